From an optimization exercise on the open Yosys and OpenROAD flow, aimed at small area, a short achievable clock period and few clock cycles; shortcuts taken in it are not production practice. In this exercise RTL edits were held to simulation tests only and were not proved equivalent to the original. Order is by start time. A run may have started before the one above it ended, and the first run may already hold edits. Not every run is shown, and edits may drop behaviour that the tests do not exercise. No activity file was given, so power comes from the tool's default toggle rates.

[flow/design.v]
module modarith (
    input  wire        clk,
    input  wire        rst,
    input  wire        start,
    input  wire [1:0]  op,
    input  wire [31:0] a,
    input  wire [31:0] b,
    input  wire [31:0] m,
    output wire        ready,
    output reg         done,
    output reg  [31:0] result,
    output reg         fault,
    output reg  [3:0]  cause
);
    localparam OP_MULMOD = 2'd0;
    localparam OP_POWMOD = 2'd1;
    localparam OP_MODINV = 2'd2;
    localparam OP_NORM   = 2'd3;
    localparam [3:0] CAUSE_NONE         = 4'd0;
    localparam [3:0] CAUSE_MODULUS_ZERO = 4'd3;
    localparam [3:0] CAUSE_MODULUS_RANGE= 4'd4;
    localparam [3:0] CAUSE_NOT_COPRIME  = 4'd5;
    localparam [4:0] S_IDLE      = 5'd0;
    localparam [4:0] S_CHECK     = 5'd1;
    localparam [4:0] S_DIV       = 5'd2;
    localparam [4:0] S_MM        = 5'd3;
    localparam [4:0] S_MUL_GO    = 5'd4;
    localparam [4:0] S_MUL_END   = 5'd5;
    localparam [4:0] S_POW_INIT  = 5'd6;
    localparam [4:0] S_POW_BIT   = 5'd7;
    localparam [4:0] S_POW_MULD  = 5'd8;
    localparam [4:0] S_POW_SQR   = 5'd9;
    localparam [4:0] S_POW_SQRD  = 5'd10;
    localparam [4:0] S_INV_INIT  = 5'd11;
    localparam [4:0] S_INV_LOOP  = 5'd12;
    localparam [4:0] S_INV_Q     = 5'd13;
    localparam [4:0] S_INV_T     = 5'd14;
    localparam [4:0] S_NORM_FIN  = 5'd15;
    reg [4:0]  state;
    reg [1:0]  op_q;
    reg [31:0] a_q, b_q, m_q;
    wire [31:0] mod = (op_q == OP_MODINV) ? b_q : m_q;
    reg [31:0] div_q;        
    reg [32:0] div_r;        
    reg [31:0] div_d;        
    reg [5:0]  div_cnt;
    reg [4:0]  div_ret;
    wire [32:0] div_sh   = {div_r[31:0], div_q[31]};
    wire [33:0] div_diff = {1'b0, div_sh} - {2'b00, div_d};
    wire        div_ge   = ~div_diff[33];
    reg [31:0] mm_t;
    reg [31:0] mm_b;
    reg [31:0] mm_acc;
    reg [5:0]  mm_cnt;
    reg [4:0]  mm_ret;
    function [31:0] add_mod;
        input [31:0] x;
        input [31:0] y;
        input [31:0] md;
        reg   [32:0] s;
        begin
            s = {1'b0, x} + {1'b0, y};
            if (s >= {1'b0, md})
                add_mod = s[31:0] - md;
            else
                add_mod = s[31:0];
        end
    endfunction
    wire [31:0] mm_acc_next = mm_b[0] ? add_mod(mm_acc, mm_t, mod) : mm_acc;
    wire [31:0] mm_t_next   = add_mod(mm_t, mm_t, mod);
    reg [31:0] pw_r;         
    reg [31:0] pw_s;         
    reg [31:0] pw_e;         
    reg [5:0]  pw_cnt;
    reg [31:0] iv_r0, iv_r1;
    reg [31:0] iv_t0, iv_t1;
    reg [31:0] iv_rem;
    wire [31:0] iv_t_new = (iv_t0 >= mm_acc) ? (iv_t0 - mm_acc)
                                             : (iv_t0 - mm_acc + b_q);
    wire [31:0] norm_mag = a_q[31] ? (~a_q + 32'd1) : a_q;
    assign ready = (state == S_IDLE);
    always @(posedge clk) begin
        if (rst) begin
            state <= S_IDLE;
            done  <= 1'b0;
        end else begin
            done <= 1'b0;
            case (state)
                S_IDLE: begin
                    if (start) begin
                        op_q  <= op;
                        a_q   <= a;
                        b_q   <= b;
                        m_q   <= m;
                        state <= S_CHECK;
                    end
                end
                S_CHECK: begin
                    case (op_q)
                        OP_MULMOD, OP_POWMOD: begin
                            if (m_q == 32'd0)
                                finish_fault(CAUSE_MODULUS_ZERO);
                            else if (m_q[31])
                                finish_fault(CAUSE_MODULUS_RANGE);
                            else
                                start_div(a_q, m_q, (op_q == OP_MULMOD) ? S_MUL_GO : S_POW_INIT);
                        end
                        OP_MODINV: begin
                            if (b_q == 32'd0)
                                finish_fault(CAUSE_MODULUS_ZERO);
                            else if (b_q[31])
                                finish_fault(CAUSE_MODULUS_RANGE);
                            else
                                start_div(a_q, b_q, S_INV_INIT);
                        end
                        default: begin  
                            if (m_q == 32'd0)
                                finish_fault(CAUSE_MODULUS_ZERO);
                            else
                                start_div(norm_mag, m_q, S_NORM_FIN);
                        end
                    endcase
                end
                S_DIV: begin
                    if (div_ge) begin
                        div_r <= div_diff[32:0];
                        div_q <= {div_q[30:0], 1'b1};
                    end else begin
                        div_r <= div_sh;
                        div_q <= {div_q[30:0], 1'b0};
                    end
                    div_cnt <= div_cnt + 6'd1;
                    if (div_cnt == 6'd31)
                        state <= div_ret;
                end
                S_MM: begin
                    mm_acc <= mm_acc_next;
                    mm_t   <= mm_t_next;
                    mm_b   <= {1'b0, mm_b[31:1]};
                    mm_cnt <= mm_cnt + 6'd1;
                    if (mm_cnt == 6'd31)
                        state <= mm_ret;
                end
                S_MUL_GO: begin
                    start_mm(div_r[31:0], b_q, S_MUL_END);
                end
                S_MUL_END: begin
                    finish_ok(mm_acc);
                end
                S_POW_INIT: begin
                    pw_s   <= div_r[31:0];
                    pw_r   <= (m_q == 32'd1) ? 32'd0 : 32'd1;
                    pw_e   <= b_q;
                    pw_cnt <= 6'd0;
                    state  <= S_POW_BIT;
                end
                S_POW_BIT: begin
                    if (pw_cnt == 6'd32)
                        finish_ok(pw_r);
                    else if (pw_e[0])
                        start_mm(pw_s, pw_r, S_POW_MULD);
                    else
                        state <= S_POW_SQR;
                end
                S_POW_MULD: begin
                    pw_r  <= mm_acc;
                    state <= S_POW_SQR;
                end
                S_POW_SQR: begin
                    start_mm(pw_s, pw_s, S_POW_SQRD);
                end
                S_POW_SQRD: begin
                    pw_s   <= mm_acc;
                    pw_e   <= {1'b0, pw_e[31:1]};
                    pw_cnt <= pw_cnt + 6'd1;
                    state  <= S_POW_BIT;
                end
                S_INV_INIT: begin
                    iv_r0 <= b_q;
                    iv_r1 <= div_r[31:0];
                    iv_t0 <= 32'd0;
                    iv_t1 <= (b_q == 32'd1) ? 32'd0 : 32'd1;
                    state <= S_INV_LOOP;
                end
                S_INV_LOOP: begin
                    if (iv_r1 == 32'd0) begin
                        if (iv_r0 == 32'd1)
                            finish_ok(iv_t0);
                        else
                            finish_fault(CAUSE_NOT_COPRIME);
                    end else begin
                        start_div(iv_r0, iv_r1, S_INV_Q);
                    end
                end
                S_INV_Q: begin
                    iv_rem <= div_r[31:0];
                    start_mm(iv_t1, div_q, S_INV_T);
                end
                S_INV_T: begin
                    iv_t0 <= iv_t1;
                    iv_t1 <= iv_t_new;
                    iv_r0 <= iv_r1;
                    iv_r1 <= iv_rem;
                    state <= S_INV_LOOP;
                end
                S_NORM_FIN: begin
                    if (a_q[31] && (div_r[31:0] != 32'd0))
                        finish_ok(m_q - div_r[31:0]);
                    else
                        finish_ok(div_r[31:0]);
                end
                default: state <= S_IDLE;
            endcase
        end
    end
    task start_div;
        input [31:0] n;
        input [31:0] d;
        input [4:0]  ret;
        begin
            div_q   <= n;
            div_d   <= d;
            div_r   <= 33'd0;
            div_cnt <= 6'd0;
            div_ret <= ret;
            state   <= S_DIV;
        end
    endtask
    task start_mm;
        input [31:0] t;
        input [31:0] bits;
        input [4:0]  ret;
        begin
            mm_t   <= t;
            mm_b   <= bits;
            mm_acc <= 32'd0;
            mm_cnt <= 6'd0;
            mm_ret <= ret;
            state  <= S_MM;
        end
    endtask
    task finish_ok;
        input [31:0] value;
        begin
            result <= value;
            fault  <= 1'b0;
            cause  <= CAUSE_NONE;
            done   <= 1'b1;
            state  <= S_IDLE;
        end
    endtask
    task finish_fault;
        input [3:0] c;
        begin
            fault <= 1'b1;
            cause <= c;
            done  <= 1'b1;
            state <= S_IDLE;
        end
    endtask
endmodule
[flow/constraint.sdc]
create_clock -name core_clock -period 8.0 [get_ports {clk}]
set_input_delay 1.6000 -clock core_clock [delete_from_list [all_inputs] [get_ports {clk}]]
set_output_delay 1.6000 -clock core_clock [all_outputs]
set_load 0.01 [all_outputs]
[flow/run.sh]
#!/bin/bash
# synth_recipe.tcl (not shown) runs the flow's synth.tcl, then flattens the netlist and writes it again
# the make line also repeats each setting of config.mk as NAME=value (left out here)
make -C /OpenROAD-flow-scripts/flow DESIGN_CONFIG=/design/flow/config.mk WORK_HOME=/design/flow/orfs CLKGATE_MAP_FILE= SYNTH_SCRIPT=/design/flow/synth_recipe.tcl finish
[flow/config.mk]
export PLATFORM = sky130hd
export DESIGN_NAME = modarith
export DESIGN_NICKNAME = modarith
export VERILOG_FILES = /design/flow/design.v
export SDC_FILE = /design/flow/constraint.sdc
export NUM_CORES = 4
export LEC_CHECK = 0
export CAP_MARGIN = 20
export CORE_MARGIN = 2
export CORE_UTILIZATION = 40
export PLACE_DENSITY = 0.6
export SLEW_MARGIN = 20
==> metrics.csv, run 1 <==
stage,metric,value,unit
setup_path,r2r setup slk,1.77,ns
setup_path,CP peak stage delay,0.52,ns
final_layout,Final Cell Area,43900,sq um
worst_hold_path,Hold Path Origin,pw_e[25],
sta,Final Hold Vio Count,0,
synth,top cell type's share of synthesized area,47.5,%
synth,warnings from Yosys,1,
synth,Unique masters post-synth,81,
setup_path,"Critical Path, Cell by Cell",ha_1 -> fa_1 -> a21oi_1 -> o211ai_1 -> a21o_1 -> a41o_1 -> a21boi_1 -> nand2b_1 -> nand2b_1 -> a21oi_1 -> xnor2_1 -> ha_1 -> nand4_1 -> nor3_1 -> nand2_1 -> o31ai_1 -> a221o_1 -> a41oi_1 -> o31ai_4 -> buf_4 -> mux2i_1 -> nor2_1,
detailed_routing,Initial DRT Pass Iterations,14,
global_route,global-route usage over all layers,29.4,%
synth,largest family of logic cells by synthesized area,compound AO/OA/AOI/OAI gates,
setup_path,CP bufs+invs,1,
synth,Post-synth top cells,"edfxtp_1 (607), nand2_1 (476), nor2_1 (396), a21oi_1 (318), o21ai_0 (309)",
setup_path,slowest stage cell on the critical path,buf_4,
placement,Final GP Congestion,1.02,
floorplan,core area,95000,sq um
clocking,CTS tree,done,
detailed_routing,DRT iter0 DRCs,5173,
global_route,vias in the first global route,30800,
global_route,first-pass GRT wire length,212000,um
global_route,global route overflow,0,
sta,Hold Slack,0.508,ns
global_route,pin count of the biggest net entering global routing,129,
clocking,CTS H-Tree Depth,3,
detailed_routing,DR vias/cell,6.18,
clocking,"CTS clk-pin slew, worst paths",0.06,ns
global_route,initial antenna violation count,4,
floorplan,Initial Utilization,40.4,%
clocking,cts hold-fix bufs,0,
sta,final max-slew violation count,0,
sta,RSZ-0062 raised after global routing,no,
floorplan,width of the die,314,um
status,status,finished clean,
detailed_routing,Residual DRC,0,
floorplan,Die ar.,98400,sq um
clocking,post-CTS sizing,0,
clocking,clock sink count,612,
clocking,CTS buffer count,73,
synth,most common cell in the netlist,edfxtp_1,
floorplan,IO Pins,140,
sta,Max Freq,161,MHz
synth,Mapped Cells,3894,
run,max-cap viol count,0,
placement,Placed Area,41500,sq um
setup_path,crit path kind,flip-flop to flip-flop,
setup_path,Critical R2R Launch,mm_acc[0],
pwr,pwr/cell area,281,nW/um^2
synth,ys async rst share,0,%
sta,Setup WS post-layout,1.77,ns
clocking,clk root buf,clkbuf_16,
sta,worst slew pin tran,1.12,ns
floorplan,Rows,113,
synth,XOR/XNOR share of the synthesized area,5.20,%
detailed_routing,WL final,148000,um
setup_path,CP required,8.35,ns
floorplan,Die H,314,um
pwr,Leak,16.8,nW
final_layout,Layout area overhead,14.4,%
synth,register area share after synthesis,47.8,%
detailed_routing,Avg WL per Cell,27.7,um
sta,Final Critical Period,6.23,ns
synth,mux cell area share after synthesis,3.01,%
worst_hold_path,Hold Crit Class,flip-flop to flip-flop,
setup_path,Crit Reg-Reg Endpoint,mm_acc[7],
setup_path,reg2reg path depth,22,
setup_path,crit end category,flip-flop,
final_layout,share of layout cells above drive strength 1,6.19,%
synth,post-synthesis area per instance,9.85,sq um
placement,setup slack at placement,1.91,ns
clocking,post-CTS setup buffers,0,
placement,DP Wirelength,112000,um
synth,"area leader, netlist",edfxtp_1,
sta,clk_skew,0.0272,ns
worst_hold_path,Worst Hold End,pw_e[24],
synth,Compound-Gate Fraction of Synth Area,18.2,%
setup_path,worst-path fanout max,35,
setup_path,CP arrival,6.57,ns
final_layout,diode count,0,
synth,total nets after synthesis,4229,
worst_hold_path,WHS Path Cells,2,
clocking,insertion delay to the later sink of the worst-skew pair,0.65,ns
sta,Final setup viols,0,
sta,period utilization,77.8,%
synth,ys flop type,edfxtp_1,
sta,Setup TNS,0,ns
clocking,CTS Buffer Depth,3,
synth,Synth Register Bits,612,
setup_path,Crit path max-delay family,compound AO/OA/AOI/OAI gates,
synth,post-synthesis simple-gate area fraction,14.7,%
synth,post-synthesis adder-cell area fraction,7.77,%
synth,Synth area leaders,"edfxtp_1 (48%), ha_1 (7.4%), nand2_1 (4.7%)",
synth,synthesized area,38400,sq um
detailed_routing,vias,33100,
sta,Worst slew margin,25.2,%
placement,number of port buffers,138,
synth,count of flip-flops with a built-in enable after synthesis,607,
detailed_routing,Final ANT Viol Nets,0,
final_layout,nets,4363,
setup_path,CP startpoint kind,flip-flop,
pwr,Worst VDD drop,157,uV
## report_power, final
part / switching [mW] / total (mW) / internal, mW
clock network: 1.46 / 3.35 / 1.89
logic: 2.91 / 4.63 / 1.72
registers: 0.319 / 4.36 / 4.04
total: 4.69 / 12.3 / 7.64
## kinds of logic after synthesis
group	Yosys count
other	1
AO/OA/AOI/OAI	1107
adder cells (fa/ha/maj)	234
flip-flops	612
XOR/XNOR	228
multiplexers	115
buffers and inverters	328
AND/OR/NAND/NOR	1269
## layer usage
layer	wire, um	global-route usage [%]
met4	6400	11.7
met2	61700	42.5
met5	0	0
met1	60200	41.8
met3	20200	7.84
## stage by stage
stage	util (%)	total power, mW	std cells
after floorplan	-	7.44	3894
after global placement	43.7	8.88	5217
after detailed placement	43.7	8.90	5217
after CTS	46.2	12.2	5350
after global routing	46.2	12.9	5351
final	46.2	12.3	5351
## cell type report
class	instances	area [sq um]
Multi-Input combinational cell	2954	19000
Inverter	155	582
Sequential cell	612	18300
Tap cell	1265	1580
Fill cell	9017	51100
Clock buffer	86	1920
Clock inverter	47	413
Timing Repair Buffer	232	2110
## cells in the final DEF, fill, tap and decap left out, types with 75 or more instances in the layout
cell type	Yosys	layout
inv_1	155	155
xnor2_1	140	140
nand2_1	476	473
clkbuf_16	0	75
ha_1	227	227
nor2_1	396	386
a21oi_1	318	315
nand3_1	78	77
clkdlybuf4s50_1	0	138
o21ai_0	309	308
edfxtp_1	607	607
mux2i_1	112	112
buf_4	7	92
a21o_1	110	110
xor2_1	88	88
## tightest hold or removal path, delay by kind of cell (launching register included)
kind             cells  cell delay [ns]
flip-flops           1             0.32
AND/OR/NAND/NOR      2             0.08
## how the worst max path moves through the flow
stage / from / end / slack (ns) / cells past startpoint
floorplan: rst / iv_r0[0] / 0.28 / 2
global placement: mm_acc[0] / mm_acc[28] / 2.03 / 22
detailed placement: mm_acc[0] / mm_acc[14] / 1.91 / 22
CTS: mm_acc[0] / mm_acc[14] / 1.88 / 22
global route: mm_acc[0] / mm_acc[7] / 1.39 / 22
finish: mm_acc[0] / mm_acc[7] / 1.77 / 22
Testbench counts, summed over its fixed seeds: cycles 288,177.
==> inputs of run 2 (changes only) <==
==> flow/design.v (replaced) <==
module modarith (
    input  wire        clk,
    input  wire        rst,
    input  wire        start,
    input  wire [1:0]  op,
    input  wire [31:0] a,
    input  wire [31:0] b,
    input  wire [31:0] m,
    output wire        ready,
    output reg         done,
    output wire [31:0] result,
    output reg         fault,
    output reg  [3:0]  cause
);
    localparam OP_MULMOD = 2'd0;
    localparam OP_POWMOD = 2'd1;
    localparam OP_MODINV = 2'd2;
    localparam OP_NORM   = 2'd3;
    localparam K  = 3;           
    localparam ND = 11;          
    localparam [3:0] S_IDLE  = 4'd0;
    localparam [3:0] S_CHECK = 4'd1;
    localparam [3:0] S_DIV   = 4'd2;    
    localparam [3:0] S_ENORM = 4'd3;    
    localparam [3:0] S_PSET  = 4'd4;    
    localparam [3:0] S_MUL   = 4'd5;    
    localparam [3:0] S_PCPA  = 4'd6;    
    localparam [3:0] S_NEXT  = 4'd7;    
    localparam [3:0] S_FIX   = 4'd8;    
    localparam [3:0] S_FOLD  = 4'd9;    
    localparam [3:0] S_EA    = 4'd10;   
    localparam [3:0] S_EB    = 4'd11;   
    localparam [3:0] S_ET    = 4'd12;   
    reg [3:0]  state;
    reg        rdy;
    reg [1:0]  op_q;
    reg        md;          
    reg        fin;         
    reg        mulnext;     
    reg        neg;         
    reg [3:0]  ret;         
    reg [6:0]  cnt;
    reg [4:0]  ecnt;        
    reg [31:0] mr;          
    reg [31:0] e;           
    reg [32:0] ar;          
    reg [32:0] x;           
    reg [32:0] y;           
    reg [32:0] ss;          
    reg [32:0] sc;          
    assign ready  = rdy;
    assign result = ss[31:0];
    wire mont = ~md;
    reg  [33:0] lv_s, lv_c, s1, c1, s2, c2, pp, qm;
    reg  [K-1:0] pbits;
    reg  [32:0] mul_ss, mul_sc;
    integer j;
    always @* begin
        lv_s = {1'b0, ss};
        lv_c = {1'b0, sc};
        for (j = 0; j < K; j = j + 1) begin
            pp = y[j] ? {1'b0, x} : 34'd0;
            s1 = lv_s ^ lv_c ^ pp;
            c1 = ((lv_s & lv_c) | (lv_s & pp) | (lv_c & pp)) << 1;
            qm = (mont & s1[0]) ? {2'b00, mr} : 34'd0;
            s2 = s1 ^ c1 ^ qm;
            c2 = ((s1 & c1) | (s1 & qm) | (c1 & qm)) << 1;
            pbits[j] = s2[0];
            lv_s = s2 >> 1;
            lv_c = c2 >> 1;
        end
        mul_ss = lv_s[32:0];
        mul_sc = lv_c[32:0];
    end
    localparam [2:0] A_SS = 3'd0, A_SSB = 3'd1, A_AR = 3'd2, A_NSS = 3'd3;
    localparam [2:0] B_SC = 3'd0, B_NM = 3'd1, B_M = 3'd2, B_NX = 3'd3, B_NY = 3'd4, B_E = 3'd5;
    wire        nb = x[31] ^ neg;             
    reg  [2:0]  asel, bsel;
    reg  [34:0] opa, opb;
    reg         cin;
    always @* begin
        asel = A_SS; bsel = B_SC; cin = 1'b0;
        case (state)
            S_DIV:  begin asel = A_SSB; bsel = B_NM; cin = 1'b1; end
            S_FIX:  begin asel = A_SS;  bsel = B_NM; cin = 1'b1; end
            S_FOLD: begin asel = A_NSS; bsel = B_M;  end
            S_EA, S_EB: begin
                    if (x == 33'd0) begin asel = A_AR; bsel = B_E; end
                    else begin asel = A_SS; bsel = B_NX; cin = 1'b1; end
                end
            S_ET:   begin asel = A_AR;  bsel = B_NY; cin = 1'b1; end
            default: ;
        endcase
        case (asel)
            A_SSB:   opa = {2'b00, ss[31:0], nb};
            A_AR:    opa = {{2{ar[32]}}, ar};
            A_NSS:   opa = {3'b000, ~ss[31:0]};
            default: opa = {2'b00, ss};
        endcase
        case (bsel)
            B_NM:    opb = ~{3'b000, mr};
            B_M:     opb = {3'b000, mr};
            B_NX:    opb = ~{2'b00, x};
            B_NY:    opb = ~{{2{y[32]}}, y};
            B_E:     opb = ar[32] ? {3'b000, e} : 35'd0;
            default: opb = {2'b00, sc};
        endcase
    end
    wire [34:0] sum = opa + opb + {34'd0, cin};
    wire        ge  = ~sum[34];
    wire e_shift = ~e[31] & ((state == S_ENORM) | (ret == S_PSET));
    wire        x_zero = (x == 33'd0);
    wire        ss_one = (ss == 33'd1);
    always @(posedge clk) begin
        if (rst) begin
            state <= S_IDLE;
            rdy   <= 1'b1;
            done  <= 1'b0;
        end else begin
            done <= 1'b0;
            case (state)
                S_IDLE: begin
                    op_q <= op;
                    x    <= {1'b0, a};
                    y    <= {1'b0, b};
                    e    <= b;
                    mr   <= m;
                    if (start) begin
                        rdy   <= 1'b0;
                        state <= S_CHECK;
                    end
                end
                S_CHECK: begin
                    sc   <= 33'd0;
                    fin  <= 1'b0;
                    mulnext <= 1'b0;
                    neg  <= 1'b0;
                    md   <= (op_q == OP_MULMOD) | ~mr[0];
                    ecnt <= 5'd31;
                    case (op_q)
                        OP_MULMOD: begin
                            if (mr == 32'd0)   finish_fault(4'd3);
                            else if (mr[31])   finish_fault(4'd4);
                            else begin
                                ss    <= 33'd0;
                                cnt   <= ND - 1;
                                state <= S_MUL;
                            end
                        end
                        OP_POWMOD: begin
                            if (mr == 32'd0)   finish_fault(4'd3);
                            else if (mr[31])   finish_fault(4'd4);
                            else if (e == 32'd0) begin
                                ss <= (mr == 32'd1) ? 33'd0 : 33'd1;
                                finish_ok;
                            end else if (mr[0]) begin
                                ss    <= 33'd0;
                                y     <= 33'd0;
                                cnt   <= 7'd64;
                                ret   <= S_PSET;
                                state <= S_DIV;
                            end else begin
                                ss    <= x;
                                state <= S_ENORM;
                            end
                        end
                        OP_MODINV: begin
                            if (e == 32'd0)    finish_fault(4'd3);
                            else if (e[31])    finish_fault(4'd4);
                            else begin
                                ss    <= {1'b0, e};
                                ar    <= 33'd0;
                                y     <= 33'd1;
                                cnt   <= 7'd0;
                                state <= S_EA;
                            end
                        end
                        default: begin
                            if (mr == 32'd0)   finish_fault(4'd3);
                            else begin
                                neg   <= x[31];
                                ss    <= 33'd0;
                                cnt   <= 7'd31;
                                ret   <= S_FOLD;
                                state <= S_DIV;
                            end
                        end
                    endcase
                end
                S_DIV: begin
                    ss  <= ge ? sum[32:0] : {ss[31:0], nb};
                    x   <= {x[31:0], y[32]};
                    y   <= {y[31:0], 1'b0};
                    cnt <= cnt - 7'd1;
                    if (e_shift) begin
                        e    <= {e[30:0], 1'b0};
                        ecnt <= ecnt - 5'd1;
                    end
                    if (cnt == 7'd0) begin
                        if (ret == S_FOLD) begin
                            if (!neg) finish_ok;
                            else state <= S_FOLD;
                        end else if (ret == S_IDLE) begin
                            finish_ok;
                        end else begin
                            state <= ret;
                        end
                    end
                end
                S_ENORM: begin
                    if (e_shift) begin
                        e    <= {e[30:0], 1'b0};
                        ecnt <= ecnt - 5'd1;
                    end else begin
                        state <= S_PSET;
                    end
                end
                S_PSET, S_NEXT: begin
                    if (state == S_PSET)
                        ar <= sum[32:0];
                    ss <= 33'd0;
                    sc <= 33'd0;
                    cnt <= ND - 1;
                    if (fin) begin
                        ss    <= sum[32:0];
                        state <= S_FIX;
                    end else if (mulnext) begin
                        x       <= ar;
                        y       <= sum[32:0];
                        mulnext <= 1'b0;
                        state   <= S_MUL;
                    end else if (ecnt == 5'd0) begin
                        x     <= sum[32:0];
                        y     <= 33'd1;
                        fin   <= 1'b1;
                        state <= S_MUL;
                    end else begin
                        x       <= sum[32:0];
                        y       <= sum[32:0];
                        mulnext <= e[30];
                        e       <= {e[30:0], 1'b0};
                        ecnt    <= ecnt - 5'd1;
                        state   <= S_MUL;
                    end
                end
                S_MUL: begin
                    ss  <= mul_ss;
                    sc  <= mul_sc;
                    y   <= {pbits, y[32:K]};
                    cnt <= cnt - 7'd1;
                    if (cnt == 7'd0)
                        state <= md ? S_PCPA : S_NEXT;
                end
                S_PCPA: begin
                    x   <= sum[32:0];
                    ss  <= 33'd0;
                    sc  <= 33'd0;
                    cnt <= 7'd64;
                    ret <= (op_q == OP_MULMOD) ? S_IDLE : S_NEXT;
                    state <= S_DIV;
                end
                S_FIX: begin
                    if (ge) ss <= sum[32:0];
                    finish_ok;
                end
                S_FOLD: begin
                    ss <= {1'b0, sum[31:0]};
                    finish_ok;
                end
                S_EA: begin
                    if (x_zero) begin
                        if (ss_one) begin
                            ss <= sum[32:0];
                            finish_ok;
                        end else begin
                            finish_fault(4'd5);
                        end
                    end else if (ge) begin
                        x   <= {x[31:0], 1'b0};
                        y   <= {y[31:0], 1'b0};
                        cnt <= cnt + 7'd1;
                    end else if (cnt == 7'd0) begin
                        ss <= x;  x <= ss;
                        ar <= y;  y <= ar;
                    end else begin
                        x   <= {1'b0, x[32:1]};
                        y   <= {y[32], y[32:1]};
                        cnt <= cnt - 7'd1;
                        state <= S_EB;
                    end
                end
                S_EB: begin
                    if (ge) begin
                        ss    <= sum[32:0];
                        state <= S_ET;
                    end else if (cnt == 7'd0) begin
                        ss <= x;  x <= ss;
                        ar <= y;  y <= ar;
                        state <= S_EA;
                    end else begin
                        x   <= {1'b0, x[32:1]};
                        y   <= {y[32], y[32:1]};
                        cnt <= cnt - 7'd1;
                    end
                end
                S_ET: begin
                    if (cnt == 7'd0) begin
                        ss <= x;  x <= ss;
                        ar <= y;  y <= sum[32:0];
                        state <= S_EA;
                    end else begin
                        ar  <= sum[32:0];
                        x   <= {1'b0, x[32:1]};
                        y   <= {y[32], y[32:1]};
                        cnt <= cnt - 7'd1;
                        state <= S_EB;
                    end
                end
                default: state <= S_IDLE;
            endcase
        end
    end
    task finish_ok;
        begin
            fault <= 1'b0;
            cause <= 4'd0;
            done  <= 1'b1;
            rdy   <= 1'b1;
            state <= S_IDLE;
        end
    endtask
    task finish_fault;
        input [3:0] c;
        begin
            fault <= 1'b1;
            cause <= c;
            done  <= 1'b1;
            rdy   <= 1'b1;
            state <= S_IDLE;
        end
    endtask
endmodule
==> run 2 against run 1 <==
Compared with the run above:
- still clean on timing, DRC and antenna
- fmax fell by 7.4%
- worst setup slack got worse by 0.50 ns
- count of clock-buffer cells in the layout is 37 lower
- via count is 24% lower
- worst hold slack lost 0.00060 ns
- critical path type unchanged
- largest cell class unchanged
==> metrics.csv, run 2 <==
stage,metric,value,unit,change
sta,clk_skew,0.0179,ns,was 0.0272 ns
synth,post-synthesis area per instance,8.79,sq um,was 9.85 sq um
setup_path,worst-path fanout max,42,,was 35
clocking,insertion delay to the later sink of the worst-skew pair,0.57,ns,was 0.65 ns
final_layout,nets,3274,,was 4363
synth,count of flip-flops with a built-in enable after synthesis,255,,was 607
final_layout,Final Cell Area,29200,sq um,was 43900 sq um
clocking,clk root buf,clkbuf_16,,unchanged
synth,warnings from Yosys,1,,unchanged
synth,Unique masters post-synth,91,,was 81
synth,ys async rst share,0,%,unchanged
sta,final max-slew violation count,0,,unchanged
synth,synthesized area,26000,sq um,was 38400 sq um
final_layout,Reg area,7780,sq um,was 18300 sq um
final_layout,final core utilization,45.4,%,was 46.2%
final_layout,most frequent cells in the layout,"nand2_1 (474), a21oi_1 (257), edfxtp_1 (255), nor2_1 (250), fa_1 (194)",,"was edfxtp_1 (607), nand2_1 (473), nor2_1 (386), a21oi_1 (315), o21ai_0 (308)"
floorplan,IO Pins,140,,unchanged
placement,Placed Area,28000,sq um,was 41500 sq um
global_route,pin count of the biggest net entering global routing,66,,was 129
synth,total nets after synthesis,3301,,was 4229
setup_path,CP arrival,6.97,ns,was 6.57 ns
global_route,global-route usage over all layers,33.6,%,was 29.4%
detailed_routing,Residual DRC,0,,unchanged
clocking,CTS buffer count,38,,was 73
clocking,post-CTS setup buffers,0,,unchanged
setup_path,CP startpoint kind,flip-flop,,unchanged
sta,Final Hold Vio Count,0,,unchanged
synth,"area leader, netlist",edfxtp_1,,unchanged
final_layout,Multi-input gate area,16400,sq um,was 19000 sq um
final_layout,diode count,0,,unchanged
synth,ys flop type,edfxtp_1,,unchanged
setup_path,CP endpoint,ss[16],,was mm_acc[7]
final_layout,share of layout cells above drive strength 1,8.21,%,was 6.19%
detailed_routing,Initial DRT Pass Iterations,7,,was 14
sta,Worst slew margin,20.7,%,was 25.2%
global_route,initial antenna violation count,0,,was 4
synth,Mapped Cells,2960,,was 3894
floorplan,Rows,93,,was 113
run,max-cap viol count,0,,unchanged
synth,Synth area leaders,"edfxtp_1 (29%), fa_1 (15%), nand2_1 (6.8%)",,"was edfxtp_1 (48%), ha_1 (7.4%), nand2_1 (4.7%)"
status,status,finished clean,,unchanged
floorplan,Die ar.,67100,sq um,was 98400 sq um
sta,period utilization,84.0,%,was 77.8%
final_layout,"most common cell after layout, fill and taps aside",nand2_1,,was edfxtp_1
floorplan,Die H,259,um,was 314 um
clocking,clock sink count,261,,was 612
sta,Final Critical Period,6.72,ns,was 6.23 ns
global_route,first-pass GRT wire length,169000,um,was 212000 um
clocking,CTS H-Tree Depth,2,,was 3
global_route,vias in the first global route,25300,,was 30800
clocking,post-CTS sizing,0,,unchanged
setup_path,crit path kind,flip-flop to flip-flop,,unchanged
sta,Final setup viols,0,,unchanged
placement,Final GP Congestion,1.00,,was 1.02
clocking,cts hold-fix bufs,0,,unchanged
setup_path,worst setup path startpoint,x[19],,was mm_acc[0]
synth,Synth Register Bits,261,,was 612
floorplan,Initial Utilization,40.5,%,was 40.4%
setup_path,CP required,8.24,ns,was 8.35 ns
synth,most common cell in the netlist,nand2_1,,was edfxtp_1
setup_path,r2r setup slk,1.28,ns,was 1.77 ns
detailed_routing,vias,25200,,was 33100
placement,DP Wirelength,78100,um,was 112000 um
floorplan,width of the die,259,um,was 314 um
floorplan,core area,64300,sq um,was 95000 sq um
worst_hold_path,Hold Crit Class,flip-flop to flip-flop,,unchanged
clocking,CTS Buffer Depth,3,,unchanged
detailed_routing,DRT iter0 DRCs,3755,,was 5173
setup_path,reg2reg path depth,19,,was 22
final_layout,Layout area overhead,12.1,%,was 14.4%
global_route,global route overflow,0,,unchanged
placement,number of port buffers,138,,unchanged
sta,Max Freq,149,MHz,was 161 MHz
sta,RSZ-0062 raised after global routing,no,,unchanged
synth,Post-synth top cells,"nand2_1 (474), nor2_1 (261), a21oi_1 (260), edfxtp_1 (255), fa_1 (194)",,"was edfxtp_1 (607), nand2_1 (476), nor2_1 (396), a21oi_1 (318), o21ai_0 (309)"
sta,Setup TNS,0,ns,unchanged
clocking,"CTS clk-pin slew, worst paths",0.06,ns,about the same
synth,register area share after synthesis,29.9,%,was 47.8%
sta,worst slew pin tran,1.19,ns,was 1.12 ns
setup_path,crit end category,flip-flop,,unchanged
clocking,CTS tree,done,,unchanged
detailed_routing,Final ANT Viol Nets,0,,unchanged
detailed_routing,Avg WL per Cell,29.8,um,was 27.7 um
setup_path,Crit Reg-Reg Endpoint,ss[16],,was mm_acc[7]
synth,top cell type's share of synthesized area,29.4,%,was 47.5%
final_layout,fill count,6169,,was 9017
detailed_routing,DR vias/cell,6.61,,was 6.18
detailed_routing,WL final,114000,um,was 148000 um
setup_path,Critical R2R Launch,x[19],,was mm_acc[0]
## run 2: cell count changes in the layout (fill, tap and decap cells not counted), sizes merged, moves of 66 or more
cell	delta
edfxtp	-352
xor2	-73
a21o	-87
xnor2	-120
nor2	-132
fa	+187
ha	-181
o21ai	-174
mux2i	-66
## run 2: per-layer routing
metal | routed length [um] | up-vias | global-route usage, %
met5 | 0 | - | 0
met4 | 7040 | 0 | 18.1
met1 | 43800 | 12400 | 44.2
li1 | - | 10500 | -
met3 | 13000 | 391 | 7.24
met2 | 49800 | 1866 | 51.6
## run 2: how the worst min path moves through the flow
stage          start   to  slack [ns]  cells past startpoint
2_1_floorplan    rdy  rdy        0.53                      2
3_3_place_gp     rdy  rdy        0.48                      2
3_5_place_dp     rdy  rdy        0.50                      2
4_1_cts          rdy  rdy        0.51                      2
5_1_grt          rdy  rdy        0.56                      2
6_report         rdy  rdy        0.51                      2
## run 2: critical path: stages, from the launching register on
cell	delay (ns)
edfxtp_1	0.57
nor4_4	0.56
nand4_2	0.21
or4_1	0.66
o21ai_4	0.18
buf_4	0.45
mux2i_1	0.24
a21oi_1	0.05
nor2_1	0.11
o22ai_1	0.08
ha_1	0.40
a21oi_1	0.23
o21ai_1	0.14
a211oi_1	0.23
o2111ai_1	0.27
o31ai_4	0.65
nor2_1	0.12
a2111oi_0	0.73
nor4_4	0.04
buf_4	0.35
## run 2: cell type report
| cell class | count | share of cell area (%) |
|---|---|---|
| Multi-Input combinational cell | 2238 | 56.2 |
| Sequential cell | 261 | 26.7 |
| Clock buffer | 49 | 3.47 |
| Clock inverter | 17 | 0.604 |
| Timing Repair Buffer | 223 | 7.16 |
| Inverter | 171 | 2.20 |
| Tap cell | 855 | 3.66 |
## run 2: kinds of logic (layout without fill, tap and decap cells)
kind of cell | after synthesis | after routing | share of synthesized area, %
buffers and inverters | 461 | 460 | 7.83
AOI/OAI and AO/OA | 869 | 869 | 23.5
other | 1 | 1 | 0.0144
xor gates and xnor gates | 35 | 35 | 1.18
and+or+nand+nor | 1016 | 1016 | 17.4
muxes | 77 | 77 | 3.11
DFF | 261 | 261 | 29.9
adders and majority gates | 240 | 240 | 17.1
## run 2: through the flow
step,setup WS (ns),hold slack [ns],std cells
floorplan,0.136,0.535,2960
global placement,1.50,0.479,3747
detailed placement,1.41,0.497,3747
CTS,1.37,0.511,3813
global route,0.756,0.562,3814
finish,1.28,0.507,3814
Testbench counts for the RTL of run 2, summed over its fixed seeds: cycles 94,986.
Power of run 2 is left out: the tool's default activity adds up to more than one toggle a clock period on the data nets, which glitch-free logic cannot reach.
==> inputs of run 3 (changes only) <==
--- a/flow/design.v
+++ b/flow/design.v
@@ -31,6 +31,8 @@
     localparam [3:0] S_EA    = 4'd10;   
     localparam [3:0] S_EB    = 4'd11;   
     localparam [3:0] S_ET    = 4'd12;   
+    localparam [3:0] S_ESW   = 4'd13;   
+    localparam [3:0] S_EFIN  = 4'd14;   
     reg [3:0]  state;
     reg        rdy;
     reg [1:0]  op_q;
@@ -38,6 +40,7 @@
     reg        fin;         
     reg        mulnext;     
     reg        neg;         
+    reg        pos;         
     reg [3:0]  ret;         
     reg [6:0]  cnt;
     reg [4:0]  ecnt;        
@@ -72,8 +75,8 @@
         mul_ss = lv_s[32:0];
         mul_sc = lv_c[32:0];
     end
-    localparam [2:0] A_SS = 3'd0, A_SSB = 3'd1, A_AR = 3'd2, A_NSS = 3'd3;
-    localparam [2:0] B_SC = 3'd0, B_NM = 3'd1, B_M = 3'd2, B_NX = 3'd3, B_NY = 3'd4, B_E = 3'd5;
+    localparam [2:0] A_SS = 3'd0, A_SSB = 3'd1, A_AR = 3'd2, A_NSS = 3'd3, A_NAR = 3'd4;
+    localparam [2:0] B_SC = 3'd0, B_NM = 3'd1, B_M = 3'd2, B_NX = 3'd3, B_Y = 3'd4, B_E = 3'd5, B_0 = 3'd6;
     wire        nb = x[31] ^ neg;             
     reg  [2:0]  asel, bsel;
     reg  [34:0] opa, opb;
@@ -84,25 +87,28 @@
             S_DIV:  begin asel = A_SSB; bsel = B_NM; cin = 1'b1; end
             S_FIX:  begin asel = A_SS;  bsel = B_NM; cin = 1'b1; end
             S_FOLD: begin asel = A_NSS; bsel = B_M;  end
-            S_EA, S_EB: begin
-                    if (x == 33'd0) begin asel = A_AR; bsel = B_E; end
-                    else begin asel = A_SS; bsel = B_NX; cin = 1'b1; end
+            S_EA, S_EB: begin asel = A_SS; bsel = B_NX; cin = 1'b1; end
+            S_ET:   begin asel = A_AR;  bsel = B_Y; end
+            S_EFIN: begin
+                    if (pos) begin asel = A_AR; bsel = B_0; end
+                    else begin asel = A_NAR; bsel = B_E; cin = 1'b1; end
                 end
-            S_ET:   begin asel = A_AR;  bsel = B_NY; cin = 1'b1; end
             default: ;
         endcase
         case (asel)
             A_SSB:   opa = {2'b00, ss[31:0], nb};
             A_AR:    opa = {{2{ar[32]}}, ar};
-            A_NSS:   opa = {3'b000, ~ss[31:0]};
+            A_NSS:   opa = ~{2'b00, ss};
+            A_NAR:   opa = ~{2'b00, ar};
             default: opa = {2'b00, ss};
         endcase
         case (bsel)
             B_NM:    opb = ~{3'b000, mr};
             B_M:     opb = {3'b000, mr};
             B_NX:    opb = ~{2'b00, x};
-            B_NY:    opb = ~{{2{y[32]}}, y};
-            B_E:     opb = ar[32] ? {3'b000, e} : 35'd0;
+            B_Y:     opb = {2'b00, y};
+            B_E:     opb = {3'b000, e};
+            B_0:     opb = 35'd0;
             default: opb = {2'b00, sc};
         endcase
     end
@@ -154,11 +160,17 @@
                                 ss <= (mr == 32'd1) ? 33'd0 : 33'd1;
                                 finish_ok;
                             end else if (mr[0]) begin
-                                ss    <= 33'd0;
                                 y     <= 33'd0;
-                                cnt   <= 7'd64;
                                 ret   <= S_PSET;
                                 state <= S_DIV;
+                                if (mr[30:27] != 4'd0) begin
+                                    ss  <= {6'd0, x[31:5]};
+                                    x   <= {x[5:0], 27'd0};
+                                    cnt <= 7'd37;
+                                end else begin
+                                    ss  <= 33'd0;
+                                    cnt <= 7'd64;
+                                end
                             end else begin
                                 ss    <= x;
                                 state <= S_ENORM;
@@ -167,11 +179,15 @@
                         OP_MODINV: begin
                             if (e == 32'd0)    finish_fault(4'd3);
                             else if (e[31])    finish_fault(4'd4);
-                            else begin
+                            else if (e == 32'd1) begin
+                                ss <= 33'd0;
+                                finish_ok;
+                            end else begin
                                 ss    <= {1'b0, e};
                                 ar    <= 33'd0;
                                 y     <= 33'd1;
                                 cnt   <= 7'd0;
+                                pos   <= 1'b0;
                                 state <= S_EA;
                             end
                         end
@@ -264,27 +280,21 @@
                     finish_ok;
                 end
                 S_FOLD: begin
-                    ss <= {1'b0, sum[31:0]};
+                    ss <= sum[32:0];
                     finish_ok;
                 end
                 S_EA: begin
                     if (x_zero) begin
-                        if (ss_one) begin
-                            ss <= sum[32:0];
-                            finish_ok;
-                        end else begin
-                            finish_fault(4'd5);
-                        end
+                        state <= S_EFIN;
                     end else if (ge) begin
-                        x   <= {x[31:0], 1'b0};
+                        x   <= {x[31:0], y[32]};    
                         y   <= {y[31:0], 1'b0};
                         cnt <= cnt + 7'd1;
                     end else if (cnt == 7'd0) begin
-                        ss <= x;  x <= ss;
-                        ar <= y;  y <= ar;
+                        state <= S_ESW;
                     end else begin
                         x   <= {1'b0, x[32:1]};
-                        y   <= {y[32], y[32:1]};
+                        y   <= {1'b0, y[32:1]};
                         cnt <= cnt - 7'd1;
                         state <= S_EB;
                     end
@@ -294,28 +304,38 @@
                         ss    <= sum[32:0];
                         state <= S_ET;
                     end else if (cnt == 7'd0) begin
-                        ss <= x;  x <= ss;
-                        ar <= y;  y <= ar;
-                        state <= S_EA;
+                        state <= S_ESW;
                     end else begin
                         x   <= {1'b0, x[32:1]};
-                        y   <= {y[32], y[32:1]};
+                        y   <= {1'b0, y[32:1]};
                         cnt <= cnt - 7'd1;
                     end
                 end
                 S_ET: begin
+                    ar <= sum[32:0];
                     if (cnt == 7'd0) begin
-                        ss <= x;  x <= ss;
-                        ar <= y;  y <= sum[32:0];
-                        state <= S_EA;
+                        state <= S_ESW;
                     end else begin
-                        ar  <= sum[32:0];
                         x   <= {1'b0, x[32:1]};
-                        y   <= {y[32], y[32:1]};
+                        y   <= {1'b0, y[32:1]};
                         cnt <= cnt - 7'd1;
                         state <= S_EB;
                     end
                 end
+                S_ESW: begin
+                    ss  <= x;  x <= ss;
+                    ar  <= y;  y <= ar;
+                    pos <= ~pos;
+                    state <= S_EA;
+                end
+                S_EFIN: begin
+                    if (ss_one) begin
+                        ss <= sum[32:0];
+                        finish_ok;
+                    end else begin
+                        finish_fault(4'd5);
+                    end
+                end
                 default: state <= S_IDLE;
             endcase
         end
--- a/flow/config.mk
+++ b/flow/config.mk
@@ -5,8 +5,10 @@
 export SDC_FILE = /design/flow/constraint.sdc
 export NUM_CORES = 4
 export LEC_CHECK = 0
+export ABC_CLOCK_PERIOD_IN_PS = 3500
 export CAP_MARGIN = 20
 export CORE_MARGIN = 2
 export CORE_UTILIZATION = 40
 export PLACE_DENSITY = 0.6
+export SETUP_SLACK_MARGIN = 4.5
 export SLEW_MARGIN = 20
==> run 3 against run 2 <==
Compared with the run above:
- count of clock-buffer cells in the layout fell by 2
- fmax increased by 18%
- die area increased by 2.4%
- critical endpoint is now ss[25]
- global-route usage increased by 7.8 points
==> metrics.csv, run 3 <==
stage,metric,value,unit,change
placement,Final GP Congestion,1.05,,was 1.00
synth,warnings from Yosys,1,,unchanged
sta,final max-slew violation count,0,,unchanged
setup_path,r2r setup slk,2.32,ns,was 1.28 ns
synth,largest family of logic cells by synthesized area,compound AO/OA/AOI/OAI gates,,unchanged
clocking,CTS Buffer Depth,3,,unchanged
clocking,clk root buf,clkbuf_16,,unchanged
final_layout,Reg area,7820,sq um,was 7780 sq um
setup_path,CP arrival,6.03,ns,was 6.97 ns
synth,Mapped Cells,3086,,was 2960
placement,Placed Area,29100,sq um,was 28000 sq um
sta,RSZ-0062 raised after global routing,yes,,was no
detailed_routing,Initial DRT Pass Iterations,11,,was 7
setup_path,Critical Path Most Common Cell,fa_1,,
detailed_routing,DR vias/cell,6.90,,was 6.61
floorplan,width of the die,262,um,was 259 um
setup_path,Crit path max-delay family,adder cells,,was compound AO/OA/AOI/OAI gates
floorplan,Rows,94,,was 93
global_route,global route overflow,0,,unchanged
setup_path,CP bufs+invs,3,,was 2
synth,"area leader, netlist",edfxtp_1,,unchanged
global_route,first-pass GRT wire length,204000,um,was 169000 um
final_layout,nets,3783,,was 3274
sta,clk_skew,0.0509,ns,was 0.0179 ns
setup_path,CP startpoint kind,flip-flop,,unchanged
synth,post-synthesis adder-cell area fraction,16.7,%,was 17.1%
synth,most common cell in the netlist,a21oi_1,,was nand2_1
sta,period utilization,71.0,%,was 84.0%
synth,mux cell area share after synthesis,4.39,%,was 3.11%
sta,Setup TNS,0,ns,unchanged
setup_path,worst-path fanout max,8,,was 42
setup_path,CP required,8.35,ns,was 8.24 ns
setup_path,worst setup path startpoint,x[0],,was x[19]
status,status,finished clean,,unchanged
final_layout,Multi-input gate area,20100,sq um,was 16400 sq um
final_layout,fill count,5656,,was 6169
final_layout,Layout area overhead,41.3,%,was 12.1%
sta,Final Critical Period,5.68,ns,was 6.72 ns
detailed_routing,Final ANT Viol Nets,0,,unchanged
synth,register area share after synthesis,29.3,%,was 29.9%
worst_hold_path,Hold Path Origin,rdy,,unchanged
final_layout,share of layout cells above drive strength 1,30.3,%,was 8.21%
synth,total nets after synthesis,3427,,was 3301
final_layout,Final Cell Area,37700,sq um,was 29200 sq um
placement,setup slack at placement,1.71,ns,was 1.41 ns
global_route,vias in the first global route,28400,,was 25300
global_route,global-route usage over all layers,41.3,%,was 33.6%
floorplan,Die ar.,68700,sq um,was 67100 sq um
sta,Setup WS post-layout,2.32,ns,was 1.28 ns
floorplan,Die H,262,um,was 259 um
sta,Max Freq,176,MHz,was 149 MHz
synth,post-synthesis area per instance,8.64,sq um,was 8.79 sq um
synth,XOR/XNOR share of the synthesized area,1.28,%,was 1.18%
synth,Compound-Gate Fraction of Synth Area,24.2,%,was 23.5%
clocking,CTS tree,done,,unchanged
floorplan,Initial Utilization,40.5,%,about the same
clocking,CTS H-Tree Depth,2,,unchanged
setup_path,CP peak stage delay,0.55,ns,was 0.73 ns
setup_path,Critical R2R Launch,x[0],,was x[19]
sta,Final setup viols,0,,unchanged
synth,Synth area leaders,"edfxtp_1 (29%), fa_1 (15%), a21oi_1 (6.4%)",,"was edfxtp_1 (29%), fa_1 (15%), nand2_1 (6.8%)"
detailed_routing,Residual DRC,0,,unchanged
sta,Worst slew margin,12.1,%,was 20.7%
setup_path,slowest stage cell on the critical path,fa_1,,was a2111oi_0
clocking,insertion delay to the later sink of the worst-skew pair,0.59,ns,was 0.57 ns
worst_hold_path,Hold Crit Class,flip-flop to flip-flop,,unchanged
synth,count of flip-flops with a built-in enable after synthesis,256,,was 255
synth,ys flop type,edfxtp_1,,unchanged
clocking,clock sink count,262,,was 261
worst_hold_path,WHS Path Cells,1,,was 2
synth,Unique masters post-synth,83,,was 91
clocking,CTS buffer count,37,,was 38
clocking,cts hold-fix bufs,0,,unchanged
setup_path,crit end category,flip-flop,,unchanged
global_route,initial antenna violation count,6,,was 0
setup_path,crit path kind,flip-flop to flip-flop,,unchanged
floorplan,IO Pins,140,,unchanged
clocking,"CTS clk-pin slew, worst paths",0.06,ns,about the same
setup_path,"Critical Path, Cell by Cell",and2_4 -> fa_1 -> nor2b_4 -> nand2_2 -> fa_1 -> fa_2 -> nor2_4 -> buf_12 -> nand2_4 -> fa_1 -> fa_2 -> nor2_4 -> buf_6 -> buf_12 -> and2_4 -> fa_1 -> a222oi_1 -> o211ai_1 -> a211o_1,,was nor4_4 -> nand4_2 -> or4_1 -> o21ai_4 -> buf_4 -> mux2i_1 -> a21oi_1 -> nor2_1 -> o22ai_1 -> ha_1 -> a21oi_1 -> o21ai_1 -> a211oi_1 -> o2111ai_1 -> o31ai_4 -> nor2_1 -> a2111oi_0 -> nor4_4 -> buf_4
global_route,pin count of the biggest net entering global routing,72,,was 66
detailed_routing,vias,29900,,was 25200
floorplan,core area,65900,sq um,was 64300 sq um
final_layout,"most common cell after layout, fill and taps aside",buf_4,,was nand2_1
sta,worst slew pin tran,1.31,ns,was 1.19 ns
placement,DP Wirelength,91500,um,was 78100 um
detailed_routing,WL final,147000,um,was 114000 um
sta,Final Hold Vio Count,0,,unchanged
final_layout,most frequent cells in the layout,"buf_4 (293), nand2_1 (279), nor2_1 (265), edfxtp_1 (256), a21oi_1 (246)",,"was nand2_1 (474), a21oi_1 (257), edfxtp_1 (255), nor2_1 (250), fa_1 (194)"
synth,Post-synth top cells,"a21oi_1 (339), nor2_1 (332), nand2_1 (319), edfxtp_1 (256), clkbuf_1 (205)",,"was nand2_1 (474), nor2_1 (261), a21oi_1 (260), edfxtp_1 (255), fa_1 (194)"
worst_hold_path,Worst Hold End,rdy,,unchanged
placement,number of port buffers,138,,unchanged
setup_path,Crit Reg-Reg Endpoint,ss[25],,was ss[16]
detailed_routing,DRT iter0 DRCs,5609,,was 3755
setup_path,reg2reg path depth,19,,unchanged
run,max-cap viol count,0,,unchanged
synth,Synth Register Bits,262,,was 261
synth,ys async rst share,0,%,unchanged
synth,post-synthesis simple-gate area fraction,16.8,%,was 17.4%
detailed_routing,Avg WL per Cell,33.9,um,was 29.8 um
synth,synthesized area,26700,sq um,was 26000 sq um
synth,top cell type's share of synthesized area,28.8,%,was 29.4%
-- run 3: worst max-delay path by stage --
| stage | slack, ns | end | depth (start not counted) |
|---|---|---|---|
| 5_1_grt | 2.14 | ss[25] | 19 |
| 3_3_place_gp | 1.79 | ss[6] | 19 |
| 6_report | 2.32 | ss[25] | 19 |
| 3_5_place_dp | 1.71 | ss[25] | 19 |
| 4_1_cts | 2.44 | ss[0] | 17 |
| 2_1_floorplan | 2.16 | ss[25] | 21 |
-- run 3: area by class of cell --
type                            instances  area share, %
Antenna cell                            1        0.00664
Clock inverter                         21          0.604
Timing Repair Buffer                  606           18.0
Sequential cell                       262           20.8
Inverter                              166           1.71
Tap cell                              864           2.87
Multi-Input combinational cell       2369           53.3
Clock buffer                           47           2.67
-- run 3: kinds of logic after synthesis --
group	after synthesis
AO/OA/AOI/OAI	990
adder cells (fa/ha/maj)	240
AND/OR/NAND/NOR	980
other	1
XOR/XNOR	39
flip-flops	262
multiplexers	113
buffers and inverters	461
-- run 3: per-stage QoR --
step	std cells	hold WS, ns	utilization (%)
2_1_floorplan	3086	0.508	-
3_3_place_gp	3882	0.446	44.2
3_5_place_dp	3882	0.457	44.2
4_1_cts	4229	0.470	54.3
5_1_grt	4335	0.490	57.2
6_report	4336	0.466	57.2
-- run 3: per-layer routing --
layer	GRT usage (%)	vias up	part of all wire [%]
met5	0	-	0.063
met4	20.7	6	6.6
met3	17.9	632	18
met2	56.4	2745	39
met1	55.4	14600	36
li1	-	12000	-
-- run 3: timing repair --
action / 4_1_cts / 5_1_grt
pin swaps: 181 / 169
setup buffers: 238 / 98
resized for setup: 534 / 216
cloned: 41 / 8
setup endpoints to repair: 345 / 288
Testbench counts for the RTL of run 3, summed over its fixed seeds: cycles 91,980.
Power of run 3 is left out for the same reason.
==> inputs of run 4 (changes only) <==
==> flow/design.v (replaced) <==
module modarith (
    input  wire        clk,
    input  wire        rst,
    input  wire        start,
    input  wire [1:0]  op,
    input  wire [31:0] a,
    input  wire [31:0] b,
    input  wire [31:0] m,
    output wire        ready,
    output reg         done,
    output wire [31:0] result,
    output reg         fault,
    output reg  [3:0]  cause
);
    localparam OP_MULMOD = 2'd0;
    localparam OP_POWMOD = 2'd1;
    localparam OP_MODINV = 2'd2;
    localparam OP_NORM   = 2'd3;
    localparam K  = 3;           
    localparam ND = 11;          
    localparam YW = K * ND;      
    localparam [3:0] S_IDLE  = 4'd0;
    localparam [3:0] S_CHECK = 4'd1;
    localparam [3:0] S_DIV   = 4'd2;    
    localparam [3:0] S_ENORM = 4'd3;    
    localparam [3:0] S_PSET  = 4'd4;    
    localparam [3:0] S_MUL   = 4'd5;    
    localparam [3:0] S_PCPA  = 4'd6;    
    localparam [3:0] S_NEXT  = 4'd7;    
    localparam [3:0] S_FIX   = 4'd8;    
    localparam [3:0] S_FOLD  = 4'd9;    
    localparam [3:0] S_EA    = 4'd10;   
    localparam [3:0] S_EB    = 4'd11;   
    localparam [3:0] S_ET    = 4'd12;   
    localparam [3:0] S_ESW   = 4'd13;   
    localparam [3:0] S_EFIN  = 4'd14;   
    reg [3:0]  state;
    reg        rdy;
    reg [1:0]  op_q;
    reg        md;          
    reg        fin;         
    reg        mulnext;     
    reg        neg;         
    reg        pos;         
    reg [3:0]  ret;         
    reg [6:0]  cnt;
    reg [4:0]  ecnt;        
    reg [31:0] mr;          
    reg [31:0] e;           
    reg [32:0] ar;          
    reg [32:0] x;           
    reg [YW-1:0] y;         
    reg [32:0] ss;          
    reg [32:0] sc;          
    reg        cy;          
    assign ready  = rdy;
    assign result = ss[31:0];
    wire mont = ~md;
    localparam WV = 36;
    wire [K-1:0] yd = y[K-1:0];
    wire [K-1:0] q_t = ss[K-1:0] + sc[K-1:0] + {{(K-1){1'b0}}, cy} + (yd[0] ? (x[K-1:0] << 0) : {K{1'b0}}) + (yd[1] ? (x[K-1:0] << 1) : {K{1'b0}}) + (yd[2] ? (x[K-1:0] << 2) : {K{1'b0}});
    wire [K-1:0] m_lo = mr[K-1:0];
    wire [K-1:0] inv1 = m_lo;                       
    wire [K-1:0] inv2 = inv1 * (2'd2 - m_lo * inv1);  
    wire [K-1:0] minv = -inv2;
    wire [K-1:0] q_d = mont ? q_t * minv : {K{1'b0}};
    wire [WV-1:0] pp0 = yd[0] ? ({{(WV-33){1'b0}}, x} << 0) : {WV{1'b0}};
    wire [WV-1:0] pp1 = yd[1] ? ({{(WV-33){1'b0}}, x} << 1) : {WV{1'b0}};
    wire [WV-1:0] pp2 = yd[2] ? ({{(WV-33){1'b0}}, x} << 2) : {WV{1'b0}};
    wire [WV-1:0] qm0 = q_d[0] ? ({{(WV-32){1'b0}}, mr} << 0) : {WV{1'b0}};
    wire [WV-1:0] qm1 = q_d[1] ? ({{(WV-32){1'b0}}, mr} << 1) : {WV{1'b0}};
    wire [WV-1:0] qm2 = q_d[2] ? ({{(WV-32){1'b0}}, mr} << 2) : {WV{1'b0}};
    wire [WV-1:0] cs0_s = {{(WV-33){1'b0}}, ss} ^ {{(WV-33){1'b0}}, sc} ^ pp0;
    wire [WV-1:0] cs0_c = (({{(WV-33){1'b0}}, ss} & {{(WV-33){1'b0}}, sc}) | ({{(WV-33){1'b0}}, ss} & pp0) | ({{(WV-33){1'b0}}, sc} & pp0)) << 1;
    wire [WV-1:0] cs1_s = pp1 ^ pp2 ^ cs0_s;
    wire [WV-1:0] cs1_c = ((pp1 & pp2) | (pp1 & cs0_s) | (pp2 & cs0_s)) << 1;
    wire [WV-1:0] cs2_s = cs0_c ^ cs1_s ^ cs1_c;
    wire [WV-1:0] cs2_c = ((cs0_c & cs1_s) | (cs0_c & cs1_c) | (cs1_s & cs1_c)) << 1;
    wire [WV-1:0] cs3_s = qm0 ^ qm1 ^ qm2;
    wire [WV-1:0] cs3_c = ((qm0 & qm1) | (qm0 & qm2) | (qm1 & qm2)) << 1;
    wire [WV-1:0] cs4_s = cs2_s ^ cs2_c ^ cs3_s;
    wire [WV-1:0] cs4_c = ((cs2_s & cs2_c) | (cs2_s & cs3_s) | (cs2_c & cs3_s)) << 1;
    wire [WV-1:0] cs5_s = cs3_c ^ cs4_s ^ cs4_c;
    wire [WV-1:0] cs5_c = ((cs3_c & cs4_s) | (cs3_c & cs4_c) | (cs4_s & cs4_c)) << 1;
    wire [WV-1:0] t_s = cs5_s;
    wire [WV-1:0] t_c = cs5_c;
    wire [K:0]    t_lo = t_s[K-1:0] + t_c[K-1:0] + {{K{1'b0}}, cy};
    wire          mul_cy = mont ? (|{t_s[K-1:0], t_c[K-1:0], cy}) : t_lo[K];
    wire [K-1:0]  pbits = q_t;    
    wire [32:0]   mul_ss = t_s[K+32:K];
    wire [32:0]   mul_sc = t_c[K+32:K];
    localparam [2:0] A_SS = 3'd0, A_SSB = 3'd1, A_AR = 3'd2, A_NSS = 3'd3, A_NAR = 3'd4;
    localparam [2:0] B_SC = 3'd0, B_NM = 3'd1, B_M = 3'd2, B_NX = 3'd3, B_Y = 3'd4, B_E = 3'd5, B_0 = 3'd6;
    wire        nb = x[31] ^ neg;             
    reg f_div, f_fix, f_fold, f_ecmp, f_et, f_efin;
    wire f_def = ~(f_div | f_fix | f_fold | f_ecmp | f_et | f_efin);
    wire [34:0] opa = ({35{f_div}}          & {2'b00, ss[31:0], nb})
                    | ({35{f_def | f_fix | f_ecmp}} & {2'b00, ss})
                    | ({35{f_fold}}         & ~{2'b00, ss})
                    | ({35{f_et | (f_efin & pos)}}  & {2'b00, ar})
                    | ({35{f_efin & ~pos}}  & ~{2'b00, ar});
    wire [34:0] opb = ({35{f_div | f_fix}}  & ~{3'b000, mr})
                    | ({35{f_fold}}         & {3'b000, mr})
                    | ({35{f_def}}          & {2'b00, sc})
                    | ({35{f_ecmp}}         & ~{2'b00, x})
                    | ({35{f_et}}           & {2'b00, y[32:0]})
                    | ({35{f_efin & ~pos}}  & {3'b000, e});
    wire        cin = (f_def & cy) | f_div | f_fix | f_ecmp | (f_efin & ~pos);
    wire [34:0] sum = opa + opb + {34'd0, cin};
    wire        ge  = ~sum[34];
    wire e_shift = ~e[31] & ((state == S_ENORM) | (ret == S_PSET));
    wire        x_zero = (x == 33'd0);
    wire        ss_one = (ss == 33'd1);
    always @(posedge clk) begin
        if (rst) begin
            go(S_IDLE);
            rdy   <= 1'b1;
            done  <= 1'b0;
        end else begin
            done <= 1'b0;
            case (state)
                S_IDLE: begin
                    op_q <= op;
                    x    <= {1'b0, a};
                    y    <= {{(YW-32){1'b0}}, b};
                    e    <= b;
                    mr   <= m;
                    if (start) begin
                        rdy   <= 1'b0;
                        go(S_CHECK);
                    end
                end
                S_CHECK: begin
                    sc   <= 33'd0;
                    cy   <= 1'b0;
                    fin  <= 1'b0;
                    mulnext <= 1'b0;
                    neg  <= 1'b0;
                    md   <= (op_q == OP_MULMOD) | ~mr[0];
                    ecnt <= 5'd31;
                    case (op_q)
                        OP_MULMOD: begin
                            if (mr == 32'd0)   finish_fault(4'd3);
                            else if (mr[31])   finish_fault(4'd4);
                            else begin
                                ss    <= 33'd0;
                                cnt   <= ND - 1;
                                go(S_MUL);
                            end
                        end
                        OP_POWMOD: begin
                            if (mr == 32'd0)   finish_fault(4'd3);
                            else if (mr[31])   finish_fault(4'd4);
                            else if (e == 32'd0) begin
                                ss <= (mr == 32'd1) ? 33'd0 : 33'd1;
                                finish_ok;
                            end else if (mr[0]) begin
                                y     <= {YW{1'b0}};
                                ret   <= S_PSET;
                                go(S_DIV);
                                if (mr[30:27] != 4'd0) begin
                                    ss  <= {6'd0, x[31:5]};
                                    x   <= {x[5:0], 27'd0};
                                    cnt <= 5 + YW - 1;
                                end else begin
                                    ss  <= 33'd0;
                                    cnt <= 32 + YW - 1;
                                end
                            end else begin
                                ss    <= x;
                                go(S_ENORM);
                            end
                        end
                        OP_MODINV: begin
                            if (e == 32'd0)    finish_fault(4'd3);
                            else if (e[31])    finish_fault(4'd4);
                            else if (e == 32'd1) begin
                                ss <= 33'd0;
                                finish_ok;
                            end else begin
                                ss    <= {1'b0, e};
                                ar    <= 33'd0;
                                y     <= {{(YW-1){1'b0}}, 1'b1};
                                cnt   <= 7'd0;
                                pos   <= 1'b0;
                                go(S_EA);
                            end
                        end
                        default: begin
                            if (mr == 32'd0)   finish_fault(4'd3);
                            else begin
                                neg   <= x[31];
                                ss    <= 33'd0;
                                cnt   <= 7'd31;
                                ret   <= S_FOLD;
                                go(S_DIV);
                            end
                        end
                    endcase
                end
                S_DIV: begin
                    ss  <= ge ? sum[32:0] : {ss[31:0], nb};
                    x   <= {x[31:0], y[YW-1]};
                    y   <= {y[YW-2:0], 1'b0};
                    cnt <= cnt - 7'd1;
                    if (e_shift) begin
                        e    <= {e[30:0], 1'b0};
                        ecnt <= ecnt - 5'd1;
                    end
                    if (cnt == 7'd0) begin
                        if (ret == S_FOLD) begin
                            if (!neg) finish_ok;
                            else go(S_FOLD);
                        end else if (ret == S_IDLE) begin
                            finish_ok;
                        end else begin
                            go(ret);
                        end
                    end
                end
                S_ENORM: begin
                    if (e_shift) begin
                        e    <= {e[30:0], 1'b0};
                        ecnt <= ecnt - 5'd1;
                    end else begin
                        go(S_PSET);
                    end
                end
                S_PSET, S_NEXT: begin
                    if (state == S_PSET)
                        ar <= sum[32:0];
                    ss <= 33'd0;
                    sc <= 33'd0;
                    cy <= 1'b0;
                    cnt <= ND - 1;
                    if (fin) begin
                        ss    <= sum[32:0];
                        go(S_FIX);
                    end else if (mulnext) begin
                        x       <= ar;
                        y       <= {{(YW-33){1'b0}}, sum[32:0]};
                        mulnext <= 1'b0;
                        go(S_MUL);
                    end else if (ecnt == 5'd0) begin
                        x     <= sum[32:0];
                        y     <= {{(YW-1){1'b0}}, 1'b1};
                        fin   <= 1'b1;
                        go(S_MUL);
                    end else begin
                        x       <= sum[32:0];
                        y       <= {{(YW-33){1'b0}}, sum[32:0]};
                        mulnext <= e[30];
                        e       <= {e[30:0], 1'b0};
                        ecnt    <= ecnt - 5'd1;
                        go(S_MUL);
                    end
                end
                S_MUL: begin
                    ss  <= mul_ss;
                    sc  <= mul_sc;
                    cy  <= mul_cy;
                    y   <= {pbits, y[YW-1:K]};
                    cnt <= cnt - 7'd1;
                    if (cnt == 7'd0)
                        go(md ? S_PCPA : S_NEXT);
                end
                S_PCPA: begin
                    x   <= sum[32:0];
                    ss  <= 33'd0;
                    sc  <= 33'd0;
                    cy  <= 1'b0;
                    cnt <= 32 + YW - 1;
                    ret <= (op_q == OP_MULMOD) ? S_IDLE : S_NEXT;
                    go(S_DIV);
                end
                S_FIX: begin
                    if (ge) ss <= sum[32:0];
                    finish_ok;
                end
                S_FOLD: begin
                    ss <= sum[32:0];
                    finish_ok;
                end
                S_EA: begin
                    if (x_zero) begin
                        go(S_EFIN);
                    end else if (ge) begin
                        x   <= {x[31:0], y[YW-1]};    
                        y   <= {y[YW-2:0], 1'b0};
                        cnt <= cnt + 7'd1;
                    end else if (cnt == 7'd0) begin
                        go(S_ESW);
                    end else begin
                        x   <= {1'b0, x[32:1]};
                        y   <= {1'b0, y[YW-1:1]};
                        cnt <= cnt - 7'd1;
                        go(S_EB);
                    end
                end
                S_EB: begin
                    if (ge) begin
                        ss    <= sum[32:0];
                        go(S_ET);
                    end else if (cnt == 7'd0) begin
                        go(S_ESW);
                    end else begin
                        x   <= {1'b0, x[32:1]};
                        y   <= {1'b0, y[YW-1:1]};
                        cnt <= cnt - 7'd1;
                    end
                end
                S_ET: begin
                    ar <= sum[32:0];
                    if (cnt == 7'd0) begin
                        go(S_ESW);
                    end else begin
                        x   <= {1'b0, x[32:1]};
                        y   <= {1'b0, y[YW-1:1]};
                        cnt <= cnt - 7'd1;
                        go(S_EB);
                    end
                end
                S_ESW: begin
                    ss  <= x;  x <= ss;
                    ar  <= y[32:0];  y <= {{(YW-33){1'b0}}, ar};
                    pos <= ~pos;
                    go(S_EA);
                end
                S_EFIN: begin
                    if (ss_one) begin
                        ss <= sum[32:0];
                        finish_ok;
                    end else begin
                        finish_fault(4'd5);
                    end
                end
                default: go(S_IDLE);
            endcase
        end
    end
    task go;
        input [3:0] ns;
        begin
            state  <= ns;
            f_div  <= (ns == S_DIV);
            f_fix  <= (ns == S_FIX);
            f_fold <= (ns == S_FOLD);
            f_ecmp <= (ns == S_EA) | (ns == S_EB);
            f_et   <= (ns == S_ET);
            f_efin <= (ns == S_EFIN);
        end
    endtask
    task finish_ok;
        begin
            fault <= 1'b0;
            cause <= 4'd0;
            done  <= 1'b1;
            rdy   <= 1'b1;
            go(S_IDLE);
        end
    endtask
    task finish_fault;
        input [3:0] c;
        begin
            fault <= 1'b1;
            cause <= c;
            done  <= 1'b1;
            rdy   <= 1'b1;
            go(S_IDLE);
        end
    endtask
endmodule
==> flow/config.mk (replaced) <==
export PLATFORM = sky130hd
export DESIGN_NAME = modarith
export DESIGN_NICKNAME = modarith
export VERILOG_FILES = /design/flow/design.v
export SDC_FILE = /design/flow/constraint.sdc
export NUM_CORES = 4
export LEC_CHECK = 0
export CAP_MARGIN = 20
export CORE_MARGIN = 2
export CORE_UTILIZATION = 40
export PLACE_DENSITY = 0.6
export SETUP_SLACK_MARGIN = 2.5
export SLEW_MARGIN = 20
==> run 4 against run 3 <==
Compared with the run above:
- sequential share of layout area rose by 5.2 points
- synthesized area grew 1.3%
- register-to-register slack got worse by 0.15 ns
- design area fell by 19%
- global-route usage fell by 5.9 points
- core utilization shrank 11 points
- non-clock buffer count fell by 376
- largest cell class unchanged
- via count down 9.9%
- still clean
- fmax down 2.6%
- flip-flop and latch count is 7 higher
- final cell count fell by 7.8%
- worst setup slack worse by 0.15 ns
==> metrics.csv, run 4 <==
stage,metric,value,unit,change
status,status,finished clean,,unchanged
placement,DP Wirelength,89400,um,was 91500 um
clocking,CTS Buffer Depth,3,,unchanged
floorplan,IO Pins,140,,unchanged
final_layout,Reg area,7960,sq um,was 7820 sq um
clocking,insertion delay to the later sink of the worst-skew pair,0.59,ns,about the same
global_route,global route overflow,0,,unchanged
final_layout,"most common cell after layout, fill and taps aside",nand2_1,,was buf_4
setup_path,CP bufs+invs,5,,was 3
setup_path,slowest stage cell on the critical path,fa_2,,was fa_1
floorplan,Die ar.,69600,sq um,was 68700 sq um
final_layout,nets,3448,,was 3783
floorplan,Die H,264,um,was 262 um
sta,Setup TNS,0,ns,unchanged
synth,post-synthesis area per instance,8.67,sq um,was 8.64 sq um
synth,Synth area leaders,"edfxtp_1 (29%), fa_1 (14%), nand2_1 (6.5%)",,"was edfxtp_1 (29%), fa_1 (15%), a21oi_1 (6.4%)"
floorplan,width of the die,264,um,was 262 um
setup_path,CP startpoint kind,flip-flop,,unchanged
placement,Final GP Congestion,1.02,,was 1.05
synth,top cell type's share of synthesized area,28.6,%,was 28.8%
clocking,clock sink count,269,,was 262
synth,warnings from Yosys,1,,unchanged
detailed_routing,Initial DRT Pass Iterations,10,,was 11
setup_path,CP arrival,6.13,ns,was 6.03 ns
sta,worst slew pin tran,1.18,ns,was 1.31 ns
final_layout,fill count,6514,,was 5656
clocking,CTS tree,done,,unchanged
global_route,initial antenna violation count,7,,was 6
sta,final max-slew violation count,0,,unchanged
detailed_routing,Avg WL per Cell,31.7,um,was 33.9 um
sta,Final Hold Vio Count,0,,unchanged
run,max-cap viol count,0,,unchanged
placement,setup slack at placement,1.94,ns,was 1.71 ns
sta,Final Critical Period,5.84,ns,was 5.68 ns
sta,period utilization,73.0,%,was 71.0%
floorplan,core area,67000,sq um,was 65900 sq um
global_route,pin count of the biggest net entering global routing,108,,was 72
final_layout,Layout area overhead,13.5,%,was 41.3%
synth,ys flop type,edfxtp_1,,unchanged
synth,register area share after synthesis,29.5,%,was 29.3%
final_layout,Multi-input gate area,17400,sq um,was 20100 sq um
placement,number of port buffers,138,,unchanged
synth,count of flip-flops with a built-in enable after synthesis,257,,was 256
floorplan,Initial Utilization,40.3,%,was 40.5%
final_layout,most frequent cells in the layout,"nand2_1 (461), edfxtp_1 (257), a21oi_1 (241), nor2_1 (238), fa_1 (192)",,"was buf_4 (293), nand2_1 (279), nor2_1 (265), edfxtp_1 (256), a21oi_1 (246)"
clocking,"CTS clk-pin slew, worst paths",0.06,ns,about the same
detailed_routing,WL final,127000,um,was 147000 um
sta,clk_skew,0.0258,ns,was 0.0509 ns
global_route,global-route usage over all layers,35.5,%,was 41.3%
clocking,CTS buffer count,37,,unchanged
worst_hold_path,Hold Crit Class,flip-flop to flip-flop,,unchanged
setup_path,crit end category,flip-flop,,unchanged
setup_path,Crit path max-delay family,adder cells,,unchanged
synth,synthesized area,27000,sq um,was 26700 sq um
detailed_routing,DRT iter0 DRCs,4676,,was 5609
sta,Final setup viols,0,,unchanged
synth,Unique masters post-synth,92,,was 83
setup_path,"Critical Path, Cell by Cell",buf_12 -> and2_4 -> fa_1 -> fa_1 -> ha_4 -> xnor2_2 -> xnor2_1 -> xnor2_1 -> nand2_1 -> xnor2_2 -> nor2_4 -> buf_12 -> buf_16 -> and2_4 -> fa_1 -> inv_1 -> fa_2 -> inv_1 -> fa_1 -> a221o_1 -> a221oi_2 -> o21ai_1,,was and2_4 -> fa_1 -> nor2b_4 -> nand2_2 -> fa_1 -> fa_2 -> nor2_4 -> buf_12 -> nand2_4 -> fa_1 -> fa_2 -> nor2_4 -> buf_6 -> buf_12 -> and2_4 -> fa_1 -> a222oi_1 -> o211ai_1 -> a211o_1
global_route,vias in the first global route,25700,,was 28400
synth,Mapped Cells,3114,,was 3086
synth,Post-synth top cells,"nand2_1 (467), edfxtp_1 (257), a21oi_1 (246), nor2_1 (246), inv_1 (201)",,"was a21oi_1 (339), nor2_1 (332), nand2_1 (319), edfxtp_1 (256), clkbuf_1 (205)"
clocking,CTS H-Tree Depth,2,,unchanged
sta,Max Freq,171,MHz,was 176 MHz
sta,RSZ-0062 raised after global routing,yes,,unchanged
detailed_routing,DR vias/cell,6.74,,was 6.90
sta,Setup WS post-layout,2.16,ns,was 2.32 ns
setup_path,worst-path fanout max,7,,was 8
setup_path,CP peak stage delay,0.55,ns,about the same
synth,ys async rst share,0,%,unchanged
setup_path,crit path kind,flip-flop to flip-flop,,unchanged
final_layout,share of layout cells above drive strength 1,8.26,%,was 30.3%
synth,most common cell in the netlist,nand2_1,,was a21oi_1
detailed_routing,Residual DRC,0,,unchanged
setup_path,Critical Path Most Common Cell,fa_1,,unchanged
detailed_routing,Final ANT Viol Nets,0,,unchanged
global_route,first-pass GRT wire length,182000,um,was 204000 um
synth,"area leader, netlist",edfxtp_1,,unchanged
synth,total nets after synthesis,3463,,was 3427
detailed_routing,vias,27000,,was 29900
setup_path,CP required,8.29,ns,was 8.35 ns
floorplan,Rows,95,,was 94
synth,Synth Register Bits,269,,was 262
clocking,clk root buf,clkbuf_16,,unchanged
sta,Worst slew margin,20.5,%,was 12.1%
run 4: changes by cell type after synthesis, sizes merged, moves of 20 or more:
cell | previous run | this run
nand2 | 320 | 467
a21oi | 340 | 251
nor2 | 335 | 247
a31oi | 77 | 14
and2 | 77 | 126
inv | 164 | 202
a221o | 2 | 33
mux2 | 31 | 3
o211ai | 69 | 48
nor2b | 67 | 47
run 4: path summary, 6_finish.rpt:
check                           start    end  slack, ns  cells after the start
worst max register to register   y[0]  ss[2]       2.16                     22
worst max-delay path             y[0]  ss[2]       2.16                     22
worst min-delay path              rdy    rdy       0.49                      1
worst min register to register    rdy    rdy       0.49                      1
run 4: stage by stage:
step                std cells  utilization [%]  instance area [sq um]  hold slack (ns)
floorplan                3114                -                  27000            0.522
detailed placement       3918             43.2                  29000            0.469
global route             3997             45.7                  30600            0.515
global placement         3918             43.2                  29000            0.472
CTS                      3994             45.4                  30500            0.492
finish                   3999             45.7                  30600            0.489
run 4: logic make-up after synthesis:
group / share of synthesized area [%]
AOI/OAI and AO/OA: 23.0
xor gates and xnor gates: 1.46
adders and majority gates: 16.9
buffers and inverters: 7.56
DFF: 29.5
muxes: 2.91
other: 0.0139
and+or+nand+nor: 18.6
run 4: final cells by class:
class | instances | area share [%]
sequential | 269 | 26.0
multi-input combinational | 2358 | 56.8
inverter | 203 | 2.49
clock buffer | 43 | 3.10
timing repair buffer | 230 | 7.34
clock inverter | 21 | 0.772
tap | 873 | 3.56
antenna | 2 | 0.0163
run 4: metal layers:
metal  global-route usage, %  wire length, um
met1                    51.6            51500
met2                    47.6            49600
met3                    12.6            20000
met4                    13.4             5440
met5                       0               65
run 4: timing repair:
action,CTS,global route
resized for setup,55,38
setup endpoints to repair,54,181
setup buffers,9,2
hold buffers,0,0
pin swaps,67,44
cloned,3,1
Testbench counts for the RTL of run 4, summed over its fixed seeds: cycles 91,980.
Power of run 4 is left out for the same reason.
==> inputs of run 5 (changes only) <==
--- a/flow/design.v
+++ b/flow/design.v
@@ -34,6 +34,7 @@
     localparam [3:0] S_ET    = 4'd12;   
     localparam [3:0] S_ESW   = 4'd13;   
     localparam [3:0] S_EFIN  = 4'd14;   
+    localparam [3:0] S_SKIP  = 4'd15;   
     reg [3:0]  state;
     reg        rdy;
     reg [1:0]  op_q;
@@ -53,12 +54,13 @@
     reg [32:0] ss;          
     reg [32:0] sc;          
     reg        cy;          
+    reg [K-1:0] pxr;        
     assign ready  = rdy;
     assign result = ss[31:0];
     wire mont = ~md;
     localparam WV = 36;
     wire [K-1:0] yd = y[K-1:0];
-    wire [K-1:0] q_t = ss[K-1:0] + sc[K-1:0] + {{(K-1){1'b0}}, cy} + (yd[0] ? (x[K-1:0] << 0) : {K{1'b0}}) + (yd[1] ? (x[K-1:0] << 1) : {K{1'b0}}) + (yd[2] ? (x[K-1:0] << 2) : {K{1'b0}});
+    wire [K-1:0] q_t = ss[K-1:0] + sc[K-1:0] + {{(K-1){1'b0}}, cy} + pxr;
     wire [K-1:0] m_lo = mr[K-1:0];
     wire [K-1:0] inv1 = m_lo;                       
     wire [K-1:0] inv2 = inv1 * (2'd2 - m_lo * inv1);  
@@ -108,6 +110,11 @@
     wire        cin = (f_def & cy) | f_div | f_fix | f_ecmp | (f_efin & ~pos);
     wire [34:0] sum = opa + opb + {34'd0, cin};
     wire        ge  = ~sum[34];
+    function [K-1:0] pxf;
+        input [K-1:0] yv;
+        input [K-1:0] xv;
+        pxf = yv * xv;
+    endfunction
     wire e_shift = ~e[31] & ((state == S_ENORM) | (ret == S_PSET));
     wire        x_zero = (x == 33'd0);
     wire        ss_one = (ss == 33'd1);
@@ -145,6 +152,7 @@
                             else begin
                                 ss    <= 33'd0;
                                 cnt   <= ND - 1;
+                                pxr   <= pxf(y[K-1:0], x[K-1:0]);
                                 go(S_MUL);
                             end
                         end
@@ -157,15 +165,9 @@
                             end else if (mr[0]) begin
                                 y     <= {YW{1'b0}};
                                 ret   <= S_PSET;
-                                go(S_DIV);
-                                if (mr[30:27] != 4'd0) begin
-                                    ss  <= {6'd0, x[31:5]};
-                                    x   <= {x[5:0], 27'd0};
-                                    cnt <= 5 + YW - 1;
-                                end else begin
-                                    ss  <= 33'd0;
-                                    cnt <= 32 + YW - 1;
-                                end
+                                ss    <= 33'd0;
+                                cnt   <= 32 + YW - 1;
+                                go((mr[30:27] != 4'd0) ? S_SKIP : S_DIV);
                             end else begin
                                 ss    <= x;
                                 go(S_ENORM);
@@ -239,16 +241,19 @@
                     end else if (mulnext) begin
                         x       <= ar;
                         y       <= {{(YW-33){1'b0}}, sum[32:0]};
+                        pxr     <= pxf(sum[K-1:0], ar[K-1:0]);
                         mulnext <= 1'b0;
                         go(S_MUL);
                     end else if (ecnt == 5'd0) begin
                         x     <= sum[32:0];
                         y     <= {{(YW-1){1'b0}}, 1'b1};
+                        pxr   <= sum[K-1:0];
                         fin   <= 1'b1;
                         go(S_MUL);
                     end else begin
                         x       <= sum[32:0];
                         y       <= {{(YW-33){1'b0}}, sum[32:0]};
+                        pxr     <= pxf(sum[K-1:0], sum[K-1:0]);
                         mulnext <= e[30];
                         e       <= {e[30:0], 1'b0};
                         ecnt    <= ecnt - 5'd1;
@@ -256,10 +261,7 @@
                     end
                 end
                 S_MUL: begin
-                    ss  <= mul_ss;
-                    sc  <= mul_sc;
-                    cy  <= mul_cy;
-                    y   <= {pbits, y[YW-1:K]};
+                    pxr <= pxf(y[2*K-1:K], x[K-1:0]);
                     cnt <= cnt - 7'd1;
                     if (cnt == 7'd0)
                         go(md ? S_PCPA : S_NEXT);
@@ -271,6 +273,13 @@
                     cy  <= 1'b0;
                     cnt <= 32 + YW - 1;
                     ret <= (op_q == OP_MULMOD) ? S_IDLE : S_NEXT;
+                    go((mr[30:27] != 4'd0) ? S_SKIP : S_DIV);
+                end
+                S_SKIP: begin
+                    ss  <= {6'd0, x[31:5]};
+                    x   <= {x[5:0], y[YW-1:YW-27]};
+                    y   <= {y[YW-28:0], 27'd0};
+                    cnt <= 5 + YW - 1;
                     go(S_DIV);
                 end
                 S_FIX: begin
@@ -336,6 +345,12 @@
                 end
                 default: go(S_IDLE);
             endcase
+            if (state == S_MUL) begin
+                ss <= mul_ss;
+                sc <= mul_sc;
+                cy <= mul_cy;
+                y  <= {pbits, y[YW-1:K]};
+            end
         end
     end
     task go;
==> run 5 against run 4 <==
Compared with the run above:
- flip-flop and latch count grew 3
- die area is 3.7% higher
- global-route usage increased by 0.96 points
- synthesized area rose by 3.7%
- count of clock-buffer cells in the layout grew 6
- design area grew 3.1%
- synthesized cell count rose by 5.0%
- critical endpoint is now ss[29]
- clock skew shrank 0.0029 ns
- register-to-register slack gained 0.30 ns
- worst setup slack gained 0.30 ns
==> metrics.csv, run 5 <==
stage,metric,value,unit,change
setup_path,r2r setup slk,2.46,ns,was 2.16 ns
detailed_routing,Residual DRC,0,,unchanged
setup_path,Critical R2R Launch,pxr[0],,was y[0]
synth,"area leader, netlist",edfxtp_1,,unchanged
setup_path,reg2reg path depth,22,,unchanged
global_route,GR Util met2,50.9,%,was 47.6%
placement,number of port buffers,138,,unchanged
placement,DP Wirelength,88700,um,was 89400 um
synth,synthesized area,28000,sq um,was 27000 sq um
global_route,vias in the first global route,27200,,was 25700
final_layout,nets,3559,,was 3448
setup_path,CP startpoint kind,flip-flop,,unchanged
floorplan,Die H,269,um,was 264 um
clocking,CTS H-Tree Depth,2,,unchanged
synth,Synth area leaders,"edfxtp_1 (28%), fa_1 (14%), nand2_1 (7.0%)",,"was edfxtp_1 (29%), fa_1 (14%), nand2_1 (6.5%)"
placement,Placed Area,30100,sq um,was 29000 sq um
floorplan,IO Pins,140,,unchanged
worst_hold_path,WHS Path Cells,1,,unchanged
final_layout,"most common cell after layout, fill and taps aside",nand2_1,,unchanged
synth,top cell type's share of synthesized area,27.9,%,was 28.6%
synth,total nets after synthesis,3622,,was 3463
floorplan,Initial Utilization,40.2,%,was 40.3%
sta,Final setup viols,0,,unchanged
synth,register area share after synthesis,28.7,%,was 29.5%
global_route,GR Layer Usage met1,49.1,%,was 51.6%
sta,RSZ-0062 raised after global routing,yes,,unchanged
worst_hold_path,Hold Crit Class,flip-flop to flip-flop,,unchanged
setup_path,CP required,8.30,ns,was 8.29 ns
final_layout,Reg area,8050,sq um,was 7960 sq um
sta,Final Critical Period,5.54,ns,was 5.84 ns
clocking,CTS buffer count,38,,was 37
final_layout,Final Cell Area,31600,sq um,was 30600 sq um
detailed_routing,WL final,132000,um,was 127000 um
setup_path,crit path kind,flip-flop to flip-flop,,unchanged
sta,period utilization,69.2,%,was 73.0%
floorplan,width of the die,269,um,was 264 um
placement,DP Cell Count,4090,,was 3918
synth,post-synthesis area per instance,8.57,sq um,was 8.67 sq um
global_route,initial antenna violation count,2,,was 7
sta,worst slew pin tran,1.07,ns,was 1.18 ns
sta,final max-slew violation count,0,,unchanged
sta,Setup WS post-layout,2.46,ns,was 2.16 ns
detailed_routing,DRT iter0 DRCs,5262,,was 4676
synth,most common cell in the netlist,nand2_1,,unchanged
placement,Final GP Congestion,0.995,,was 1.02
detailed_routing,Final ANT Viol Nets,0,,unchanged
global_route,first-pass GRT wire length,191000,um,was 182000 um
sta,Worst slew margin,28.4,%,was 20.5%
synth,Unique masters post-synth,86,,was 92
final_layout,Layout area overhead,12.8,%,was 13.5%
synth,Mapped Cells,3269,,was 3114
detailed_routing,Initial DRT Pass Iterations,8,,was 10
clocking,clk root buf,clkbuf_16,,unchanged
final_layout,Multi-input gate area,18100,sq um,was 17400 sq um
setup_path,Crit Reg-Reg Endpoint,ss[29],,was ss[2]
detailed_routing,Avg WL per Cell,31.7,um,about the same
clocking,insertion delay to the later sink of the worst-skew pair,0.59,ns,about the same
synth,Post-synth top cells,"nand2_1 (524), edfxtp_1 (260), clkbuf_1 (259), a21oi_1 (257), inv_1 (229)",,"was nand2_1 (467), edfxtp_1 (257), a21oi_1 (246), nor2_1 (246), inv_1 (201)"
detailed_routing,DR vias/cell,6.77,,was 6.74
detailed_routing,vias,28200,,was 27000
setup_path,worst-path fanout max,5,,was 7
floorplan,Rows,97,,was 95
synth,Synth Register Bits,272,,was 269
sta,clk_skew,0.0229,ns,was 0.0258 ns
sta,Max Freq,181,MHz,was 171 MHz
clocking,"CTS clk-pin slew, worst paths",0.06,ns,about the same
final_layout,most frequent cells in the layout,"nand2_1 (521), edfxtp_1 (260), a21oi_1 (254), inv_1 (226), fa_1 (194)",,"was nand2_1 (461), edfxtp_1 (257), a21oi_1 (241), nor2_1 (238), fa_1 (192)"
setup_path,CP arrival,5.84,ns,was 6.13 ns
clocking,CTS tree,done,,unchanged
clocking,CTS Buffer Depth,3,,unchanged
run,max-cap viol count,0,,unchanged
synth,count of flip-flops with a built-in enable after synthesis,260,,was 257
sta,Final Hold Vio Count,0,,unchanged
setup_path,worst setup path startpoint,pxr[0],,was y[0]
floorplan,Die ar.,72200,sq um,was 69600 sq um
final_layout,diode count,0,,was 2
clocking,clock sink count,272,,was 269
synth,warnings from Yosys,1,,unchanged
clocking,cts hold-fix bufs,0,,unchanged
sta,Setup TNS,0,ns,unchanged
final_layout,share of layout cells above drive strength 1,8.33,%,was 8.26%
synth,ys flop type,edfxtp_1,,unchanged
global_route,GRT Max-Usage Layer,met2,,was met1
global_route,global route overflow,0,,unchanged
placement,setup slack at placement,2.03,ns,was 1.94 ns
status,status,finished clean,,unchanged
floorplan,core area,69700,sq um,was 67000 sq um
global_route,met3 Use GR,12.2,%,was 12.6%
global_route,pin count of the biggest net entering global routing,102,,was 108
setup_path,crit end category,flip-flop,,unchanged
global_route,global-route usage over all layers,36.4,%,was 35.5%
final_layout,final instance count without filler cells,4170,,was 3999
setup_path,CP endpoint,ss[29],,was ss[2]
final_layout,fill count,6851,,was 6514
synth,ys async rst share,0,%,unchanged
run 5: cell types whose count changed in the layout (fill, tap and decap cells not counted), moves of 34 or more:
cell and delta:
inv_1 +37, and3_1 +35, nand2_1 +60, nor2_1 -49
mux2_2 +38, a221oi_1 +34, and2_1 -63
run 5: worst max-delay path, cell delays in order, from the launching register on:
cell and delay [ns]:
edfxtp_1 0.42, fa_1 0.52, ha_2 0.21, fa_2 0.37
xor2_2 0.17, xnor2_2 0.26, and2_4 0.20, o21ai_2 0.05
o31a_1 0.10, a32oi_1 0.19, xor2_1 0.19, nor2_2 0.09
buf_12 0.18, and2_4 0.16, ha_4 0.26, inv_2 0.03
fa_1 0.51, inv_2 0.04, fa_1 0.49, or3_4 0.40
nor2b_4 0.13, a32oi_1 0.18, o31ai_1 0.09
run 5: how the worst min path moves through the flow:
stage | start | end | slack (ns)
after global placement | rdy | rdy | 0.48
after CTS | rdy | rdy | 0.51
after floorplan | f_efin | f_efin | 0.50
after global routing | rdy | rdy | 0.53
after detailed placement | rdy | rdy | 0.48
final | rdy | rdy | 0.50
run 5: cells by family (layout without fill, tap and decap cells):
logic type | Yosys count | after routing | synth area share (%)
other cells | 1 | 1 | 0.0134
simple gates | 1057 | 1058 | 17.0
fa+ha+maj | 252 | 252 | 16.5
compound gates | 957 | 957 | 23.9
buf+inv | 567 | 527 | 8.09
mux | 115 | 115 | 4.28
xor+xnor | 48 | 48 | 1.53
flops | 272 | 272 | 28.7
run 5: timing repair:
item / 4_1_cts / 5_1_grt
resized for setup: 17 / 24
setup buffers: 7 / 7
cloned: 2 / 0
pin swaps: 12 / 24
endpoints found under the setup margin: 93 / 161
run 5: routing by layer:
layer,vias up,share of wire (%)
met5,-,0.086
met3,513,15
li1,11700,-
met2,2327,40
met1,13700,38
met4,6,6.7
run 5: layout make-up:
cell class	count	share of cell area, %
Clock buffer	49	3.27
Clock inverter	15	0.285
Inverter	230	2.73
Multi-Input combinational cell	2431	57.3
Sequential cell	272	25.5
Tap cell	940	3.72
Timing Repair Buffer	233	7.23
run 5: stage by stage:
step	hold WS [ns]	utilization, %
after floorplan	0.503	-
after global placement	0.480	43.2
after detailed placement	0.482	43.2
after CTS	0.505	45.1
after global routing	0.530	45.3
final	0.500	45.3
Testbench counts for the RTL of run 5, summed over its fixed seeds: cycles 90,301.
Power of run 5 is left out for the same reason.
==> inputs of run 6 (changes only) <==
--- a/flow/design.v
+++ b/flow/design.v
@@ -94,8 +94,7 @@
     localparam [2:0] A_SS = 3'd0, A_SSB = 3'd1, A_AR = 3'd2, A_NSS = 3'd3, A_NAR = 3'd4;
     localparam [2:0] B_SC = 3'd0, B_NM = 3'd1, B_M = 3'd2, B_NX = 3'd3, B_Y = 3'd4, B_E = 3'd5, B_0 = 3'd6;
     wire        nb = x[31] ^ neg;             
-    reg f_div, f_fix, f_fold, f_ecmp, f_et, f_efin;
-    wire f_def = ~(f_div | f_fix | f_fold | f_ecmp | f_et | f_efin);
+    reg f_div, f_fix, f_fold, f_ecmp, f_et, f_efin, f_def;
     wire [34:0] opa = ({35{f_div}}          & {2'b00, ss[31:0], nb})
                     | ({35{f_def | f_fix | f_ecmp}} & {2'b00, ss})
                     | ({35{f_fold}}         & ~{2'b00, ss})
@@ -363,6 +362,8 @@
             f_ecmp <= (ns == S_EA) | (ns == S_EB);
             f_et   <= (ns == S_ET);
             f_efin <= (ns == S_EFIN);
+            f_def  <= ~((ns == S_DIV) | (ns == S_FIX) | (ns == S_FOLD) | (ns == S_EA) |
+                        (ns == S_EB) | (ns == S_ET) | (ns == S_EFIN));
         end
     endtask
     task finish_ok;
==> run 6 against run 5 <==
Compared with the run above:
- worst hold slack got worse by 0.020 ns
- die area rose by 1.0%
- critical path depth fell by 3
- still clean on timing, DRC and antenna
==> metrics.csv, run 6 <==
stage,metric,value,unit,change
clocking,"CTS clk-pin slew, worst paths",0.06,ns,about the same
synth,post-synthesis simple-gate area fraction,17.5,%,was 17.0%
synth,post-synthesis adder-cell area fraction,16.4,%,was 16.5%
final_layout,nets,3627,,was 3559
synth,register area share after synthesis,28.5,%,was 28.7%
synth,total nets after synthesis,3681,,was 3622
global_route,pin count of the biggest net entering global routing,100,,was 102
setup_path,"Critical Path, Cell by Cell",fa_1 -> ha_2 -> fa_2 -> xor2_2 -> xnor2_2 -> and2_4 -> o21ai_1 -> o31a_1 -> a32oi_1 -> xor2_1 -> nor2_4 -> nand2_2 -> fa_1 -> inv_1 -> fa_1 -> fa_1 -> or4_4 -> nor3_2 -> nor3_1,,was fa_1 -> ha_2 -> fa_2 -> xor2_2 -> xnor2_2 -> and2_4 -> o21ai_2 -> o31a_1 -> a32oi_1 -> xor2_1 -> nor2_2 -> buf_12 -> and2_4 -> ha_4 -> inv_2 -> fa_1 -> inv_2 -> fa_1 -> or3_4 -> nor2b_4 -> a32oi_1 -> o31ai_1
placement,number of port buffers,138,,unchanged
setup_path,slowest stage cell on the critical path,fa_1,,unchanged
sta,Hold Slack,0.481,ns,was 0.500 ns
setup_path,CP startpoint kind,flip-flop,,unchanged
global_route,first-pass GRT wire length,194000,um,was 191000 um
synth,Compound-Gate Fraction of Synth Area,24.5,%,was 23.9%
final_layout,"most common cell after layout, fill and taps aside",nand2_1,,unchanged
sta,Worst slew margin,20.0,%,was 28.4%
setup_path,Critical Path Most Common Cell,fa_1,,unchanged
detailed_routing,Avg WL per Cell,32.0,um,was 31.7 um
final_layout,most frequent cells in the layout,"nand2_1 (442), edfxtp_1 (260), a21oi_1 (255), o21ai_0 (215), fa_1 (194)",,"was nand2_1 (521), edfxtp_1 (260), a21oi_1 (254), inv_1 (226), fa_1 (194)"
global_route,global-route usage over all layers,36.0,%,was 36.4%
synth,Synth Register Bits,273,,was 272
floorplan,Die ar.,72900,sq um,was 72200 sq um
global_route,global route overflow,0,,unchanged
sta,clk_skew,0.0465,ns,was 0.0229 ns
detailed_routing,WL final,136000,um,was 132000 um
detailed_routing,Residual DRC,0,,unchanged
sta,final max-slew violation count,0,,unchanged
setup_path,Crit path max-delay family,adder cells,,unchanged
placement,setup slack at placement,2.18,ns,was 2.03 ns
floorplan,IO Pins,140,,unchanged
sta,Final Hold Vio Count,0,,unchanged
placement,DP Wirelength,95300,um,was 88700 um
synth,count of flip-flops with a built-in enable after synthesis,260,,unchanged
synth,warnings from Yosys,1,,unchanged
global_route,vias in the first global route,27200,,about the same
setup_path,CP bufs+invs,1,,was 3
clocking,CTS Buffer Depth,3,,unchanged
sta,Setup WS post-layout,2.54,ns,was 2.46 ns
clocking,insertion delay to the later sink of the worst-skew pair,0.60,ns,was 0.59 ns
worst_hold_path,Hold Crit Class,flip-flop to flip-flop,,unchanged
floorplan,Die H,270,um,was 269 um
setup_path,Critical R2R Launch,ss[0],,was pxr[0]
final_layout,Layout area overhead,12.8,%,about the same
sta,RSZ-0062 raised after global routing,yes,,unchanged
sta,Setup TNS,0,ns,unchanged
detailed_routing,Initial DRT Pass Iterations,9,,was 8
setup_path,CP required,8.29,ns,was 8.30 ns
clocking,CTS tree,done,,unchanged
worst_hold_path,Hold Path Origin,rdy,,unchanged
status,status,finished clean,,unchanged
synth,top cell type's share of synthesized area,27.6,%,was 27.9%
clocking,clk root buf,clkbuf_16,,unchanged
sta,worst slew pin tran,1.20,ns,was 1.07 ns
synth,"area leader, netlist",edfxtp_1,,unchanged
sta,Final setup viols,0,,unchanged
clocking,clock sink count,273,,was 272
clocking,CTS H-Tree Depth,2,,unchanged
synth,largest family of logic cells by synthesized area,compound AO/OA/AOI/OAI gates,,unchanged
synth,most common cell in the netlist,nand2_1,,unchanged
worst_hold_path,Worst Hold End,rdy,,unchanged
synth,Mapped Cells,3328,,was 3269
synth,mux cell area share after synthesis,3.71,%,was 4.28%
synth,Post-synth top cells,"nand2_1 (445), clkbuf_1 (269), edfxtp_1 (260), a21oi_1 (257), o21ai_0 (216)",,"was nand2_1 (524), edfxtp_1 (260), clkbuf_1 (259), a21oi_1 (257), inv_1 (229)"
run,max-cap viol count,0,,unchanged
setup_path,CP arrival,5.75,ns,was 5.84 ns
floorplan,Initial Utilization,40.4,%,was 40.2%
setup_path,Crit Reg-Reg Endpoint,cy,,was ss[29]
detailed_routing,vias,28800,,was 28200
synth,ys async rst share,0,%,unchanged
sta,Max Freq,183,MHz,was 181 MHz
sta,period utilization,68.2,%,was 69.2%
detailed_routing,DR vias/cell,6.79,,was 6.77
sta,Final Critical Period,5.46,ns,was 5.54 ns
synth,synthesized area,28300,sq um,was 28000 sq um
synth,post-synthesis area per instance,8.50,sq um,was 8.57 sq um
final_layout,final core utilization,45.6,%,was 45.3%
setup_path,worst-path fanout max,5,,unchanged
floorplan,core area,70000,sq um,was 69700 sq um
detailed_routing,Final ANT Viol Nets,0,,unchanged
clocking,CTS buffer count,40,,was 38
final_layout,fill count,6916,,was 6851
placement,Final GP Congestion,1.02,,was 0.995
floorplan,Rows,97,,unchanged
detailed_routing,DRT iter0 DRCs,4965,,was 5262
final_layout,share of layout cells above drive strength 1,8.14,%,was 8.33%
global_route,initial antenna violation count,4,,was 2
setup_path,r2r setup slk,2.54,ns,was 2.46 ns
synth,Synth area leaders,"edfxtp_1 (28%), fa_1 (14%), nand2_1 (5.9%)",,"was edfxtp_1 (28%), fa_1 (14%), nand2_1 (7.0%)"
setup_path,reg2reg path depth,19,,was 22
setup_path,crit path kind,flip-flop to flip-flop,,unchanged
worst_hold_path,WHS Path Cells,2,,was 1
setup_path,CP peak stage delay,0.55,ns,was 0.52 ns
synth,ys flop type,edfxtp_1,,unchanged
clocking,cts hold-fix bufs,0,,unchanged
synth,XOR/XNOR share of the synthesized area,1.64,%,was 1.53%
setup_path,crit end category,flip-flop,,unchanged
synth,Unique masters post-synth,91,,was 86
floorplan,width of the die,270,um,was 269 um
-- run 6: cells by family (layout without fill, tap and decap cells) --
family,after synthesis,in the layout
mux,101,101
compound gates,1037,1038
buf+inv,541,516
other cells,1,3
simple gates,1072,1072
fa+ha+maj,253,253
flops,273,273
xor+xnor,50,50
-- run 6: layer usage --
layer  up-vias  wire length [um]  GRT usage [%]
li1      12000                 -              -
met1     14000             53400           50.2
met2      2374             53300           49.4
met3       407             22100           14.4
met4         8              6750           13.9
met5         -                73              0
-- run 6: worst register-to-register path, delay by kind of cell (launching register included) --
family          cells  cell delay (ns)
compound gates      3             0.33
xor+xnor            3             0.60
fa+ha+maj           6             2.60
buf+inv             1             0.05
flops               1             0.45
simple gates        6             1.12
-- run 6: worst max-delay path by stage --
stage / from / cells past startpoint / to / slack, ns
floorplan: ss[0] / 20 / cy / 2.52
global placement: ss[0] / 19 / ss[28] / 2.27
detailed placement: ss[0] / 19 / ss[28] / 2.18
CTS: ss[1] / 18 / cy / 2.51
global route: ss[0] / 19 / cy / 2.39
finish: ss[0] / 19 / cy / 2.54
-- run 6: through the flow --
stage	instance area [sq um]	cells
after floorplan	28300	3328
after global placement	30500	4160
final	31900	4246
after CTS	31700	4234
after global routing	31900	4244
after detailed placement	30500	4160
-- run 6: layout make-up --
type	count	area [sq um]	share of cell area, %
clock buffers	55	1080	3.38
flip-flops and latches	273	8070	25.3
diodes	2	5.00	0.0157
inverters	193	724	2.27
well taps	940	1180	3.69
clock inverters	17	166	0.521
repair buffers	251	2300	7.22
multi-input cells	2515	18400	57.6
-- run 6: what timing repair did --
action,4_1_cts,5_1_grt
setup endpoints to repair,91,73
pin swaps,0,13
setup buffers,2,7
gates resized for setup,5,14
cloned,0,3
Testbench counts for the RTL of run 6, summed over its fixed seeds: cycles 90,301.
Power of run 6 is left out for the same reason.
==> inputs of run 7 (changes only) <==
--- a/flow/config.mk
+++ b/flow/config.mk
@@ -7,7 +7,7 @@
 export LEC_CHECK = 0
 export CAP_MARGIN = 20
 export CORE_MARGIN = 2
-export CORE_UTILIZATION = 40
-export PLACE_DENSITY = 0.6
+export CORE_UTILIZATION = 55
+export PLACE_DENSITY = 0.7
 export SETUP_SLACK_MARGIN = 2.5
 export SLEW_MARGIN = 20
==> run 7 against run 6 <==
Compared with the run above:
- synthesized cell count stayed put
- largest cell class unchanged
- design area fell by 1.8%
- flip-flop and latch count stayed put
- critical endpoint unchanged
- still clean on timing, DRC and antenna
==> metrics.csv, run 7 <==
stage,metric,value,unit,change
clocking,insertion delay to the later sink of the worst-skew pair,0.59,ns,was 0.60 ns
synth,top cell type's share of synthesized area,27.6,%,unchanged
final_layout,Final Cell Area,31400,sq um,was 31900 sq um
floorplan,Rows,83,,was 97
synth,post-synthesis area per instance,8.50,sq um,unchanged
detailed_routing,DRT iter0 DRCs,5974,,was 4965
sta,Final Hold Vio Count,0,,unchanged
synth,Synth area leaders,"edfxtp_1 (28%), fa_1 (14%), nand2_1 (5.9%)",,unchanged
synth,synthesized area,28300,sq um,unchanged
detailed_routing,vias,30600,,was 28800
synth,"area leader, netlist",edfxtp_1,,unchanged
synth,XOR/XNOR share of the synthesized area,1.64,%,unchanged
sta,Hold Slack,0.485,ns,was 0.481 ns
global_route,first-pass GRT wire length,198000,um,was 194000 um
synth,post-synthesis adder-cell area fraction,16.4,%,unchanged
sta,period utilization,69.6,%,was 68.2%
global_route,pin count of the biggest net entering global routing,81,,was 100
sta,Setup TNS,0,ns,unchanged
synth,Post-synth top cells,"nand2_1 (445), clkbuf_1 (269), edfxtp_1 (260), a21oi_1 (257), o21ai_0 (216)",,unchanged
detailed_routing,DR vias/cell,7.71,,was 6.79
global_route,initial antenna violation count,9,,was 4
floorplan,Initial Utilization,55.4,%,was 40.4%
sta,Final setup viols,0,,unchanged
final_layout,nets,3608,,was 3627
synth,ys async rst share,0,%,unchanged
setup_path,slowest stage cell on the critical path,fa_1,,unchanged
synth,Unique masters post-synth,91,,unchanged
synth,Compound-Gate Fraction of Synth Area,24.5,%,unchanged
setup_path,"Critical Path, Cell by Cell",fa_1 -> fa_2 -> xor2_2 -> xnor2_2 -> and2_4 -> o21ai_2 -> o31a_1 -> a32oi_2 -> xor2_1 -> nor2_2 -> buf_12 -> nand2_4 -> fa_1 -> inv_2 -> fa_1 -> fa_1 -> or4_4 -> nor3_4 -> nor3_2,,was fa_1 -> ha_2 -> fa_2 -> xor2_2 -> xnor2_2 -> and2_4 -> o21ai_1 -> o31a_1 -> a32oi_1 -> xor2_1 -> nor2_4 -> nand2_2 -> fa_1 -> inv_1 -> fa_1 -> fa_1 -> or4_4 -> nor3_2 -> nor3_1
setup_path,CP peak stage delay,0.57,ns,was 0.55 ns
synth,post-synthesis simple-gate area fraction,17.5,%,unchanged
synth,most common cell in the netlist,nand2_1,,unchanged
worst_hold_path,Hold Crit Class,flip-flop to flip-flop,,unchanged
clocking,clk root buf,clkbuf_16,,unchanged
synth,largest family of logic cells by synthesized area,compound AO/OA/AOI/OAI gates,,unchanged
placement,Placed Area,29900,sq um,was 30500 sq um
clocking,CTS buffer count,37,,was 40
sta,Max Freq,180,MHz,was 183 MHz
detailed_routing,WL final,137000,um,was 136000 um
global_route,global-route usage over all layers,50.5,%,was 36.0%
placement,setup slack at placement,2.10,ns,was 2.18 ns
detailed_routing,Avg WL per Cell,34.5,um,was 32.0 um
clocking,clock sink count,273,,unchanged
detailed_routing,Residual DRC,0,,unchanged
placement,DP Wirelength,91500,um,was 95300 um
setup_path,Critical Path Most Common Cell,fa_1,,unchanged
clocking,CTS Buffer Depth,3,,unchanged
run,max-cap viol count,0,,unchanged
sta,final max-slew violation count,0,,unchanged
synth,ys flop type,edfxtp_1,,unchanged
global_route,vias in the first global route,29600,,was 27200
setup_path,crit end category,flip-flop,,unchanged
floorplan,Die H,231,um,was 270 um
final_layout,"most common cell after layout, fill and taps aside",nand2_1,,unchanged
placement,Final GP Congestion,1.05,,was 1.02
detailed_routing,Final ANT Viol Nets,0,,unchanged
setup_path,CP required,8.32,ns,was 8.29 ns
final_layout,share of layout cells above drive strength 1,7.77,%,was 8.14%
sta,Setup WS post-layout,2.43,ns,was 2.54 ns
sta,worst slew pin tran,1.21,ns,was 1.20 ns
sta,RSZ-0062 raised after global routing,yes,,unchanged
synth,register area share after synthesis,28.5,%,unchanged
floorplan,Die ar.,53300,sq um,was 72900 sq um
detailed_routing,Initial DRT Pass Iterations,11,,was 9
sta,Final Critical Period,5.57,ns,was 5.46 ns
floorplan,width of the die,231,um,was 270 um
synth,Synth Register Bits,273,,unchanged
synth,total nets after synthesis,3681,,unchanged
synth,count of flip-flops with a built-in enable after synthesis,260,,unchanged
setup_path,CP arrival,5.89,ns,was 5.75 ns
clocking,"CTS clk-pin slew, worst paths",0.06,ns,about the same
sta,Worst slew margin,19.0,%,was 20.0%
synth,warnings from Yosys,1,,unchanged
clocking,CTS H-Tree Depth,2,,unchanged
status,status,finished clean,,unchanged
final_layout,most frequent cells in the layout,"nand2_1 (442), edfxtp_1 (260), a21oi_1 (255), o21ai_0 (215), fa_1 (195)",,"was nand2_1 (442), edfxtp_1 (260), a21oi_1 (255), o21ai_0 (215), fa_1 (194)"
setup_path,CP startpoint kind,flip-flop,,unchanged
floorplan,IO Pins,140,,unchanged
setup_path,worst-path fanout max,7,,was 5
sta,clk_skew,0.0200,ns,was 0.0465 ns
clocking,CTS tree,done,,unchanged
floorplan,core area,51100,sq um,was 70000 sq um
global_route,global route overflow,0,,unchanged
synth,Mapped Cells,3328,,unchanged
placement,number of port buffers,138,,unchanged
setup_path,crit path kind,flip-flop to flip-flop,,unchanged
final_layout,Layout area overhead,10.8,%,was 12.8%
synth,mux cell area share after synthesis,3.71,%,unchanged
run 7: cell counts after synthesis:
No cell type changed its count.
run 7: kinds of logic after synthesis:
logic type,after synthesis
xor gates and xnor gates,50
adders and majority gates,253
and+or+nand+nor,1072
AOI/OAI and AO/OA,1037
DFF,273
muxes,101
other,1
buffers and inverters,541
run 7: what timing repair did:
action / CTS / global route
pin swaps: 2 / 29
gates cloned: 0 / 0
hold buffers: 0 / 0
gates resized for setup: 7 / 22
setup buffers: 3 / 15
setup endpoints to repair: 90 / 201
run 7: final cells by class:
class                      instances  area, sq um
inverter                         193          728
clock buffer                      50         1040
timing repair buffer             236         2180
multi-input combinational       2514        18400
fill                            4452        19700
sequential                       273         8070
antenna                            3         7.51
tap                              680          851
clock inverter                    16         78.8
run 7: worst max-delay path, delay by kind of cell, from the launching register on:
family / cells / cell delay [ns]
AOI/OAI and AO/OA: 3 / 0.33
xor gates and xnor gates: 3 / 0.55
adders and majority gates: 5 / 2.49
buffers and inverters: 2 / 0.18
DFF: 1 / 0.52
and+or+nand+nor: 6 / 1.21
run 7: worst paths after layout:
| kind | endpoint | start | slack, ns | cells past startpoint |
|---|---|---|---|---|
| max | cy | ss[1] | 2.43 | 19 |
| min | rdy | rdy | 0.49 | 2 |
| max reg2reg | cy | ss[1] | 2.43 | 19 |
| min reg2reg | rdy | rdy | 0.49 | 2 |
run 7: metrics by stage:
stage	instances	util, %
floorplan	3328	-
global placement	3877	58.6
detailed placement	3877	58.6
CTS	3946	60.9
global route	3962	61.3
finish	3965	61.4
run 7: per-layer routing:
metal	wire (um)	GRT usage, %	up-vias	part of all wire, %
met3	24100	20.8	841	18
met5	157	0.919	-	0.11
met4	11100	30.8	16	8.1
met1	46500	64.7	14600	34
li1	-	-	12000	-
met2	55100	70.7	3176	40
Power of run 7 is not shown: the default activity estimate is doubtful for this run.
==> inputs of run 8 (changes only) <==
--- a/flow/config.mk
+++ b/flow/config.mk
@@ -7,7 +7,7 @@
 export LEC_CHECK = 0
 export CAP_MARGIN = 20
 export CORE_MARGIN = 2
-export CORE_UTILIZATION = 55
-export PLACE_DENSITY = 0.7
-export SETUP_SLACK_MARGIN = 2.5
+export CORE_UTILIZATION = 40
+export PLACE_DENSITY = 0.6
+export SETUP_SLACK_MARGIN = 3.5
 export SLEW_MARGIN = 20
==> run 8 against run 7 <==
Compared with the run above:
- count of clock-buffer cells in the layout decreased by 5
- highest routed layer unchanged
- wire length increased by 0.44%
- die area increased by 37%
- flip-flop and latch count unchanged
- synthesized area unchanged
- final cell count is 8.7% higher
==> metrics.csv, run 8 <==
stage,metric,value,unit,change
synth,Unique masters post-synth,91,,unchanged
final_layout,share of layout cells above drive strength 1,12.6,%,was 7.77%
detailed_routing,DRT iter0 DRCs,5229,,was 5974
final_layout,Layout area overhead,17.3,%,was 10.8%
floorplan,width of the die,270,um,was 231 um
final_layout,final core utilization,47.4,%,was 61.4%
global_route,initial antenna violation count,3,,was 9
setup_path,Critical Path Most Common Cell,fa_1,,unchanged
synth,Synth area leaders,"edfxtp_1 (28%), fa_1 (14%), nand2_1 (5.9%)",,unchanged
sta,period utilization,67.1,%,was 69.6%
sta,Setup TNS,0,ns,unchanged
detailed_routing,WL final,137000,um,about the same
synth,warnings from Yosys,1,,unchanged
global_route,global route overflow,0,,unchanged
synth,total nets after synthesis,3681,,unchanged
sta,RSZ-0062 raised after global routing,yes,,unchanged
floorplan,Rows,97,,was 83
setup_path,CP arrival,5.65,ns,was 5.89 ns
synth,"area leader, netlist",edfxtp_1,,unchanged
placement,number of port buffers,138,,unchanged
floorplan,Initial Utilization,40.4,%,was 55.4%
sta,Final Hold Vio Count,0,,unchanged
sta,clk_skew,0.0302,ns,was 0.0200 ns
setup_path,crit end category,flip-flop,,unchanged
sta,final max-slew violation count,0,,unchanged
placement,Placed Area,30400,sq um,was 29900 sq um
sta,Hold Slack,0.475,ns,was 0.485 ns
setup_path,CP startpoint kind,flip-flop,,unchanged
global_route,pin count of the biggest net entering global routing,65,,was 81
synth,synthesized area,28300,sq um,unchanged
synth,top cell type's share of synthesized area,27.6,%,unchanged
global_route,global-route usage over all layers,36.0,%,was 50.5%
synth,ys flop type,edfxtp_1,,unchanged
detailed_routing,Initial DRT Pass Iterations,13,,was 11
setup_path,crit path kind,flip-flop to flip-flop,,unchanged
setup_path,CP bufs+invs,1,,was 2
synth,most common cell in the netlist,nand2_1,,unchanged
sta,Worst slew margin,20.4,%,was 19.0%
clocking,CTS tree,done,,unchanged
setup_path,Crit path max-delay family,adder cells,,unchanged
synth,Synth Register Bits,273,,unchanged
run,max-cap viol count,0,,unchanged
clocking,CTS H-Tree Depth,2,,unchanged
global_route,first-pass GRT wire length,195000,um,was 198000 um
detailed_routing,Residual DRC,0,,unchanged
final_layout,nets,3691,,was 3608
sta,worst slew pin tran,1.18,ns,was 1.21 ns
detailed_routing,Final ANT Viol Nets,0,,unchanged
floorplan,core area,70000,sq um,was 51100 sq um
clocking,clk root buf,clkbuf_16,,unchanged
synth,count of flip-flops with a built-in enable after synthesis,260,,unchanged
clocking,"CTS clk-pin slew, worst paths",0.06,ns,about the same
floorplan,IO Pins,140,,unchanged
detailed_routing,vias,29700,,was 30600
sta,Final Critical Period,5.37,ns,was 5.57 ns
setup_path,r2r setup slk,2.63,ns,was 2.43 ns
placement,DP Wirelength,92400,um,was 91500 um
synth,register area share after synthesis,28.5,%,unchanged
setup_path,CP peak stage delay,0.51,ns,was 0.57 ns
sta,Final setup viols,0,,unchanged
status,status,finished clean,,unchanged
detailed_routing,DR vias/cell,6.89,,was 7.71
setup_path,slowest stage cell on the critical path,fa_1,,unchanged
synth,ys async rst share,0,%,unchanged
global_route,vias in the first global route,27500,,was 29600
setup_path,CP required,8.28,ns,was 8.32 ns
clocking,CTS buffer count,39,,was 37
setup_path,"Critical Path, Cell by Cell",fa_1 -> ha_2 -> fa_2 -> xor2_2 -> xnor2_2 -> nor2_1 -> o31a_1 -> a32oi_2 -> xor2_2 -> nor2_4 -> nand2_2 -> fa_1 -> inv_1 -> fa_1 -> fa_1 -> or4_1 -> nor3_2 -> nor3_1,,was fa_1 -> fa_2 -> xor2_2 -> xnor2_2 -> and2_4 -> o21ai_2 -> o31a_1 -> a32oi_2 -> xor2_1 -> nor2_2 -> buf_12 -> nand2_4 -> fa_1 -> inv_2 -> fa_1 -> fa_1 -> or4_4 -> nor3_4 -> nor3_2
clocking,insertion delay to the later sink of the worst-skew pair,0.59,ns,about the same
placement,Final GP Congestion,1.05,,about the same
clocking,CTS Buffer Depth,3,,unchanged
sta,Max Freq,186,MHz,was 180 MHz
floorplan,Die ar.,72900,sq um,was 53300 sq um
setup_path,worst-path fanout max,5,,was 7
synth,post-synthesis area per instance,8.50,sq um,unchanged
final_layout,Final Cell Area,33200,sq um,was 31400 sq um
worst_hold_path,Hold Crit Class,flip-flop to flip-flop,,unchanged
final_layout,most frequent cells in the layout,"nand2_1 (431), edfxtp_1 (260), a21oi_1 (248), o21ai_0 (213), inv_1 (184)",,"was nand2_1 (442), edfxtp_1 (260), a21oi_1 (255), o21ai_0 (215), fa_1 (195)"
synth,Mapped Cells,3328,,unchanged
clocking,clock sink count,273,,unchanged
floorplan,Die H,270,um,was 231 um
final_layout,"most common cell after layout, fill and taps aside",nand2_1,,unchanged
synth,Post-synth top cells,"nand2_1 (445), clkbuf_1 (269), edfxtp_1 (260), a21oi_1 (257), o21ai_0 (216)",,unchanged
detailed_routing,Avg WL per Cell,31.9,um,was 34.5 um
==> run 8: cell counts after synthesis <==
No cell type changed its count.
==> run 8: logic make-up (layout without fill, tap and decap cells) <==
kind of cell               Yosys count  count (layout)  share of synthesized area [%]
DFF                                273             273                           28.5
adders and majority gates          253             253                           16.4
muxes                              101             101                           3.71
xor gates and xnor gates            50              50                           1.64
and+or+nand+nor                   1072            1074                           17.5
AOI/OAI and AO/OA                 1037            1039                           24.5
buffers and inverters              541             577                           7.74
other                                1               2                         0.0133
==> run 8: through the flow <==
stage	worst slack (ns)	cells
2_1_floorplan	2.70	3328
3_5_place_dp	1.84	4155
4_1_cts	2.82	4256
6_report	2.63	4309
5_1_grt	2.43	4308
3_3_place_gp	1.89	4155
==> run 8: tightest hold or removal path: cells and delay by family, from the launching register on <==
family | cells | cell delay [ns]
and+or+nand+nor | 1 | 0.06
AOI/OAI and AO/OA | 1 | 0.06
DFF | 1 | 0.33
==> run 8: repair_timing <==
action,CTS,global route
pin swaps,40,42
resized for setup,84,80
hold buffers,0,0
setup buffers,25,45
endpoints found under the setup margin,273,263
cloned,5,7
==> run 8: area by class of cell <==
type	count	area, sq um
Multi-Input combinational cell	2518	18900
Sequential cell	273	8080
Tap cell	940	1180
Fill cell	6824	36800
Antenna cell	1	2.50
Inverter	193	732
Clock inverter	26	243
Timing Repair Buffer	313	3080
Clock buffer	45	1020
==> run 8: per-layer routing <==
layer	routed length, um	track usage, %	vias up
met4	8460	16.5	2
li1	-	-	12200
met5	19	0	-
met1	51700	49.2	14300
met3	23800	15.5	538
met2	53500	48.7	2737
==> run 8: final timing paths <==
kind | end | startpoint | depth (start not counted)
setup / recovery | cy | sc[0] | 18
hold / removal | rdy | rdy | 2
setup reg to reg | cy | sc[0] | 18
hold reg to reg | rdy | rdy | 2
Power of run 8 is not shown: default switching activity piles up to over one toggle a cycle in this logic, so the estimate is an artifact.
==> inputs of run 9 (changes only) <==
--- a/flow/config.mk
+++ b/flow/config.mk
@@ -9,5 +9,5 @@
 export CORE_MARGIN = 2
 export CORE_UTILIZATION = 40
 export PLACE_DENSITY = 0.6
-export SETUP_SLACK_MARGIN = 3.5
+export SETUP_SLACK_MARGIN = 3.0
 export SLEW_MARGIN = 20
==> run 9 against run 8 <==
Compared with the run above:
- clock skew increased by 0.018 ns
- via count decreased by 1.7%
- count of clock-buffer cells in the layout increased by 3
- die area unchanged
==> metrics.csv, run 9 <==
stage,metric,value,unit,change
setup_path,CP arrival,5.72,ns,was 5.65 ns
setup_path,crit end category,flip-flop,,unchanged
placement,number of port buffers,138,,unchanged
synth,total nets after synthesis,3681,,unchanged
setup_path,CP endpoint,ss[0],,was cy
sta,Hold Slack,0.475,ns,about the same
final_layout,Reg area,8080,sq um,about the same
final_layout,nets,3640,,was 3691
sta,period utilization,65.9,%,was 67.1%
floorplan,Die H,270,um,unchanged
clocking,CTS H-Tree Depth,2,,unchanged
global_route,initial antenna violation count,8,,was 3
setup_path,r2r setup slk,2.73,ns,was 2.63 ns
sta,Setup TNS,0,ns,unchanged
setup_path,worst-path fanout max,6,,was 5
floorplan,Initial Utilization,40.4,%,unchanged
sta,RSZ-0062 raised after global routing,yes,,unchanged
final_layout,"most common cell after layout, fill and taps aside",nand2_1,,unchanged
synth,Unique masters post-synth,91,,unchanged
synth,synthesized area,28300,sq um,unchanged
synth,count of flip-flops with a built-in enable after synthesis,260,,unchanged
global_route,vias in the first global route,27500,,about the same
status,status,finished clean,,unchanged
synth,Mapped Cells,3328,,unchanged
detailed_routing,vias,29200,,was 29700
final_layout,final instance count without filler cells,4261,,was 4309
placement,DP Cell Count,4160,,was 4155
sta,Final Hold Vio Count,0,,unchanged
synth,Synth area leaders,"edfxtp_1 (28%), fa_1 (14%), nand2_1 (5.9%)",,unchanged
clocking,CTS tree,done,,unchanged
placement,setup slack at placement,1.90,ns,was 1.84 ns
detailed_routing,Initial DRT Pass Iterations,14,,was 13
setup_path,worst setup path startpoint,ss[0],,was sc[0]
synth,register area share after synthesis,28.5,%,unchanged
setup_path,reg2reg path depth,20,,was 18
synth,top cell type's share of synthesized area,27.6,%,unchanged
detailed_routing,Residual DRC,0,,unchanged
detailed_routing,WL final,136000,um,was 137000 um
sta,Max Freq,190,MHz,was 186 MHz
sta,clk_skew,0.0478,ns,was 0.0302 ns
global_route,first-pass GRT wire length,196000,um,was 195000 um
sta,Worst slew margin,20.0,%,was 20.4%
detailed_routing,Avg WL per Cell,32.0,um,was 31.9 um
floorplan,Rows,97,,unchanged
placement,DP Wirelength,94800,um,was 92400 um
final_layout,Multi-input gate area,18600,sq um,was 18900 sq um
final_layout,Layout area overhead,14.6,%,was 17.3%
final_layout,most frequent cells in the layout,"nand2_1 (413), edfxtp_1 (260), a21oi_1 (255), o21ai_0 (215), fa_1 (177)",,"was nand2_1 (431), edfxtp_1 (260), a21oi_1 (248), o21ai_0 (213), inv_1 (184)"
setup_path,Crit Reg-Reg Endpoint,ss[0],,was cy
clocking,cts hold-fix bufs,0,,unchanged
setup_path,CP required,8.45,ns,was 8.28 ns
synth,Synth Register Bits,273,,unchanged
sta,Setup WS post-layout,2.73,ns,was 2.63 ns
clocking,clock sink count,273,,unchanged
placement,Final GP Congestion,1.00,,was 1.05
detailed_routing,DRT iter0 DRCs,5064,,was 5229
clocking,clk root buf,clkbuf_16,,unchanged
global_route,global route overflow,0,,unchanged
sta,final max-slew violation count,0,,unchanged
synth,most common cell in the netlist,nand2_1,,unchanged
clocking,"CTS clk-pin slew, worst paths",0.07,ns,was 0.06 ns
final_layout,share of layout cells above drive strength 1,11.0,%,was 12.6%
setup_path,Critical R2R Launch,ss[0],,was sc[0]
synth,ys async rst share,0,%,unchanged
detailed_routing,DR vias/cell,6.85,,was 6.89
run,max-cap viol count,0,,unchanged
floorplan,core area,70000,sq um,unchanged
global_route,global-route usage over all layers,36.0,%,about the same
global_route,pin count of the biggest net entering global routing,91,,was 65
worst_hold_path,WHS Path Cells,2,,unchanged
clocking,CTS Buffer Depth,3,,unchanged
synth,warnings from Yosys,1,,unchanged
worst_hold_path,Hold Crit Class,flip-flop to flip-flop,,unchanged
setup_path,CP startpoint kind,flip-flop,,unchanged
synth,"area leader, netlist",edfxtp_1,,unchanged
synth,Post-synth top cells,"nand2_1 (445), clkbuf_1 (269), edfxtp_1 (260), a21oi_1 (257), o21ai_0 (216)",,unchanged
sta,worst slew pin tran,1.19,ns,was 1.18 ns
clocking,CTS buffer count,38,,was 39
clocking,insertion delay to the later sink of the worst-skew pair,0.61,ns,was 0.59 ns
sta,Final setup viols,0,,unchanged
synth,post-synthesis area per instance,8.50,sq um,unchanged
synth,ys flop type,edfxtp_1,,unchanged
floorplan,Die ar.,72900,sq um,unchanged
floorplan,IO Pins,140,,unchanged
detailed_routing,Final ANT Viol Nets,0,,unchanged
sta,Final Critical Period,5.27,ns,was 5.37 ns
setup_path,crit path kind,flip-flop to flip-flop,,unchanged
floorplan,width of the die,270,um,unchanged
final_layout,fill count,6802,,was 6824
-- run 9: cell counts after synthesis --
No cell type changed its count.
-- run 9: worst min path at each step --
stage               start  endpoint  slack (ns)
floorplan             rdy       rdy        0.51
finish                rdy       rdy        0.48
global route          rdy       rdy        0.50
detailed placement    rdy       rdy        0.47
global placement      rdy       rdy        0.46
CTS                   rdy       rdy        0.48
-- run 9: metrics by stage --
step	instance area, sq um	util, %
floorplan	28400	-
global placement	30400	43.5
detailed placement	30400	43.5
CTS	31900	45.5
global route	32400	46.3
finish	32400	46.3
-- run 9: layout make-up --
cell class | instances | share of cell area [%]
Multi-Input combinational cell | 2514 | 57.5
Antenna cell | 5 | 0.0386
Clock buffer | 48 | 3.11
Sequential cell | 273 | 24.9
Clock inverter | 21 | 0.760
Tap cell | 940 | 3.63
Inverter | 193 | 2.23
Timing Repair Buffer | 267 | 7.86
-- run 9: worst max-delay path: stages (launching register included) --
cell	delay, ns
edfxtp_1	0.44
fa_1	0.47
ha_2	0.19
fa_2	0.35
xor2_2	0.19
xnor2_2	0.17
and2_4	0.19
o31a_1	0.23
a32oi_1	0.17
xor2_1	0.26
nor2_4	0.08
buf_4	0.16
buf_8	0.13
buf_12	0.15
nand2_2	0.07
fa_1	0.45
fa_1	0.57
inv_2	0.06
fa_2	0.53
nor2_2	0.05
a41oi_1	0.19
-- run 9: metal layers --
layer | vias to the layer above | GRT usage (%) | routed length (um)
li1 | 12000 | - | -
met1 | 14100 | 49.8 | 52700
met2 | 2497 | 49.6 | 54300
met3 | 497 | 14.5 | 21800
met4 | 6 | 14.6 | 7510
met5 | - | 0.658 | 70
-- run 9: logic make-up (layout without fill, tap and decap cells) --
kind of cell    after synthesis  after routing  synth area share [%]
compound gates             1037           1037                  24.5
xor+xnor                     50             50                  1.64
fa+ha+maj                   253            253                  16.4
buf+inv                     541            529                  7.74
flops                       273            273                  28.5
mux                         101            101                  3.71
other cells                   1              6                0.0133
simple gates               1072           1072                  17.5
-- run 9: repair_timing --
action                                  4_1_cts  5_1_grt
endpoints found under the setup margin      256      202
pin swaps                                    27       78
gates cloned                                  0        4
gates resized for setup                      26      114
hold endpoints to repair                      0        0
setup buffers                                12       10
Power of run 9 is left out for the same reason.

## what the ideal ports hide
The flow's constraints put no driver on any port. The routed layouts listed below were extracted and timed again, unchanged, in two steps. Step 1 assumes that a clkbuf_16 drives the clock port and a buf_2 every other input. Step 2 moves the port delays by t, midway between the first and last clock arrival at a register: inputs arrive t later, outputs are due t later. That takes back most of the time a late clock gives input paths. a / b / c = no drivers / after step 1 / after step 2; a / b = the first two.
run	shift t [ns]	setup slack, ns	worst hold slack (ns)	slew at the worst register clock pin (ns)	pins driven straight from the clock port
run 1	0.709	1.775 / 1.775 / 1.775	0.508 / 0.508 / 0.508	0.06 / 0.06	1
run 2	0.629	1.278 / 1.278 / 1.278	0.507 / 0.507 / 0.507	0.06 / 0.06	1
run 3	0.629	2.316 / 2.316 / 2.316	0.466 / 0.466 / 0.466	0.07 / 0.07	1
run 4	0.640	2.164 / 2.164 / 2.164	0.489 / 0.489 / 0.489	0.07 / 0.07	1
run 5	0.645	2.461 / 2.461 / 2.461	0.500 / 0.500 / 0.500	0.06 / 0.06	1
run 6	0.643	2.541 / 2.541 / 2.541	0.481 / 0.481 / 0.481	0.06 / 0.06	1
run 7	0.653	2.430 / 2.430 / 2.430	0.485 / 0.485 / 0.485	0.07 / 0.07	1
run 8	0.641	2.634 / 2.634 / 2.634	0.475 / 0.475 / 0.475	0.07 / 0.07	1
run 9	0.654	2.727 / 2.727 / 2.727	0.475 / 0.475 / 0.475	0.07 / 0.07	1
After both steps setup and hold are still met in every run listed.
